Source: an optimization exercise on an open RTL-to-GDS flow (aim: small area). Production flows keep margins and buffers that such runs may drop.
Function was checked by simulation only, so behaviour that the tests miss may differ from the original.
The runs stand in the order in which they began. Some may have run side by side, so a run need not build on the results above it, and the first need not be the original design.
Some runs may be left out. An edit can pass the tests and still lose a function that they never use.
Power and IR drop assume default switching activity.

==> flow/design.v <==
module fbw_fsync (
    input  wire        clk,
    input  wire        rst,
    input  wire        rx_valid,
    input  wire [7:0]  rx_data,
    output reg         pkt_valid,
    output wire [15:0] pkt_axisX,
    output wire [15:0] pkt_axisY,
    output wire [7:0]  pkt_button,
    output reg  [1:0]  fs_diag
);
    localparam [7:0] SENTINEL = 8'hAA;
    reg       in_frame;
    reg [2:0] fill;
    reg [7:0] buf1, buf2, buf3, buf4, buf5;    
    wire [7:0] chk = buf1 + buf2 + buf3 + buf4 + buf5;
    assign pkt_axisX  = {buf2, buf1};
    assign pkt_axisY  = {buf4, buf3};
    assign pkt_button = buf5;
    always @(*) begin
        pkt_valid = 1'b0;
        fs_diag   = 2'd0;
        if (!rst && rx_valid) begin
            if (!in_frame) begin
                if (rx_data != SENTINEL)
                    fs_diag = 2'd1;                
            end else if (fill == 3'd6) begin
                if (chk == rx_data)
                    pkt_valid = 1'b1;              
                else
                    fs_diag = 2'd2;                
            end
        end
    end
    always @(posedge clk) begin
        if (rst) begin
            in_frame <= 1'b0;
            fill     <= 3'd0;
        end else if (rx_valid) begin
            if (!in_frame) begin
                if (rx_data == SENTINEL) begin
                    in_frame <= 1'b1;
                    fill     <= 3'd1;
                end
            end else if (fill == 3'd6) begin
                in_frame <= 1'b0;
                fill     <= 3'd0;
            end else begin
                fill <= fill + 3'd1;
            end
        end
    end
    always @(posedge clk) begin
        if (!rst && rx_valid && in_frame) begin
            case (fill)
                3'd1: buf1 <= rx_data;
                3'd2: buf2 <= rx_data;
                3'd3: buf3 <= rx_data;
                3'd4: buf4 <= rx_data;
                3'd5: buf5 <= rx_data;
                default: ;
            endcase
        end
    end
endmodule
module fbw_unpack (
    input  wire        rst,
    input  wire        pl_valid,
    input  wire [7:0]  pl_len,
    input  wire [39:0] pl_data,
    output wire        upk_valid,
    output wire [15:0] upk_axisX,
    output wire [15:0] upk_axisY,
    output wire [7:0]  upk_button,
    output wire [1:0]  pl_diag
);
    localparam [7:0] PAYLOAD_LEN = 8'd5;
    wire take = !rst && pl_valid;
    assign upk_valid  = take && (pl_len == PAYLOAD_LEN);
    assign pl_diag    = (take && (pl_len != PAYLOAD_LEN)) ? 2'd3 : 2'd0;
    assign upk_axisX  = pl_data[15:0];
    assign upk_axisY  = pl_data[31:16];
    assign upk_button = pl_data[39:32];
endmodule
module fbw_axmap #(
    parameter integer TRAVEL = 45
) (
    input  wire [15:0] raw,
    output wire [7:0]  angle
);
    localparam integer CENTER   = 90;
    localparam integer AXIS_DIV = 32767;
    wire signed [15:0] raw_s = raw;
    wire signed [16:0] r     = (raw == 16'h8000) ? -17'sd32767 : raw_s;
    wire signed [25:0] prod  = r * TRAVEL;
    wire signed [25:0] delta = prod / AXIS_DIV;         
    wire signed [25:0] cent  = CENTER + delta;
    assign angle = (cent < 0)   ? 8'd0 :
                   (cent > 180) ? 8'd180 :
                                  cent[7:0];
endmodule
module fbw_fsafe #(
    parameter integer TRAVEL     = 45,
    parameter integer TIMEOUT_MS = 800
) (
    input  wire        clk,
    input  wire        rst,
    input  wire        pkt_valid,
    input  wire [15:0] pkt_axisX,
    input  wire [15:0] pkt_axisY,
    input  wire        poll,
    input  wire [31:0] now,
    output wire [39:0] servo_angle,
    output reg         servo_upd,
    output reg         failsafe
);
    localparam [7:0] CENTER = 8'd90;
    reg        link_state;       
    reg        ts_valid;
    reg [31:0] last_ts;
    reg        fresh;
    reg [7:0]  angle0, angle1, angle2, angle3, angle4;
    wire [7:0] ax, ay;
    fbw_axmap #(.TRAVEL(TRAVEL)) u_mapx (.raw(pkt_axisX), .angle(ax));
    fbw_axmap #(.TRAVEL(TRAVEL)) u_mapy (.raw(pkt_axisY), .angle(ay));
    wire [7:0] mix0 = ax;
    wire [7:0] mix1 = 8'd180 - ax;
    wire [7:0] mix2 = ay;
    wire [7:0] mix3 = ay;
    wire [7:0] mix4 = ay;
    wire [31:0] elapsed = now - last_ts;
    wire        expired = !ts_valid || (elapsed > TIMEOUT_MS);
    wire        force_n = poll && !pkt_valid && !fresh && expired;
    always @(*) begin
        servo_upd = 1'b0;
        failsafe  = link_state;
        if (rst) begin
            failsafe = 1'b1;
        end else if (pkt_valid) begin
            servo_upd = 1'b1;
            failsafe  = 1'b0;
        end else if (force_n) begin
            servo_upd = 1'b1;
            failsafe  = 1'b1;
        end
    end
    always @(posedge clk) begin
        if (rst) begin
            link_state <= 1'b1;
            ts_valid   <= 1'b0;
            fresh      <= 1'b0;
            angle0 <= CENTER;
            angle1 <= CENTER;
            angle2 <= CENTER;
            angle3 <= CENTER;
            angle4 <= CENTER;
        end else if (pkt_valid) begin
            link_state <= 1'b0;
            ts_valid   <= 1'b1;
            fresh      <= !poll;
            angle0 <= mix0;
            angle1 <= mix1;
            angle2 <= mix2;
            angle3 <= mix3;
            angle4 <= mix4;
        end else if (poll) begin
            fresh <= 1'b0;
            if (force_n) begin
                link_state <= 1'b1;
                angle0 <= CENTER;
                angle1 <= CENTER;
                angle2 <= CENTER;
                angle3 <= CENTER;
                angle4 <= CENTER;
            end
        end
    end
    always @(posedge clk) begin
        if (!rst && pkt_valid)
            last_ts <= now;
    end
    assign servo_angle = {angle4, angle3, angle2, angle1, angle0};
endmodule
module fbw_lcb (
    input  wire        clk,
    input  wire        rst,
    input  wire        rx_valid,
    input  wire [7:0]  rx_data,
    output wire        pkt_valid,
    output wire [15:0] pkt_axisX,
    output wire [15:0] pkt_axisY,
    output wire [7:0]  pkt_button,
    output wire [1:0]  fs_diag,
    input  wire        pl_valid,
    input  wire [7:0]  pl_len,
    input  wire [39:0] pl_data,
    output wire        upk_valid,
    output wire [15:0] upk_axisX,
    output wire [15:0] upk_axisY,
    output wire [7:0]  upk_button,
    output wire [1:0]  pl_diag,
    input  wire        poll,
    input  wire [31:0] now,
    output wire [39:0] servo_angle,
    output wire        servo_upd,
    output wire        failsafe
);
    fbw_fsync u_fsync (
        .clk(clk), .rst(rst),
        .rx_valid(rx_valid), .rx_data(rx_data),
        .pkt_valid(pkt_valid), .pkt_axisX(pkt_axisX), .pkt_axisY(pkt_axisY),
        .pkt_button(pkt_button), .fs_diag(fs_diag)
    );
    fbw_unpack u_unpack (
        .rst(rst),
        .pl_valid(pl_valid), .pl_len(pl_len), .pl_data(pl_data),
        .upk_valid(upk_valid), .upk_axisX(upk_axisX), .upk_axisY(upk_axisY),
        .upk_button(upk_button), .pl_diag(pl_diag)
    );
    fbw_fsafe #(.TRAVEL(45), .TIMEOUT_MS(800)) u_fsafe (
        .clk(clk), .rst(rst),
        .pkt_valid(upk_valid), .pkt_axisX(upk_axisX), .pkt_axisY(upk_axisY),
        .poll(poll), .now(now),
        .servo_angle(servo_angle), .servo_upd(servo_upd), .failsafe(failsafe)
    );
endmodule
==> flow/run.sh <==
#!/bin/bash
# synth_recipe.tcl (not shown) runs the flow's synth.tcl, then flattens the netlist and writes it again
# the make line also repeats each setting of config.mk as NAME=value (left out here)
make -C /OpenROAD-flow-scripts/flow DESIGN_CONFIG=/design/flow/config.mk WORK_HOME=/design/flow/orfs CLKGATE_MAP_FILE= SYNTH_SCRIPT=/design/flow/synth_recipe.tcl finish
==> flow/config.mk <==
export PLATFORM = sky130hd
export DESIGN_NAME = fbw_lcb
export DESIGN_NICKNAME = fbw_lcb
export VERILOG_FILES = /design/flow/design.v
export SDC_FILE = /design/flow/constraint.sdc
export NUM_CORES = 4
export LEC_CHECK = 0
export CAP_MARGIN = 20
export CORE_MARGIN = 2
export CORE_UTILIZATION = 40
export SLEW_MARGIN = 20
==> flow/constraint.sdc <==
create_clock -name core_clock -period 25.0 [get_ports {clk}]
set_input_delay 5.0000 -clock core_clock [delete_from_list [all_inputs] [get_ports {clk}]]
set_output_delay 5.0000 -clock core_clock [all_outputs]
set_load 0.01 [all_outputs]
==> metrics.csv, run 1 <==
stage,metric,value,unit
outcome,status,"complete, no violations",
worst_setup_path,Critical Path Fanout Max,20,
grt,initial antenna violation count,0,
timing,Final Hold Fails,0,
logic_synthesis,largest cells by area after synthesis,"edfxtp_1 (10%), ha_1 (9.7%), fa_1 (7.2%)",
floorplanning,die height,235.3,um
placed_design,Port Buffer Count,204,
worst_setup_path,Critical Path RT,25.24,ns
logic_synthesis,"Cell Area, Synth",21400,um2
grt,All-Layer GR Usage,23.52,%
timing,final worst slack,1.135,ns
drt,Routed WL per cell,18.59,um
drt,number of detailed-route iterations in the first pass,7,
grt,vias in the first global route,20883,
logic_synthesis,share of the synthesized area in the top cell type,10.10,%
floorplanning,die area,55360,um2
worst_setup_path,nature of the critical path endpoint,register,
clock_network,Skew-Pair Late Insertion Delay,0.36,ns
logic_synthesis,yosys warns,2,
finish,Filler cells,5324,
worst_setup_path,reg2reg path depth,42,
floorplanning,core footprint,52760,um2
clock_network,number of buffers created by CTS,9,
logic_synthesis,most frequent cell after synthesis,inv_1,
logic_synthesis,number of flops mapped to enable cells by yosys,72,
drt,vias per cell,5.975,
worst_setup_path,Slowest cell on crit path,a2111oi_0,
timing,Worst Tran Pin Value,1.044,ns
timing,f_max,41.90,MHz
min_path,hold path depth,1,
worst_setup_path,Worst path max stage delay,0.86,ns
placed_design,placed cells,3596,
finish,Layout Nets,3258,
placed_design,RD Place Congestion,0.9723,
finish,share of cells above drive strength 1,6.184,%
grt,largest net degree at the start of global routing,22,
drt,Routed WL,67.22,mm
logic_synthesis,sequential fraction of the synthesis area,12.91,%
worst_setup_path,critical path class,in -> reg,
grt,first-pass GRT wire length,108.9,mm
logic_synthesis,Synth cell types,125,
clock_network,clock sink total,102,
clock_network,CTS tree,done,
clock_network,clk slew on worst S/H paths,0.06,ns
worst_setup_path,CP arrival,24.11,ns
timing,Setup TNS,0,ns
logic_synthesis,Post-synth ARST share,0,%
drt,initial drt markers,1589,
timing,fin crit period,23.87,ns
placed_design,setup slack after placement,0.2631,ns
timing,Tcrit/Tclk final,95.46,%
floorplanning,num rows,84,
drt,vias after detailed routing,21607,
clock_network,maximum clock path buffer count,2,
run,Max-Cap Viols,0,
clock_network,H-tree levels,3,
grt,Congestion Overflow GR,0,
clock_network,root buffer cell,clkbuf_16,
finish,fin util,45.94,%
logic_synthesis,syn_area_per_cell,7.621,um2
logic_synthesis,main flop type after synthesis,edfxtp_1,
clock_network,Hold Buf Count CTS,0,
floorplanning,die span in x,235.3,um
logic_synthesis,"FF+latch count, synth",102,
timing,Final setup viols,0,
drt,# DRC,0,
floorplanning,starting density of the core,40.56,%
worst_setup_path,critical path launch point type,input pin,
logic_synthesis,Synth area leader,edfxtp_1,
finish,Non-Filler Instances,3616,
logic_synthesis,Synth Instances,2808,
min_path,worst min path class,reg -> reg,
timing,final-report max-slew violation count,0,
placed_design,post-DP HPWL,55.60,mm
finish,Layout area overhead,13.25,%
drt,DRT antenna net count,0,
logic_synthesis,list of most frequent post-synthesis cells,"inv_1 (266), nor2_1 (231), nand2_1 (227)",
floorplanning,I/O Pins,221,
timing,clk_skew,0.01083,ns
timing,relative slew slack,29.49,%
## routing by layer
metal | part of all wire (%) | up-vias | global-route usage [%] | routed length [um]
met5 | 0 | - | 0 | 0
met4 | 2.0 | 0 | 5.617 | 1363
met2 | 47 | 642 | 40.31 | 31500
met3 | 4.9 | 85 | 2.650 | 3262
met1 | 46 | 10401 | 31.60 | 31090
li1 | - | 10479 | - | -
## kinds of logic after synthesis
kind of cell	share of synthesized area, %
mux	1.824
xor+xnor	8.835
simple gates	25.37
fa+ha+maj	16.96
buf+inv	8.180
flops	12.91
compound gates	25.93
## through the flow
stage          hold slack, ns  area, um2
2_1_floorplan          0.4273      21400
3_3_place_gp           0.4344      23810
3_5_place_dp           0.4451      23810
4_1_cts                0.4599      24140
5_1_grt                0.4715      24230
6_report               0.4551      24240
## layout make-up
class / count / area [um2] / area share [%]
Inverter: 267 / 1002 / 4.135
Sequential cell: 102 / 2763 / 11.40
Antenna cell: 1 / 2.502 / 0.01033
Clock buffer: 10 / 229.0 / 0.9448
Tap cell: 688 / 860.8 / 3.552
Clock inverter: 6 / 100.1 / 0.4130
Multi-Input combinational cell: 2304 / 16980 / 70.07
Timing Repair Buffer: 238 / 2297 / 9.479
## sequential cells by signal (all words and copies together), names as in the netlist
register,count
u_fsync.fill,3
u_fsafe.link_state,1
u_fsafe.angle1,8
u_fsync.buf4,8
u_fsync.buf1,8
u_fsync.buf2,8
u_fsync.buf3,8
u_fsafe.last_ts,32
u_fsafe.fresh,1
u_fsync.buf5,8
u_fsafe.ts_valid,1
u_fsafe.angle2,8
u_fsafe.angle0,7
u_fsync.in_frame,1
## worst max-delay path: cells and delay by family
kind	cells	cell delay [ns]
compound gates	29	7.93
simple gates	15	5.42
fa+ha+maj	9	3.23
buf+inv	11	1.68
xor+xnor	3	0.82
## cells in the final DEF (no fill, tap or decap), types with 22 or more instances in the layout
cell type and n:
xnor2_1 143, mux2i_1 23, and2_1 36, a211oi_1 32, nand4_1 46, dfxtp_1 30
and3_1 40, o211ai_1 35, ha_1 166, nand2_1 227, o21a_1 23, a211o_1 23
fa_1 77, clkdlybuf4s50_1 204, nor4_1 34, a21oi_1 137, buf_4 34, xor2_1 70
a31oi_1 36, o21ai_0 129, or3_1 42, nand2b_1 28, edfxtp_1 72, a21boi_0 22
inv_1 266, or2_2 28, a21o_1 47, nor3_1 93, nand3_1 112, nor2_1 229
## timing repair
action,in CTS,in global routing
endpoints found under the hold margin,0,0
setup buffers,0,3
resized for setup,0,16
endpoints found under the setup margin,0,15
## path summary, 6_finish.rpt
path	from	end	slack [ns]
hold reg to reg	u_fsafe.link_state	u_fsafe.link_state	0.46
setup / recovery	pl_data[15]	u_fsafe.angle1[4]	1.13
setup reg to reg	u_fsafe.last_ts[1]	u_fsafe.angle1[6]	17.33
hold / removal	u_fsafe.link_state	u_fsafe.link_state	0.46
Power of run 1 is not shown: the default activity estimate is doubtful for this run.
==> inputs of run 2 (changes only) <==
==> flow/design.v (replaced) <==
module fbw_fsync (
    input  wire        clk,
    input  wire        rst,
    input  wire        rx_valid,
    input  wire [7:0]  rx_data,
    output wire        pkt_valid,
    output wire [15:0] pkt_axisX,
    output wire [15:0] pkt_axisY,
    output wire [7:0]  pkt_button,
    output wire [1:0]  fs_diag
);
    localparam [7:0] SENTINEL = 8'hAA;
    reg [2:0] fill;                      
    reg [7:0] b1, b2, b3, b4, b5;        
    reg [7:0] sum;                       
    wire idle = (fill == 3'd0);
    wire last = (fill == 3'd6);
    wire take = !rst && rx_valid;
    wire ok   = (sum == rx_data);
    assign pkt_axisX  = {b2, b1};
    assign pkt_axisY  = {b4, b3};
    assign pkt_button = b5;
    assign pkt_valid  = take && last && ok;
    assign fs_diag    = {take && last && !ok, take && idle && (rx_data != SENTINEL)};
    always @(posedge clk) begin
        if (rst)
            fill <= 3'd0;
        else if (rx_valid) begin
            if (idle)
                fill <= (rx_data == SENTINEL) ? 3'd1 : 3'd0;
            else if (last)
                fill <= 3'd0;
            else
                fill <= fill + 3'd1;
        end
    end
    always @(posedge clk) begin
        if (rx_valid) begin
            b1 <= b2;
            b2 <= b3;
            b3 <= b4;
            b4 <= b5;
            b5 <= rx_data;
        end
    end
    wire [7:0] sum_n;
    wire       sum_co;
    fbw_add #(.W(8)) u_sum (.a(sum & {8{!idle}}), .b(rx_data & {8{rx_valid && !idle}}), .ci(1'b0),
                            .s(sum_n), .co(sum_co));
    always @(posedge clk)
        sum <= sum_n;
endmodule
module fbw_unpack (
    input  wire        rst,
    input  wire        pl_valid,
    input  wire [7:0]  pl_len,
    input  wire [39:0] pl_data,
    output wire        upk_valid,
    output wire [15:0] upk_axisX,
    output wire [15:0] upk_axisY,
    output wire [7:0]  upk_button,
    output wire [1:0]  pl_diag
);
    localparam [7:0] PAYLOAD_LEN = 8'd5;
    wire take = !rst && pl_valid;
    assign upk_valid  = take && (pl_len == PAYLOAD_LEN);
    assign pl_diag    = (take && (pl_len != PAYLOAD_LEN)) ? 2'd3 : 2'd0;
    assign upk_axisX  = pl_data[15:0];
    assign upk_axisY  = pl_data[31:16];
    assign upk_button = pl_data[39:32];
endmodule
module fbw_add #(
    parameter integer W = 8
) (
    input  wire [W-1:0] a,
    input  wire [W-1:0] b,
    input  wire         ci,
    output wire [W-1:0] s,
    output wire         co
);
    wire [W:0] c;
    assign c[0] = ci;
    genvar i;
    generate
        for (i = 0; i < W; i = i + 1) begin : g_bit
            assign s[i]   = a[i] ^ b[i] ^ c[i];
            assign c[i+1] = (a[i] & b[i]) | (c[i] & (a[i] ^ b[i]));
        end
    endgenerate
    assign co = c[W];
endmodule
module fbw_axmap (
    input  wire [15:0] raw,
    output wire [6:0]  angle
);
    wire s = raw[15];
    wire [17:0] u;
    assign u[1:0] = raw[1:0];
    fbw_add #(.W(15)) u_u (.a({s, raw[15:2]}), .b(raw[14:0]), .ci(1'b0),
                           .s(u[16:2]), .co(u[17]));
    wire [21:0] p;
    assign p[2:0] = u[2:0];
    fbw_add #(.W(18)) u_p (.a({s, s, s, u[17:3]}), .b(u[17:0]), .ci(1'b0),
                           .s(p[20:3]), .co(p[21]));
    wire [6:0] q = p[21:15];
    wire [5:0] ys;
    wire       yc;
    fbw_add #(.W(6)) u_y (.a(p[5:0]), .b(q[5:0]), .ci(!s), .s(ys), .co(yc));
    wire c_pos = (&p[14:6]) & yc;
    wire c_neg = (|p[14:6]) | (yc & (|ys));
    wire c     = s ? c_neg : c_pos;
    wire co_unused;
    fbw_add #(.W(7)) u_a (.a(q), .b(7'd90), .ci(c), .s(angle), .co(co_unused));
endmodule
module fbw_fsafe #(
    parameter integer TRAVEL     = 45,
    parameter integer TIMEOUT_MS = 800
) (
    input  wire        clk,
    input  wire        rst,
    input  wire        pkt_valid,
    input  wire [15:0] pkt_axisX,
    input  wire [15:0] pkt_axisY,
    input  wire        poll,
    input  wire [31:0] now,
    output wire [39:0] servo_angle,
    output wire        servo_upd,
    output wire        failsafe
);
    reg        lk, qf;
    reg [31:0] last_ts;
    reg [6:0]  ax, ay;
    wire [6:0] mx, my;
    fbw_axmap u_mapx (.raw(pkt_axisX), .angle(mx));
    fbw_axmap u_mapy (.raw(pkt_axisY), .angle(my));
    wire [9:0] el;
    wire       nb;       
    fbw_add #(.W(10)) u_el (.a(now[9:0]), .b(~last_ts[9:0]), .ci(1'b1), .s(el), .co(nb));
    wire [31:10] bin = {last_ts[30:10] & ~now[30:10], !nb};
    wire        hi_zero = &(~(now[31:10] ^ last_ts[31:10] ^ bin));
    wire        expired = !hi_zero || (el > 10'd800);
    wire force_n = poll && !pkt_valid && (qf ? lk : expired);
    assign servo_upd = !rst && (pkt_valid || force_n);
    assign failsafe  = rst || (!pkt_valid && (lk || force_n));
    always @(posedge clk) begin
        lk <= failsafe;
        if (rst)
            qf <= 1'b1;
        else if (pkt_valid)
            qf <= !poll;
        else if (poll)
            qf <= qf && lk;
    end
    always @(posedge clk) begin
        if (pkt_valid) begin
            ax <= mx;
            ay <= my;
        end else if (rst || force_n) begin
            ax <= 7'd90;
            ay <= 7'd90;
        end
    end
    always @(posedge clk) begin
        if (pkt_valid)
            last_ts <= now;
    end
    wire [7:0] a0 = {ax[6:3] == 4'd0, ax};
    wire [7:0] a2 = {ay[6:3] == 4'd0, ay};
    assign servo_angle = {a2, a2, a2, 8'd180 - a0, a0};
endmodule
module fbw_lcb (
    input  wire        clk,
    input  wire        rst,
    input  wire        rx_valid,
    input  wire [7:0]  rx_data,
    output wire        pkt_valid,
    output wire [15:0] pkt_axisX,
    output wire [15:0] pkt_axisY,
    output wire [7:0]  pkt_button,
    output wire [1:0]  fs_diag,
    input  wire        pl_valid,
    input  wire [7:0]  pl_len,
    input  wire [39:0] pl_data,
    output wire        upk_valid,
    output wire [15:0] upk_axisX,
    output wire [15:0] upk_axisY,
    output wire [7:0]  upk_button,
    output wire [1:0]  pl_diag,
    input  wire        poll,
    input  wire [31:0] now,
    output wire [39:0] servo_angle,
    output wire        servo_upd,
    output wire        failsafe
);
    fbw_fsync u_fsync (
        .clk(clk), .rst(rst),
        .rx_valid(rx_valid), .rx_data(rx_data),
        .pkt_valid(pkt_valid), .pkt_axisX(pkt_axisX), .pkt_axisY(pkt_axisY),
        .pkt_button(pkt_button), .fs_diag(fs_diag)
    );
    fbw_unpack u_unpack (
        .rst(rst),
        .pl_valid(pl_valid), .pl_len(pl_len), .pl_data(pl_data),
        .upk_valid(upk_valid), .upk_axisX(upk_axisX), .upk_axisY(upk_axisY),
        .upk_button(upk_button), .pl_diag(pl_diag)
    );
    fbw_fsafe #(.TRAVEL(45), .TIMEOUT_MS(800)) u_fsafe (
        .clk(clk), .rst(rst),
        .pkt_valid(upk_valid), .pkt_axisX(upk_axisX), .pkt_axisY(upk_axisY),
        .poll(poll), .now(now),
        .servo_angle(servo_angle), .servo_upd(servo_upd), .failsafe(failsafe)
    );
endmodule
--- a/flow/config.mk
+++ b/flow/config.mk
@@ -5,6 +5,7 @@
 export SDC_FILE = /design/flow/constraint.sdc
 export NUM_CORES = 4
 export LEC_CHECK = 0
+export ABC_AREA = 1
 export CAP_MARGIN = 20
 export CORE_MARGIN = 2
 export CORE_UTILIZATION = 40
==> metrics.csv, run 2 <==
stage,metric,value,unit,change
clock_network,root buffer cell,clkbuf_16,,unchanged
logic_synthesis,sequential fraction of the synthesis area,38.17,%,was 12.91%
floorplanning,core footprint,18150,um2,"was 52,760 um2"
timing,Final setup viols,0,,unchanged
logic_synthesis,most frequent cell after synthesis,inv_1,,unchanged
drt,vias per cell,4.361,,was 5.975
clock_network,Skew-Pair Late Insertion Delay,0.34,ns,was 0.36 ns
drt,Routed WL,15.15,mm,was 67.22 mm
worst_setup_path,CP arrival,10.33,ns,was 24.11 ns
floorplanning,die area,19730,um2,"was 55,360 um2"
clock_network,CTS tree,done,,unchanged
logic_synthesis,"FF+latch count, synth",99,,was 102
placed_design,RD Place Congestion,0.8348,,was 0.9723
grt,first-pass GRT wire length,25.61,mm,was 108.9 mm
logic_synthesis,Synth Instances,717,,"was 2,808"
drt,initial drt markers,229,,"was 1,589"
clock_network,Hold Buf Count CTS,0,,unchanged
finish,number of flip-flops under the largest register name,32,,unchanged
clock_network,number of buffers created by CTS,9,,unchanged
floorplanning,starting density of the core,41.04,%,was 40.56%
logic_synthesis,largest cells by area after synthesis,"edfxtp_1 (35%), fa_1 (24%), inv_1 (10%)",,"was edfxtp_1 (10%), ha_1 (9.7%), fa_1 (7.2%)"
drt,Routed WL per cell,13.68,um,was 18.59 um
min_path,worst min path class,reg -> reg,,unchanged
drt,# DRC,0,,unchanged
grt,largest net degree at the start of global routing,47,,was 22
finish,Non-Filler Instances,1108,,"was 3,616"
worst_setup_path,critical path class,in -> out,,was in -> reg
clock_network,maximum clock path buffer count,2,,unchanged
floorplanning,I/O Pins,221,,unchanged
timing,final-report max-slew violation count,0,,unchanged
timing,f_max,65.24,MHz,was 41.90 MHz
clock_network,Resize count post-CTS,0,,unchanged
grt,vias in the first global route,5231,,"was 20,883"
worst_setup_path,Critical Path RT,20.00,ns,was 25.24 ns
outcome,status,"complete, no violations",,unchanged
timing,Final Hold Fails,0,,unchanged
worst_setup_path,critical path launch point type,input pin,,unchanged
min_path,destination of the worst hold path,u_fsync.b2[7],,was u_fsafe.link_state
timing,RSZ-0062 raised after global routing,false,,
floorplanning,num rows,49,,was 84
min_path,Worst Hold Launch,u_fsync.b3[7],,was u_fsafe.link_state
clock_network,clk slew on worst S/H paths,0.07,ns,was 0.06 ns
logic_synthesis,main flop type after synthesis,edfxtp_1,,unchanged
run,Max-Cap Viols,0,,unchanged
pwr,Leak,4.336,nW,
grt,Congestion Overflow GR,0,,unchanged
floorplanning,die height,140.5,um,was 235.3 um
logic_synthesis,yosys warns,2,,unchanged
clock_network,clock sink total,99,,was 102
placed_design,setup slack after placement,9.457,ns,was 0.2631 ns
grt,initial antenna violation count,0,,unchanged
logic_synthesis,Post-synth ARST share,0,%,unchanged
placed_design,placed cells,1092,,"was 3,596"
worst_setup_path,R2R Path Start,u_fsafe.last_ts[0],,was u_fsafe.last_ts[1]
timing,Worst Tran Pin Value,0.6735,ns,was 1.044 ns
worst_setup_path,Critical Path Fanout Max,3,,was 20
worst_setup_path,reg2reg path depth,24,,was 42
logic_synthesis,Synth area leader,edfxtp_1,,unchanged
finish,Layout area overhead,29.48,%,was 13.25%
timing,worst hold slack,0.4457,ns,was 0.4551 ns
worst_setup_path,Critical Path Start,now[0],,was pl_data[15]
drt,vias after detailed routing,4832,,"was 21,607"
placed_design,Port Buffer Count,204,,unchanged
clock_network,# Post-CTS Setup Buffers,0,,unchanged
logic_synthesis,Synth cell types,33,,was 125
timing,final worst slack,9.672,ns,was 1.135 ns
pwr,power per cell area,58.87,nW/um2,
timing,clk_skew,0.008428,ns,was 0.01083 ns
floorplanning,die span in x,140.5,um,was 235.3 um
logic_synthesis,syn_area_per_cell,10.39,um2,was 7.621 um2
finish,antenna diode count,0,,was 1
finish,"Most flops, register",u_fsafe.last_ts,,unchanged
worst_setup_path,Worst R2R Setup Slack,19.83,ns,was 17.33 ns
finish,fin util,53.14,%,was 45.94%
pwr,Max rail drop VDD,28.17,uV,
logic_synthesis,"Cell Area, Synth",7448,um2,"was 21,400 um2"
logic_synthesis,share of the synthesized area in the top cell type,34.67,%,was 10.10%
timing,fin crit period,15.33,ns,was 23.87 ns
timing,Setup TNS,0,ns,unchanged
logic_synthesis,number of flops mapped to enable cells by yosys,86,,was 72
finish,"commonest non-fill, non-tap cells in the layout","inv_1 (204), clkdlybuf4s50_1 (203), nand2_1 (93), fa_1 (89), edfxtp_1 (86)",,"was inv_1 (266), nor2_1 (229), nand2_1 (227), clkdlybuf4s50_1 (204), ha_1 (166)"
finish,share of cells above drive strength 1,3.982,%,was 6.184%
drt,DRT antenna net count,0,,unchanged
timing,Tcrit/Tclk final,61.31,%,was 95.46%
timing,relative slew slack,54.69,%,was 29.49%
logic_synthesis,list of most frequent post-synthesis cells,"inv_1 (204), nand2_1 (93), fa_1 (89)",,"was inv_1 (266), nor2_1 (231), nand2_1 (227)"
clock_network,H-tree levels,3,,unchanged
drt,number of detailed-route iterations in the first pass,4,,was 7
finish,Layout Nets,1096,,"was 3,258"
worst_setup_path,Reg2Reg Capture Point,u_fsafe.ax[1],,was u_fsafe.angle1[6]
finish,"most common cell after layout, fill and taps aside",inv_1,,unchanged
grt,All-Layer GR Usage,16.26,%,was 23.52%
min_path,hold path depth,0,,was 1
worst_setup_path,nature of the critical path endpoint,output port,,was register
placed_design,post-DP HPWL,12.60,mm,was 55.60 mm
finish,Filler cells,1645,,"was 5,324"
## run 2: cell count changes after synthesis, sizes merged, moves of 98 or more
cell   previous run  this run
nand2           227        96
ha              166        40
a21oi           142         6
o21ai           142         8
xnor2           145         4
nand3           112        14
nor2            231        54
## run 2: worst max-delay path, stage by stage
cell and delay (ns):
clkdlybuf4s50_1 0.48, inv_1 0.05, ha_1 0.21, fa_1 0.42
fa_1 0.43, fa_1 0.39, inv_1 0.08, fa_1 0.16
inv_1 0.05, fa_1 0.38, inv_1 0.08, fa_1 0.19
fa_1 0.17, inv_1 0.05, fa_1 0.41, fa_1 0.46
nor2_1 0.14, a21boi_0 0.19, nand2_1 0.07, nand3_1 0.14
nand2_4 0.08, a21oi_2 0.13, clkdlybuf4s50_1 0.58
## run 2: worst max-delay path by stage
stage	to
final	failsafe
after global routing	failsafe
after CTS	failsafe
after detailed placement	u_fsafe.ay[6]
after global placement	u_fsafe.ay[6]
after floorplan	u_fsafe.ax[6]
## run 2: layout make-up
type	count	area, um2	share of cell area (%)
Tap cell	229	286.5	2.971
Multi-Input combinational cell	351	3371	34.95
Inverter	207	777.0	8.057
Timing Repair Buffer	206	2052	21.28
Clock inverter	6	76.32	0.7914
Clock buffer	10	239.0	2.478
Sequential cell	99	2843	29.48
## run 2: power breakdown
part	internal, mW	switching (mW)
Sequential	0.186	0.00305
Combinational	0.107	0.125
Clock	0.0826	0.0645
## run 2: logic make-up (layout without fill, tap and decap cells)
kind of cell	Yosys count	count (layout)	synth area share [%]
compound gates	22	22	1.999
xor+xnor	12	12	1.411
fa+ha+maj	129	129	30.64
buf+inv	267	429	16.58
flops	99	99	38.17
simple gates	188	188	11.20
## run 2: metal layers
layer	global-route usage [%]	up-vias	wire (um)
li1	-	2431	-
met2	28.56	114	7608
met1	21.16	2276	6750
met3	3.077	11	668
met4	3.368	0	125
met5	0	-	0
## run 2: through the flow
step           power, mW  instance area, um2
2_1_floorplan     0.3512                7448
3_3_place_gp      0.4227                9329
3_5_place_dp      0.4254                9329
4_1_cts           0.5770                9644
5_1_grt           0.6249                9644
6_report          0.5677                9644
==> inputs of run 3 (changes only) <==
--- a/flow/design.v
+++ b/flow/design.v
@@ -43,10 +43,12 @@
             b5 <= rx_data;
         end
     end
+    wire [7:0] sa = sum & {8{!idle}};
+    wire [7:0] sb = rx_data & {8{rx_valid && !idle}};
     wire [7:0] sum_n;
-    wire       sum_co;
-    fbw_add #(.W(8)) u_sum (.a(sum & {8{!idle}}), .b(rx_data & {8{rx_valid && !idle}}), .ci(1'b0),
-                            .s(sum_n), .co(sum_co));
+    wire       sc1, sum_co;
+    fbw_ha u_sum0 (.a(sa[0]), .b(sb[0]), .s(sum_n[0]), .co(sc1));
+    fbw_add #(.W(7)) u_sum (.a(sa[7:1]), .b(sb[7:1]), .ci(sc1), .s(sum_n[7:1]), .co(sum_co));
     always @(posedge clk)
         sum <= sum_n;
 endmodule
@@ -69,6 +71,25 @@
     assign upk_axisY  = pl_data[31:16];
     assign upk_button = pl_data[39:32];
 endmodule
+module fbw_fa (
+    input  wire a,
+    input  wire b,
+    input  wire c,
+    output wire s,
+    output wire co
+);
+    assign s  = a ^ b ^ c;
+    assign co = (a & b) | (c & (a ^ b));
+endmodule
+module fbw_ha (
+    input  wire a,
+    input  wire b,
+    output wire s,
+    output wire co
+);
+    assign s  = a ^ b;
+    assign co = a & b;
+endmodule
 module fbw_add #(
     parameter integer W = 8
 ) (
@@ -83,8 +104,7 @@
     genvar i;
     generate
         for (i = 0; i < W; i = i + 1) begin : g_bit
-            assign s[i]   = a[i] ^ b[i] ^ c[i];
-            assign c[i+1] = (a[i] & b[i]) | (c[i] & (a[i] ^ b[i]));
+            fbw_fa u_fa (.a(a[i]), .b(b[i]), .c(c[i]), .s(s[i]), .co(c[i+1]));
         end
     endgenerate
     assign co = c[W];
@@ -95,13 +115,17 @@
 );
     wire s = raw[15];
     wire [17:0] u;
+    wire        uc3;
     assign u[1:0] = raw[1:0];
-    fbw_add #(.W(15)) u_u (.a({s, raw[15:2]}), .b(raw[14:0]), .ci(1'b0),
-                           .s(u[16:2]), .co(u[17]));
+    fbw_ha u_u2 (.a(raw[2]), .b(raw[0]), .s(u[2]), .co(uc3));
+    fbw_add #(.W(14)) u_u (.a({s, raw[15:3]}), .b(raw[14:1]), .ci(uc3),
+                           .s(u[16:3]), .co(u[17]));
     wire [21:0] p;
+    wire        pc4;
     assign p[2:0] = u[2:0];
-    fbw_add #(.W(18)) u_p (.a({s, s, s, u[17:3]}), .b(u[17:0]), .ci(1'b0),
-                           .s(p[20:3]), .co(p[21]));
+    fbw_ha u_p3 (.a(u[3]), .b(u[0]), .s(p[3]), .co(pc4));
+    fbw_add #(.W(17)) u_p (.a({s, s, s, u[17:4]}), .b(u[17:1]), .ci(pc4),
+                           .s(p[20:4]), .co(p[21]));
     wire [6:0] q = p[21:15];
     wire [5:0] ys;
     wire       yc;
@@ -109,8 +133,7 @@
     wire c_pos = (&p[14:6]) & yc;
     wire c_neg = (|p[14:6]) | (yc & (|ys));
     wire c     = s ? c_neg : c_pos;
-    wire co_unused;
-    fbw_add #(.W(7)) u_a (.a(q), .b(7'd90), .ci(c), .s(angle), .co(co_unused));
+    assign angle = q + 7'd90 + {6'd0, c};
 endmodule
 module fbw_fsafe #(
     parameter integer TRAVEL     = 45,
@@ -133,12 +156,10 @@
     wire [6:0] mx, my;
     fbw_axmap u_mapx (.raw(pkt_axisX), .angle(mx));
     fbw_axmap u_mapy (.raw(pkt_axisY), .angle(my));
-    wire [9:0] el;
-    wire       nb;       
-    fbw_add #(.W(10)) u_el (.a(now[9:0]), .b(~last_ts[9:0]), .ci(1'b1), .s(el), .co(nb));
-    wire [31:10] bin = {last_ts[30:10] & ~now[30:10], !nb};
-    wire        hi_zero = &(~(now[31:10] ^ last_ts[31:10] ^ bin));
-    wire        expired = !hi_zero || (el > 10'd800);
+    wire [31:0] el;
+    wire        el_co;
+    fbw_add #(.W(32)) u_el (.a(now), .b(~last_ts), .ci(1'b1), .s(el), .co(el_co));
+    wire expired = (|el[31:10]) || (el[9:0] > 10'd800);
     wire force_n = poll && !pkt_valid && (qf ? lk : expired);
     assign servo_upd = !rst && (pkt_valid || force_n);
     assign failsafe  = rst || (!pkt_valid && (lk || force_n));
==> flow/flow/run.sh (new file) <==
#!/bin/bash
set -euo pipefail
export BUFFER_PORTS_ARGS="-buffer_cell sky130_fd_sc_hd__buf_1"
bash standard.sh > standard.log 2>&1
==> flow/standard.sh (new file) <==
#!/bin/bash
# synth_recipe.tcl (not shown) runs the flow's synth.tcl, then flattens the netlist and writes it again
# the make line also repeats each setting of config.mk as NAME=value (left out here)
make -C /OpenROAD-flow-scripts/flow DESIGN_CONFIG=/design/flow/config.mk WORK_HOME=/design/flow/orfs CLKGATE_MAP_FILE= SYNTH_SCRIPT=/design/flow/synth_recipe.tcl "${@:-finish}"
--- a/flow/config.mk
+++ b/flow/config.mk
@@ -8,5 +8,8 @@
 export ABC_AREA = 1
 export CAP_MARGIN = 20
 export CORE_MARGIN = 2
-export CORE_UTILIZATION = 40
+export CORE_UTILIZATION = 70
+export CTS_BUF_LIST = sky130_fd_sc_hd__clkbuf_8
+export CTS_CLUSTER_SIZE = 10
 export SLEW_MARGIN = 20
+export SYNTH_HIERARCHICAL = 1
removed: flow/run.sh
==> metrics.csv, run 3 <==
stage,metric,value,unit,change
timing,relative slew slack,29.00,%,was 54.69%
timing,final-report max-slew violation count,0,,unchanged
clock_network,clk slew on worst S/H paths,0.10,ns,was 0.07 ns
min_path,worst min path class,reg -> reg,,unchanged
floorplanning,die span in x,105.2,um,was 140.5 um
finish,Layout area overhead,10.02,%,was 29.48%
clock_network,CTS tree,done,,unchanged
floorplanning,I/O Pins,221,,unchanged
drt,number of detailed-route iterations in the first pass,4,,unchanged
drt,vias per cell,5.034,,was 4.361
grt,vias in the first global route,4753,,"was 5,231"
finish,"Most flops, register",u_fsafe.last_ts,,unchanged
finish,"commonest non-fill, non-tap cells in the layout","buf_1 (203), fa_1 (113), inv_1 (104), nand2_1 (87), edfxtp_1 (86)",,"was inv_1 (204), clkdlybuf4s50_1 (203), nand2_1 (93), fa_1 (89), edfxtp_1 (86)"
finish,Layout Nets,983,,"was 1,096"
clock_network,Resize count post-CTS,0,,unchanged
finish,fin util,79.95,%,was 53.14%
finish,number of flip-flops under the largest register name,32,,unchanged
finish,Filler cells,624,,"was 1,645"
logic_synthesis,number of flops mapped to enable cells by yosys,86,,unchanged
placed_design,RD Place Congestion,0.8261,,was 0.8348
finish,share of cells above drive strength 1,5.052,%,was 3.982%
timing,RSZ-0062 raised after global routing,false,,unchanged
run,Max-Cap Viols,0,,unchanged
clock_network,Skew-Pair Late Insertion Delay,0.37,ns,was 0.34 ns
clock_network,Hold Buf Count CTS,0,,unchanged
drt,initial drt markers,244,,was 229
logic_synthesis,"Cell Area, Synth",7168,um2,was 7448 um2
clock_network,number of buffers created by CTS,9,,unchanged
floorplanning,starting density of the core,72.67,%,was 41.04%
worst_setup_path,Slowest cell on crit path,fa_1,,was clkdlybuf4s50_1
logic_synthesis,main flop type after synthesis,edfxtp_1,,unchanged
worst_setup_path,Critical Path Fanout Max,3,,unchanged
grt,first-pass GRT wire length,22.26,mm,was 25.61 mm
timing,f_max,41.76,MHz,was 65.24 MHz
grt,All-Layer GR Usage,25.88,%,was 16.26%
finish,antenna diode count,0,,unchanged
timing,clk_skew,0.01671,ns,was 0.008428 ns
timing,Worst Tran Pin Value,1.062,ns,was 0.6735 ns
pwr,total power,0.5345,mW,was 0.5677 mW
finish,"most common cell after layout, fill and taps aside",buf_1,,was inv_1
clock_network,# Post-CTS Setup Buffers,0,,unchanged
timing,fin crit period,23.95,ns,was 15.33 ns
logic_synthesis,largest cells by area after synthesis,"edfxtp_1 (36%), fa_1 (32%), buf_4 (6.2%)",,"was edfxtp_1 (35%), fa_1 (24%), inv_1 (10%)"
worst_setup_path,nature of the critical path endpoint,output port,,unchanged
grt,initial antenna violation count,0,,unchanged
logic_synthesis,most frequent cell after synthesis,fa_1,,was inv_1
timing,Final Hold Fails,0,,unchanged
logic_synthesis,share of the synthesized area in the top cell type,36.03,%,was 34.67%
grt,largest net degree at the start of global routing,44,,was 47
floorplanning,die area,11070,um2,"was 19,730 um2"
clock_network,maximum clock path buffer count,2,,unchanged
logic_synthesis,Synth cell types,31,,was 33
outcome,status,"complete, no violations",,unchanged
logic_synthesis,list of most frequent post-synthesis cells,"fa_1 (113), inv_1 (104), nand2_1 (87)",,"was inv_1 (204), nand2_1 (93), fa_1 (89)"
clock_network,root buffer cell,clkbuf_8,,was clkbuf_16
logic_synthesis,Synth Instances,610,,was 717
worst_setup_path,CP arrival,18.95,ns,was 10.33 ns
logic_synthesis,yosys warns,8,,was 2
timing,Tcrit/Tclk final,95.79,%,was 61.31%
clock_network,H-tree levels,3,,unchanged
timing,Final setup viols,0,,unchanged
worst_setup_path,critical path class,in -> out,,unchanged
pwr,Leak,3.194,nW,was 4.336 nW
logic_synthesis,"FF+latch count, synth",99,,unchanged
drt,Routed WL,13.61,mm,was 15.15 mm
timing,Setup TNS,0,ns,unchanged
floorplanning,num rows,36,,was 49
floorplanning,core footprint,9864,um2,"was 18,150 um2"
logic_synthesis,sequential fraction of the synthesis area,39.66,%,was 38.17%
placed_design,Port Buffer Count,204,,unchanged
clock_network,clock sink total,99,,unchanged
logic_synthesis,Post-synth ARST share,0,%,unchanged
drt,vias after detailed routing,4556,,"was 4,832"
worst_setup_path,most frequent CP cell,fa_1,,unchanged
placed_design,post-DP HPWL,11.36,mm,was 12.60 mm
worst_setup_path,critical path launch point type,input pin,,unchanged
logic_synthesis,Synth area leader,edfxtp_1,,unchanged
pwr,Max rail drop VDD,38.78,uV,was 28.17 uV
grt,Congestion Overflow GR,0,,unchanged
drt,DRT antenna net count,0,,unchanged
floorplanning,die height,105.2,um,was 140.5 um
pwr,power per cell area,67.77,nW/um2,was 58.87 nW/um2
worst_setup_path,Critical Path RT,20.00,ns,about the same
drt,Routed WL per cell,15.04,um,was 13.68 um
logic_synthesis,syn_area_per_cell,11.75,um2,was 10.39 um2
drt,# DRC,0,,unchanged
worst_setup_path,Worst path max stage delay,0.45,ns,was 0.58 ns
==> run 3: final timing paths <==
path / from / to / slack [ns] / cells after the start
max: now[0] / failsafe / 1.05 / 44
min: u_fsync.b4[7] / u_fsync.b3[7] / 0.45 / 0
max reg2reg: u_fsafe.last_ts[0] / u_fsafe.ax[3] / 10.16 / 41
min reg2reg: u_fsync.b4[7] / u_fsync.b3[7] / 0.45 / 0
==> run 3: kinds of logic after synthesis <==
group	count (synthesis)	share of synthesized area (%)
adders and majority gates	123	33.30
AOI/OAI and AO/OA	15	1.431
other	1	0.05231
DFF	99	39.66
buffers and inverters	166	11.99
and+or+nand+nor	193	11.76
xor gates and xnor gates	13	1.798
==> run 3: power breakdown <==
group	internal, mW	total (mW)	switching [mW]	leakage, nW
Sequential	0.185	0.188	0.00299	0.909
Clock	0.0490	0.109	0.0599	0.107
Combinational	0.102	0.237	0.135	2.18
==> run 3: per-layer routing <==
metal	share of wire (%)	GRT usage, %	vias up
li1	-	-	2137
met1	38	31.16	2219
met2	55	47.51	180
met3	6.0	3.805	20
met4	1.9	8.762	0
met5	0	0	-
==> run 3: layout make-up <==
class	instances	area [um2]	share of cell area (%)
well taps	133	166.4	2.110
repair buffers	206	782.0	9.916
multi-input cells	345	3472	44.03
clock inverters	7	93.84	1.190
flip-flops and latches	99	2843	36.05
inverters	106	405.4	5.140
clock buffers	9	123.9	1.571
==> run 3: modules after synthesis, one instance, submodules excluded, a selection <==
module,area (um2),flip-flops and latches,cells
fbw_unpack,362.8,0,54
fbw_ha,12.51,0,1
fbw_fa,20.02,0,1
fbw_axmap,250.2,0,49
fbw_fsync,1807,51,141
==> run 3: worst max-delay path: cells and delay by family <==
kind	cells	cell delay, ns
buffers and inverters	3	0.31
AND/OR/NAND/NOR	9	0.65
adder cells (fa/ha/maj)	32	12.93
==> run 3: through the flow <==
stage | hold slack, ns | std cells | area, um2 | setup WS, ns
floorplan | 0.4821 | 610 | 7168 | 2.133
global placement | 0.4266 | 889 | 7669 | 1.625
detailed placement | 0.4326 | 889 | 7669 | 1.205
CTS | 0.4575 | 905 | 7886 | 1.122
global route | 0.4748 | 905 | 7886 | 0.6338
finish | 0.4550 | 905 | 7886 | 1.053
==> inputs of run 4 (changes only) <==
--- a/flow/design.v
+++ b/flow/design.v
@@ -156,10 +156,14 @@
     wire [6:0] mx, my;
     fbw_axmap u_mapx (.raw(pkt_axisX), .angle(mx));
     fbw_axmap u_mapy (.raw(pkt_axisY), .angle(my));
-    wire [31:0] el;
-    wire        el_co;
-    fbw_add #(.W(32)) u_el (.a(now), .b(~last_ts), .ci(1'b1), .s(el), .co(el_co));
-    wire expired = (|el[31:10]) || (el[9:0] > 10'd800);
+    wire [9:0]  el;
+    wire        el_nb;       
+    wire [21:0] eh;
+    wire        eh_co;
+    fbw_add #(.W(10)) u_el (.a(now[9:0]), .b(~last_ts[9:0]), .ci(1'b1), .s(el), .co(el_nb));
+    fbw_add #(.W(22)) u_eh (.a(now[31:10]), .b(~last_ts[31:10]), .ci(1'b1), .s(eh), .co(eh_co));
+    wire hi_zero = !(|eh[21:1]) && (eh[0] ^ el_nb);
+    wire expired = !hi_zero || (el > 10'd800);
     wire force_n = poll && !pkt_valid && (qf ? lk : expired);
     assign servo_upd = !rst && (pkt_valid || force_n);
     assign failsafe  = rst || (!pkt_valid && (lk || force_n));
==> metrics.csv, run 4 <==
stage,metric,value,unit,change
clock_network,number of buffers created by CTS,9,,unchanged
clock_network,maximum clock path buffer count,2,,unchanged
timing,worst hold slack,0.4602,ns,was 0.4550 ns
timing,Tcrit/Tclk final,78.66,%,was 95.79%
min_path,destination of the worst hold path,u_fsync.b1[5],,was u_fsync.b3[7]
finish,Filler cells,637,,was 624
drt,Routed WL per cell,14.30,um,was 15.04 um
drt,initial drt markers,234,,was 244
drt,vias per cell,5.046,,was 5.034
floorplanning,die height,105.2,um,about the same
worst_setup_path,Worst path max stage delay,0.44,ns,was 0.45 ns
logic_synthesis,"FF+latch count, synth",99,,unchanged
grt,largest net degree at the start of global routing,44,,unchanged
logic_synthesis,syn_area_per_cell,11.76,um2,was 11.75 um2
pwr,Leak,3.189,nW,was 3.194 nW
min_path,Worst Hold Launch,u_fsync.b2[5],,was u_fsync.b4[7]
clock_network,clock sink total,99,,unchanged
placed_design,dpl cell area,7675,um2,was 7669 um2
floorplanning,num rows,36,,unchanged
worst_setup_path,CP arrival,14.67,ns,was 18.95 ns
drt,vias after detailed routing,4572,,"was 4,556"
placed_design,Port Buffer Count,204,,unchanged
placed_design,post-DP HPWL,10.68,mm,was 11.36 mm
clock_network,# Post-CTS Setup Buffers,0,,unchanged
logic_synthesis,Synth area leader,edfxtp_1,,unchanged
drt,number of detailed-route iterations in the first pass,4,,unchanged
floorplanning,die span in x,105.2,um,about the same
worst_setup_path,most frequent CP cell,fa_1,,unchanged
drt,# DRC,0,,unchanged
worst_setup_path,Critical Path Fanout Max,3,,unchanged
logic_synthesis,Synth cell types,33,,was 31
timing,fin crit period,19.67,ns,was 23.95 ns
pwr,Max rail drop VDD,41.09,uV,was 38.78 uV
clock_network,Hold Buf Count CTS,0,,unchanged
timing,final worst slack,5.334,ns,was 1.053 ns
timing,clk_skew,0.01229,ns,was 0.01671 ns
timing,Setup TNS,0,ns,unchanged
timing,Final setup viols,0,,unchanged
timing,Worst Tran Pin Value,0.7099,ns,was 1.062 ns
placed_design,setup slack after placement,5.372,ns,was 1.205 ns
clock_network,H-tree levels,3,,unchanged
logic_synthesis,largest cells by area after synthesis,"edfxtp_1 (36%), fa_1 (32%), buf_4 (6.2%)",,unchanged
clock_network,CTS tree,done,,unchanged
worst_setup_path,Worst R2R Setup Slack,14.42,ns,was 10.16 ns
logic_synthesis,main flop type after synthesis,edfxtp_1,,unchanged
floorplanning,I/O Pins,221,,unchanged
grt,All-Layer GR Usage,25.33,%,was 25.88%
logic_synthesis,sequential fraction of the synthesis area,39.64,%,was 39.66%
logic_synthesis,yosys warns,8,,unchanged
logic_synthesis,Synth Instances,610,,unchanged
floorplanning,die area,11070,um2,about the same
pwr,power per cell area,67.74,nW/um2,was 67.77 nW/um2
timing,Final Hold Fails,0,,unchanged
clock_network,root buffer cell,clkbuf_8,,unchanged
finish,antenna diode count,0,,unchanged
timing,f_max,50.85,MHz,was 41.76 MHz
worst_setup_path,Critical Path RT,20.00,ns,about the same
timing,final-report max-slew violation count,0,,unchanged
worst_setup_path,reg2reg path depth,29,,was 41
logic_synthesis,"Cell Area, Synth",7171,um2,was 7168 um2
logic_synthesis,share of the synthesized area in the top cell type,36.01,%,was 36.03%
logic_synthesis,number of flops mapped to enable cells by yosys,86,,unchanged
grt,Congestion Overflow GR,0,,unchanged
drt,Routed WL,12.95,mm,was 13.61 mm
clock_network,Resize count post-CTS,0,,unchanged
grt,initial antenna violation count,0,,unchanged
floorplanning,starting density of the core,72.69,%,was 72.67%
run,Max-Cap Viols,0,,unchanged
finish,share of cells above drive strength 1,4.916,%,was 5.052%
logic_synthesis,most frequent cell after synthesis,fa_1,,unchanged
grt,vias in the first global route,4863,,"was 4,753"
worst_setup_path,Reg2Reg Capture Point,u_fsafe.ax[0],,was u_fsafe.ax[3]
finish,Layout area overhead,10.05,%,was 10.02%
clock_network,Skew-Pair Late Insertion Delay,0.37,ns,about the same
finish,number of flip-flops under the largest register name,32,,unchanged
drt,DRT antenna net count,0,,unchanged
timing,RSZ-0062 raised after global routing,false,,unchanged
logic_synthesis,list of most frequent post-synthesis cells,"fa_1 (113), inv_1 (101), nand2_1 (87)",,"was fa_1 (113), inv_1 (104), nand2_1 (87)"
worst_setup_path,nature of the critical path endpoint,output port,,unchanged
worst_setup_path,critical path class,in -> out,,unchanged
placed_design,RD Place Congestion,0.8456,,was 0.8261
min_path,hold path depth,0,,unchanged
worst_setup_path,Critical Path Start,now[10],,was now[0]
worst_setup_path,R2R Path Start,u_fsafe.last_ts[10],,was u_fsafe.last_ts[0]
outcome,status,"complete, no violations",,unchanged
finish,"commonest non-fill, non-tap cells in the layout","buf_1 (203), fa_1 (113), inv_1 (101), nand2_1 (87), edfxtp_1 (86)",,"was buf_1 (203), fa_1 (113), inv_1 (104), nand2_1 (87), edfxtp_1 (86)"
finish,"Most flops, register",u_fsafe.last_ts,,unchanged
logic_synthesis,Post-synth ARST share,0,%,unchanged
worst_setup_path,critical path launch point type,input pin,,unchanged
worst_setup_path,Slowest cell on crit path,fa_1,,unchanged
grt,first-pass GRT wire length,21.99,mm,was 22.26 mm
pwr,total power,0.5346,mW,was 0.5345 mW
floorplanning,core footprint,9864,um2,unchanged
finish,Final Cell Area,7891,um2,was 7886 um2
finish,Layout Nets,984,,was 983
finish,"most common cell after layout, fill and taps aside",buf_1,,unchanged
min_path,worst min path class,reg -> reg,,unchanged
timing,relative slew slack,52.54,%,was 29.00%
clock_network,clk slew on worst S/H paths,0.10,ns,about the same
run 4: cell types whose count changed after synthesis, moves of 2 or more:
cell	before	now
nor2_2	1	3
o21ai_1	1	3
o21ai_2	4	2
and2_1	0	2
inv_1	104	101
run 4: kinds of logic (layout without fill, tap and decap cells):
family                   after synthesis  count (layout)  share of synthesized area [%]
AO/OA/AOI/OAI                         14              14                          1.256
AND/OR/NAND/NOR                      197             197                          12.16
other                                  1               2                        0.05230
XOR/XNOR                              13              13                          1.797
flip-flops                            99              99                          39.64
buffers and inverters                163             325                          11.80
adder cells (fa/ha/maj)              123             123                          33.29
run 4: per-module statistics from Yosys, one instance, submodules excluded, excerpt:
| module | flops+latches | cell area (um2) | cells | times used |
|---|---|---|---|---|
| fbw_ha | 0 | 12.51 | 1 | 5 |
| fbw_axmap | 0 | 250.2 | 49 | 2 |
| fbw_fsync | 51 | 1807 | 141 | 1 |
| fbw_unpack | 0 | 362.8 | 54 | 1 |
| fbw_fa | 0 | 20.02 | 1 | 113 |
run 4: power breakdown:
| part | switching [mW] | internal (mW) | leakage, nW |
|---|---|---|---|
| clock | 0.0611 | 0.0491 | 0.109 |
| combinational | 0.134 | 0.102 | 2.17 |
| sequential | 0.00280 | 0.185 | 0.909 |
| total | 0.198 | 0.337 | 3.19 |
run 4: metal layers:
| metal | routed length, um | track usage (%) | vias to the layer above |
|---|---|---|---|
| met4 | 255 | 9.524 | 0 |
| met1 | 5014 | 31.15 | 2232 |
| met3 | 715 | 3.154 | 25 |
| met2 | 6966 | 45.99 | 175 |
| li1 | - | - | 2140 |
| met5 | 0 | 0 | - |
run 4: metrics by stage:
| step | instances | utilization (%) |
|---|---|---|
| 3_5_place_dp | 890 | 77.80 |
| 5_1_grt | 906 | 80.00 |
| 4_1_cts | 906 | 80.00 |
| 6_report | 906 | 80.00 |
| 3_3_place_gp | 890 | 77.80 |
| 2_1_floorplan | 611 | - |
run 4: how the worst max path moves through the flow:
stage	end	slack, ns
after global placement	failsafe	5.53
after detailed placement	failsafe	5.37
after global routing	failsafe	4.98
after CTS	failsafe	5.34
final	failsafe	5.33
after floorplan	failsafe	6.00
run 4: worst max-delay path: cells and delay by family:
| kind | cells | cell delay [ns] |
|---|---|---|
| and+or+nand+nor | 8 | 0.59 |
| adders and majority gates | 22 | 8.85 |
| buffers and inverters | 2 | 0.23 |
run 4: area by class of cell:
type | instances | area, um2 | share of cell area (%)
multi-input cells | 349 | 3492 | 44.25
flip-flops and latches | 99 | 2843 | 36.02
repair buffers | 206 | 782.0 | 9.910
inverters | 103 | 391.6 | 4.963
well taps | 133 | 166.4 | 2.109
clock buffers | 9 | 123.9 | 1.570
clock inverters | 7 | 92.59 | 1.173
==> inputs of run 5 (changes only) <==
--- a/flow/config.mk
+++ b/flow/config.mk
@@ -5,7 +5,6 @@
 export SDC_FILE = /design/flow/constraint.sdc
 export NUM_CORES = 4
 export LEC_CHECK = 0
-export ABC_AREA = 1
 export CAP_MARGIN = 20
 export CORE_MARGIN = 2
 export CORE_UTILIZATION = 70
==> metrics.csv, run 5 <==
stage,metric,value,unit,change
outcome,status,"complete, no violations",,unchanged
worst_setup_path,critical path class,in -> out,,unchanged
clock_network,number of buffers created by CTS,9,,unchanged
drt,DRT antenna net count,0,,unchanged
floorplanning,core footprint,9639,um2,was 9864 um2
clock_network,H-tree levels,3,,unchanged
worst_setup_path,CP arrival,14.85,ns,was 14.67 ns
grt,vias in the first global route,4184,,"was 4,863"
logic_synthesis,main flop type after synthesis,edfxtp_1,,unchanged
worst_setup_path,Worst R2R Setup Slack,14.17,ns,was 14.42 ns
clock_network,Skew-Pair Late Insertion Delay,0.36,ns,was 0.37 ns
timing,final worst slack,5.145,ns,was 5.334 ns
logic_synthesis,yosys warns,8,,unchanged
timing,Final Hold Fails,0,,unchanged
timing,Tcrit/Tclk final,79.42,%,was 78.66%
drt,vias after detailed routing,4095,,"was 4,572"
floorplanning,die area,10630,um2,"was 11,070 um2"
floorplanning,die span in x,103.1,um,was 105.2 um
pwr,Max rail drop VDD,47.59,uV,was 41.09 uV
logic_synthesis,number of flops mapped to enable cells by yosys,86,,unchanged
drt,Routed WL,12.55,mm,was 12.95 mm
drt,# DRC,0,,unchanged
worst_setup_path,Critical Path Start,now[10],,unchanged
finish,share of cells above drive strength 1,5.495,%,was 4.916%
clock_network,CTS tree,done,,unchanged
grt,initial antenna violation count,0,,unchanged
worst_setup_path,Critical Path RT,20.00,ns,about the same
floorplanning,die height,103.1,um,was 105.2 um
worst_setup_path,R2R Path Start,u_fsafe.last_ts[10],,unchanged
logic_synthesis,"FF+latch count, synth",99,,unchanged
finish,"most common cell after layout, fill and taps aside",buf_1,,unchanged
worst_setup_path,reg2reg path depth,27,,was 29
worst_setup_path,Reg2Reg Capture Point,u_fsafe.ax[2],,was u_fsafe.ax[0]
logic_synthesis,Synth area leader,edfxtp_1,,unchanged
floorplanning,I/O Pins,221,,unchanged
pwr,Leak,2.749,nW,was 3.189 nW
timing,f_max,50.37,MHz,was 50.85 MHz
finish,antenna diode count,0,,unchanged
clock_network,clock sink total,99,,unchanged
logic_synthesis,most frequent cell after synthesis,fa_1,,unchanged
worst_setup_path,nature of the critical path endpoint,output port,,unchanged
grt,All-Layer GR Usage,24.32,%,was 25.33%
clock_network,clk slew on worst S/H paths,0.08,ns,was 0.10 ns
timing,Final setup viols,0,,unchanged
worst_setup_path,Worst setup endpoint,servo_upd,,was failsafe
logic_synthesis,Post-synth ARST share,0,%,unchanged
timing,clk_skew,0.01102,ns,was 0.01229 ns
min_path,worst min path class,reg -> reg,,unchanged
grt,largest net degree at the start of global routing,55,,was 44
finish,Filler cells,615,,was 637
logic_synthesis,"Cell Area, Synth",6874,um2,was 7171 um2
placed_design,RD Place Congestion,0.8399,,was 0.8456
logic_synthesis,Synth cell types,50,,was 33
placed_design,Port Buffer Count,204,,unchanged
logic_synthesis,largest cells by area after synthesis,"edfxtp_1 (38%), fa_1 (33%), buf_4 (6.3%)",,"was edfxtp_1 (36%), fa_1 (32%), buf_4 (6.2%)"
placed_design,dpl cell area,7376,um2,was 7675 um2
timing,RSZ-0062 raised after global routing,false,,unchanged
worst_setup_path,critical path launch point type,input pin,,unchanged
placed_design,setup slack after placement,5.211,ns,was 5.372 ns
grt,Congestion Overflow GR,0,,unchanged
clock_network,root buffer cell,clkbuf_8,,unchanged
timing,relative slew slack,53.53,%,was 52.54%
placed_design,post-DP HPWL,10.50,mm,was 10.68 mm
timing,final-report max-slew violation count,0,,unchanged
drt,initial drt markers,162,,was 234
logic_synthesis,Synth Instances,476,,was 610
drt,Routed WL per cell,16.30,um,was 14.30 um
grt,first-pass GRT wire length,19.47,mm,was 21.99 mm
clock_network,Hold Buf Count CTS,0,,unchanged
drt,vias per cell,5.318,,was 5.046
clock_network,# Post-CTS Setup Buffers,0,,unchanged
floorplanning,starting density of the core,71.31,%,was 72.69%
logic_synthesis,sequential fraction of the synthesis area,41.35,%,was 39.64%
logic_synthesis,syn_area_per_cell,14.44,um2,was 11.76 um2
finish,"Most flops, register",u_fsafe.last_ts,,unchanged
clock_network,Resize count post-CTS,0,,unchanged
finish,fin util,78.31,%,was 80.00%
drt,number of detailed-route iterations in the first pass,4,,unchanged
clock_network,maximum clock path buffer count,2,,unchanged
finish,"commonest non-fill, non-tap cells in the layout","buf_1 (203), fa_1 (113), edfxtp_1 (86), inv_1 (47)",,"was buf_1 (203), fa_1 (113), inv_1 (101), nand2_1 (87), edfxtp_1 (86)"
floorplanning,num rows,36,,unchanged
timing,fin crit period,19.85,ns,was 19.67 ns
timing,Worst Tran Pin Value,0.6951,ns,was 0.7099 ns
pwr,power per cell area,65.67,nW/um2,was 67.74 nW/um2
logic_synthesis,share of the synthesized area in the top cell type,37.57,%,was 36.01%
finish,number of flip-flops under the largest register name,32,,unchanged
finish,Layout area overhead,9.811,%,was 10.05%
run,Max-Cap Viols,0,,unchanged
timing,Setup TNS,0,ns,unchanged
finish,Final Cell Area,7548,um2,was 7891 um2
logic_synthesis,list of most frequent post-synthesis cells,"fa_1 (113), edfxtp_1 (86), buf_4 (58)",,"was fa_1 (113), inv_1 (101), nand2_1 (87)"
finish,Layout Nets,848,,was 984
worst_setup_path,Critical Path Fanout Max,2,,was 3
[run 5: how the worst min path moves through the flow]
| stage | from | endpoint | slack, ns | depth (start not counted) |
|---|---|---|---|---|
| after global placement | u_fsync.b2[1] | u_fsync.b1[1] | 0.43 | 0 |
| after floorplan | u_fsync.fill[2] | u_fsync.fill[2] | 0.47 | 2 |
| after global routing | u_fsync.b2[6] | u_fsync.b1[6] | 0.46 | 0 |
| final | u_fsync.b2[6] | u_fsync.b1[6] | 0.45 | 0 |
| after detailed placement | u_fsync.b4[5] | u_fsync.b3[5] | 0.43 | 0 |
| after CTS | u_fsync.b2[6] | u_fsync.b1[6] | 0.45 | 0 |
[run 5: cells by family after synthesis]
family                     Yosys count  share of synthesized area (%)
adders and majority gates          123                          34.73
buffers and inverters              106                          8.973
other                                1                        0.05455
and+or+nand+nor                     96                          8.718
AOI/OAI and AO/OA                   27                          3.113
DFF                                 99                          41.35
xor gates and xnor gates            24                          3.058
[run 5: Yosys stat by module (local to each module, per instance), a selection]
module / flops+latches / cells inside / times used
fbw_fsync: 51 / 100 / 1
fbw_fa: 0 / 1 / 113
fbw_unpack: 0 / 46 / 1
fbw_axmap: 0 / 27 / 2
fbw_ha: 0 / 1 / 5
[run 5: routing by layer]
layer  track usage [%]  vias up  wire length, um
met5                 0        -                0
met4             7.996        0              316
met3             3.797       22              847
met2             42.96      170             6569
met1             31.11     2036             4819
li1                  -     1867                -
[run 5: cell type report]
| cell class | count | area [um2] | share of cell area [%] |
|---|---|---|---|
| clock buffers | 10 | 137.6 | 1.823 |
| clock inverters | 6 | 35.03 | 0.4641 |
| inverters | 44 | 165.2 | 2.188 |
| multi-input cells | 272 | 3420 | 45.30 |
| flip-flops and latches | 99 | 2843 | 37.66 |
| well taps | 133 | 166.4 | 2.205 |
| repair buffers | 206 | 782.0 | 10.36 |
[run 5: per-stage QoR]
stage	hold WS, ns	power (mW)	cells
after floorplan	0.4710	0.3613	477
after global placement	0.4252	0.3959	754
after detailed placement	0.4302	0.4109	754
after CTS	0.4545	0.4993	770
after global routing	0.4617	0.5348	770
final	0.4503	0.4957	770
[run 5: where the power goes]
group          switching [mW]  total, mW  internal, mW
Clock                  0.0527     0.0907        0.0381
Combinational           0.116      0.218         0.102
Sequential            0.00236      0.187         0.185
Total                   0.171      0.496         0.324
[run 5: critical path, cell delays in order]
cell and delay [ns]:
buf_1 0.10, fa_1 0.45, fa_1 0.40, fa_1 0.39, fa_1 0.40, fa_1 0.40, fa_1 0.39, fa_1 0.38
fa_1 0.39, fa_1 0.38, fa_1 0.40, fa_1 0.41, fa_1 0.41, fa_1 0.42, fa_1 0.40, fa_1 0.40
fa_1 0.41, fa_1 0.41, fa_1 0.39, fa_1 0.39, fa_1 0.40, fa_1 0.40, fa_1 0.44, nor3_1 0.14
nand3_1 0.14, o311ai_2 0.34, a21oi_1 0.12, buf_1 0.15
==> inputs of run 6 (changes only) <==
--- a/flow/config.mk
+++ b/flow/config.mk
@@ -7,8 +7,7 @@
 export LEC_CHECK = 0
 export CAP_MARGIN = 20
 export CORE_MARGIN = 2
-export CORE_UTILIZATION = 70
-export CTS_BUF_LIST = sky130_fd_sc_hd__clkbuf_8
-export CTS_CLUSTER_SIZE = 10
+export CORE_UTILIZATION = 80
+export CTS_BUF_LIST = sky130_fd_sc_hd__clkbuf_4 sky130_fd_sc_hd__clkbuf_8
 export SLEW_MARGIN = 20
 export SYNTH_HIERARCHICAL = 1
==> metrics.csv, run 6 <==
stage,metric,value,unit,change
outcome,status,"complete, no violations",,unchanged
finish,Storage cell area,2843,um2,unchanged
placed_design,setup slack after placement,5.097,ns,was 5.211 ns
logic_synthesis,yosys warns,8,,unchanged
grt,All-Layer GR Usage,35.37,%,was 24.32%
finish,"Most flops, register",u_fsafe.last_ts,,unchanged
grt,grt peak-use layer,met2,,unchanged
timing,fin crit period,20.05,ns,was 19.85 ns
logic_synthesis,number of flops mapped to enable cells by yosys,86,,unchanged
worst_setup_path,reg2reg path depth,27,,unchanged
min_path,Worst Hold Launch,u_fsync.b5[3],,was u_fsync.b2[6]
floorplanning,core footprint,8258,um2,was 9639 um2
clock_network,maximum clock path buffer count,2,,unchanged
drt,vias per cell,6.020,,was 5.318
finish,"most common cell after layout, fill and taps aside",buf_1,,unchanged
grt,M1 GR Usage,41.97,%,was 31.11%
worst_setup_path,nature of the critical path endpoint,output port,,unchanged
worst_setup_path,Reg2Reg Capture Point,u_fsafe.ax[4],,was u_fsafe.ax[2]
clock_network,clock sink total,99,,unchanged
drt,number of detailed-route iterations in the first pass,5,,was 4
drt,# DRC,0,,unchanged
logic_synthesis,sequential fraction of the synthesis area,41.35,%,unchanged
clock_network,Resize count post-CTS,0,,unchanged
timing,Final setup viols,0,,unchanged
finish,multi-input logic area,3420,um2,unchanged
logic_synthesis,Synth area leader,edfxtp_1,,unchanged
logic_synthesis,Synth Instances,476,,unchanged
pwr,total power,0.5398,mW,was 0.4957 mW
worst_setup_path,most frequent CP cell,fa_1,,unchanged
timing,final worst slack,4.948,ns,was 5.145 ns
floorplanning,I/O Pins,221,,unchanged
finish,number of flip-flops under the largest register name,32,,unchanged
pwr,power per cell area,71.43,nW/um2,was 65.67 nW/um2
clock_network,Skew-Pair Late Insertion Delay,0.38,ns,was 0.36 ns
min_path,hold path depth,0,,unchanged
timing,clk_skew,0.01697,ns,was 0.01102 ns
worst_setup_path,Critical Path RT,20.00,ns,about the same
worst_setup_path,Worst path max stage delay,0.45,ns,about the same
clock_network,# Post-CTS Setup Buffers,0,,unchanged
placed_design,RD Place Congestion,0.8795,,was 0.8399
timing,Final Hold Fails,0,,unchanged
worst_setup_path,CP arrival,15.05,ns,was 14.85 ns
clock_network,H-tree levels,3,,unchanged
timing,relative slew slack,51.87,%,was 53.53%
logic_synthesis,Post-synth ARST share,0,%,unchanged
floorplanning,starting density of the core,83.24,%,was 71.31%
run,Max-Cap Viols,0,,unchanged
grt,met2 global-route usage,62.18,%,was 42.96%
clock_network,root buffer cell,clkbuf_8,,unchanged
logic_synthesis,share of the synthesized area in the top cell type,37.57,%,unchanged
worst_setup_path,worst path bufs/invs,2,,unchanged
timing,RSZ-0062 raised after global routing,false,,unchanged
logic_synthesis,largest cells by area after synthesis,"edfxtp_1 (38%), fa_1 (33%), buf_4 (6.3%)",,unchanged
drt,vias after detailed routing,4467,,"was 4,095"
worst_setup_path,Slowest cell on crit path,fa_1,,unchanged
worst_setup_path,critical path launch point type,input pin,,unchanged
finish,"commonest non-fill, non-tap cells in the layout","buf_1 (203), fa_1 (113), edfxtp_1 (86), inv_1 (44)",,"was buf_1 (203), fa_1 (113), edfxtp_1 (86), inv_1 (47)"
grt,Congestion Overflow GR,0,,unchanged
finish,Layout Nets,848,,unchanged
logic_synthesis,most frequent cell after synthesis,fa_1,,unchanged
floorplanning,die height,96.70,um,was 103.1 um
pwr,Max rail drop VDD,46.60,uV,was 47.59 uV
placed_design,post-DP HPWL,12.36,mm,was 10.50 mm
logic_synthesis,main flop type after synthesis,edfxtp_1,,unchanged
grt,first-pass GRT wire length,25.28,mm,was 19.47 mm
finish,antenna diode count,0,,unchanged
timing,Setup TNS,0,ns,unchanged
worst_setup_path,critical path class,in -> out,,unchanged
pwr,Leak,2.762,nW,was 2.749 nW
worst_setup_path,R2R Path Start,u_fsafe.last_ts[10],,unchanged
floorplanning,die span in x,96.70,um,was 103.1 um
logic_synthesis,Synth cell types,50,,unchanged
min_path,destination of the worst hold path,u_fsync.b4[3],,was u_fsync.b1[6]
clock_network,number of buffers created by CTS,9,,unchanged
worst_setup_path,Critical Path Fanout Max,2,,unchanged
timing,Worst Tran Pin Value,0.7199,ns,was 0.6951 ns
drt,Routed WL per cell,21.24,um,was 16.30 um
drt,Routed WL,15.76,mm,was 12.55 mm
placed_design,placed cells,726,,was 754
floorplanning,num rows,33,,was 36
grt,initial antenna violation count,0,,unchanged
logic_synthesis,"Cell Area, Synth",6874,um2,unchanged
logic_synthesis,syn_area_per_cell,14.44,um2,unchanged
finish,Non-Filler Instances,742,,was 770
drt,DRT antenna net count,0,,unchanged
floorplanning,die area,9350,um2,"was 10,630 um2"
logic_synthesis,"FF+latch count, synth",99,,unchanged
worst_setup_path,family with the most delay on the worst path,adder cells,,unchanged
clock_network,Hold Buf Count CTS,0,,unchanged
finish,share of cells above drive strength 1,5.965,%,was 5.495%
min_path,worst min path class,reg -> reg,,unchanged
clock_network,clk slew on worst S/H paths,0.11,ns,was 0.08 ns
logic_synthesis,list of most frequent post-synthesis cells,"fa_1 (113), edfxtp_1 (86), buf_4 (58)",,unchanged
finish,Layout area overhead,9.920,%,was 9.811%
clock_network,CTS tree,done,,unchanged
finish,Filler cells,304,,was 615
worst_setup_path,Worst R2R Setup Slack,13.94,ns,was 14.17 ns
finish,fin util,91.50,%,was 78.31%
timing,final-report max-slew violation count,0,,unchanged
grt,largest net degree at the start of global routing,55,,unchanged
timing,Tcrit/Tclk final,80.21,%,was 79.42%
timing,f_max,49.87,MHz,was 50.37 MHz
grt,met3 GRT Util,8.237,%,was 3.797%
grt,vias in the first global route,4975,,"was 4,184"
placed_design,Port Buffer Count,204,,unchanged
drt,initial drt markers,268,,was 162
## run 6: cell counts after synthesis
No cell type changed its count.
## run 6: how the worst max path moves through the flow
| stage | startpoint | end | slack, ns | cells after the start |
|---|---|---|---|---|
| after floorplan | now[10] | servo_upd | 5.88 | 26 |
| after global placement | now[10] | servo_upd | 5.44 | 28 |
| after detailed placement | now[10] | servo_upd | 5.10 | 28 |
| after CTS | now[10] | servo_upd | 5.03 | 28 |
| after global routing | now[10] | servo_upd | 4.71 | 28 |
| final | now[10] | servo_upd | 4.95 | 28 |
## run 6: power breakdown
group / internal, mW / switching [mW] / leakage (nW)
logic: 0.108 / 0.137 / 1.75
registers: 0.185 / 0.00272 / 0.909
clock network: 0.0406 / 0.0660 / 0.106
total: 0.334 / 0.206 / 2.76
## run 6: metrics by stage
step	cell area, um2	hold slack (ns)
final	7556	0.4495
after global placement	7341	0.4260
after detailed placement	7341	0.4301
after global routing	7556	0.4538
after floorplan	6878	0.4710
after CTS	7556	0.4476
## run 6: Yosys stat by module (local to each module, per instance), a selection
module	cells	flip-flops and latches	copies in the design
fbw_fsync	100	51	1
fbw_fa	1	0	113
fbw_ha	1	0	5
fbw_unpack	46	0	1
fbw_axmap	27	0	2
## run 6: per-layer routing
metal / routed length (um) / part of all wire, %
met1: 5154 / 33
met2: 8569 / 54
met3: 1414 / 9.0
met4: 619 / 3.9
met5: 0 / 0
## run 6: kinds of logic after synthesis
logic type | after synthesis | synth area share (%)
fa+ha+maj | 123 | 34.73
compound gates | 27 | 3.113
simple gates | 96 | 8.718
flops | 99 | 41.35
other cells | 1 | 0.05455
xor+xnor | 24 | 3.058
buf+inv | 106 | 8.973
## run 6: final cells by class
class	instances	area share, %
Multi-Input combinational cell	272	45.26
Inverter	44	2.186
Tap cell	105	1.739
Sequential cell	99	37.62
Timing Repair Buffer	206	10.35
Clock inverter	7	1.209
Clock buffer	9	1.639
==> inputs of run 7 (changes only) <==
==> flow/flow/run.sh (replaced) <==
#!/bin/bash
set -euo pipefail
export BUFFER_PORTS_ARGS="-buffer_cell sky130_fd_sc_hd__buf_1"
export CTS_ARGS="-sink_clustering_enable -repair_clock_nets -dont_use_dummy_load -buf_list sky130_fd_sc_hd__clkbuf_8"
bash standard.sh > standard.log 2>&1
--- a/flow/config.mk
+++ b/flow/config.mk
@@ -7,7 +7,8 @@
 export LEC_CHECK = 0
 export CAP_MARGIN = 20
 export CORE_MARGIN = 2
-export CORE_UTILIZATION = 80
-export CTS_BUF_LIST = sky130_fd_sc_hd__clkbuf_4 sky130_fd_sc_hd__clkbuf_8
+export CORE_UTILIZATION = 70
+export CTS_BUF_LIST = sky130_fd_sc_hd__clkbuf_8
+export CTS_CLUSTER_SIZE = 10
 export SLEW_MARGIN = 20
 export SYNTH_HIERARCHICAL = 1
==> metrics.csv, run 7 <==
stage,metric,value,unit,change
drt,initial drt markers,126,,was 268
drt,Routed WL per cell,16.43,um,was 21.24 um
worst_setup_path,Critical Path Fanout Max,2,,unchanged
finish,number of flip-flops under the largest register name,32,,unchanged
grt,vias in the first global route,4149,,"was 4,975"
finish,"commonest non-fill, non-tap cells in the layout","buf_1 (203), fa_1 (113), edfxtp_1 (86), inv_1 (44)",,unchanged
clock_network,root buffer cell,clkbuf_8,,unchanged
logic_synthesis,syn_area_per_cell,14.44,um2,unchanged
grt,initial antenna violation count,0,,unchanged
finish,antenna diode count,0,,unchanged
drt,Routed WL,12.54,mm,was 15.76 mm
finish,fin util,77.80,%,was 91.50%
logic_synthesis,Synth area leader,edfxtp_1,,unchanged
worst_setup_path,nature of the critical path endpoint,output port,,unchanged
clock_network,Hold Buf Count CTS,0,,unchanged
logic_synthesis,main flop type after synthesis,edfxtp_1,,unchanged
run,Max-Cap Viols,0,,unchanged
timing,relative slew slack,54.24,%,was 51.87%
clock_network,maximum clock path buffer count,2,,unchanged
grt,largest net degree at the start of global routing,55,,unchanged
finish,"Most flops, register",u_fsafe.last_ts,,unchanged
drt,DRT antenna net count,0,,unchanged
grt,first-pass GRT wire length,19.44,mm,was 25.28 mm
logic_synthesis,yosys warns,8,,unchanged
clock_network,H-tree levels,3,,unchanged
floorplanning,die height,103.1,um,was 96.70 um
floorplanning,starting density of the core,71.31,%,was 83.24%
logic_synthesis,list of most frequent post-synthesis cells,"fa_1 (113), edfxtp_1 (86), buf_4 (58)",,unchanged
clock_network,clk slew on worst S/H paths,0.08,ns,was 0.11 ns
timing,Worst Tran Pin Value,0.6844,ns,was 0.7199 ns
placed_design,placed cells,754,,was 726
pwr,Leak,2.721,nW,was 2.762 nW
drt,vias after detailed routing,4071,,"was 4,467"
clock_network,CTS tree,done,,unchanged
floorplanning,die span in x,103.1,um,was 96.70 um
timing,Setup TNS,0,ns,unchanged
drt,vias per cell,5.336,,was 6.020
logic_synthesis,"Cell Area, Synth",6874,um2,unchanged
finish,Layout area overhead,9.101,%,was 9.920%
timing,RSZ-0062 raised after global routing,false,,unchanged
worst_setup_path,CP arrival,14.83,ns,was 15.05 ns
timing,Tcrit/Tclk final,79.32,%,was 80.21%
worst_setup_path,critical path class,in -> out,,unchanged
timing,Final setup viols,0,,unchanged
logic_synthesis,Synth Instances,476,,unchanged
placed_design,RD Place Congestion,0.8399,,was 0.8795
outcome,status,"complete, no violations",,unchanged
placed_design,post-DP HPWL,10.50,mm,was 12.36 mm
clock_network,clock sink total,99,,unchanged
logic_synthesis,number of flops mapped to enable cells by yosys,86,,unchanged
logic_synthesis,sequential fraction of the synthesis area,41.35,%,unchanged
timing,f_max,50.43,MHz,was 49.87 MHz
floorplanning,die area,10630,um2,was 9350 um2
finish,Final Cell Area,7500,um2,was 7556 um2
logic_synthesis,Synth cell types,50,,unchanged
worst_setup_path,Critical Path RT,20.00,ns,about the same
timing,worst hold slack,0.4502,ns,was 0.4495 ns
pwr,power per cell area,64.58,nW/um2,was 71.43 nW/um2
finish,Non-Filler Instances,763,,was 742
floorplanning,core footprint,9639,um2,was 8258 um2
clock_network,Skew-Pair Late Insertion Delay,0.36,ns,was 0.38 ns
timing,final-report max-slew violation count,0,,unchanged
timing,final worst slack,5.170,ns,was 4.948 ns
finish,share of cells above drive strength 1,4.921,%,was 5.965%
grt,All-Layer GR Usage,24.44,%,was 35.37%
pwr,total power,0.4843,mW,was 0.5398 mW
timing,clk_skew,0.01702,ns,was 0.01697 ns
timing,fin crit period,19.83,ns,was 20.05 ns
clock_network,Resize count post-CTS,0,,unchanged
placed_design,dpl cell area,7376,um2,was 7341 um2
placed_design,Port Buffer Count,204,,unchanged
logic_synthesis,Post-synth ARST share,0,%,unchanged
drt,number of detailed-route iterations in the first pass,5,,unchanged
finish,"most common cell after layout, fill and taps aside",buf_1,,unchanged
finish,Layout Nets,848,,unchanged
finish,Filler cells,623,,was 304
floorplanning,I/O Pins,221,,unchanged
drt,# DRC,0,,unchanged
floorplanning,num rows,36,,was 33
min_path,worst min path class,reg -> reg,,unchanged
timing,Final Hold Fails,0,,unchanged
logic_synthesis,share of the synthesized area in the top cell type,37.57,%,unchanged
worst_setup_path,critical path launch point type,input pin,,unchanged
pwr,Max rail drop VDD,47.55,uV,was 46.60 uV
clock_network,# Post-CTS Setup Buffers,0,,unchanged
placed_design,setup slack after placement,5.211,ns,was 5.097 ns
clock_network,number of buffers created by CTS,9,,unchanged
logic_synthesis,most frequent cell after synthesis,fa_1,,unchanged
grt,Congestion Overflow GR,0,,unchanged
logic_synthesis,largest cells by area after synthesis,"edfxtp_1 (38%), fa_1 (33%), buf_4 (6.3%)",,unchanged
logic_synthesis,"FF+latch count, synth",99,,unchanged
-- run 7: path summary, 6_finish.rpt --
kind / from / endpoint / slack, ns / cells after the start
max: now[10] / servo_upd / 5.17 / 28
min: u_fsync.b2[6] / u_fsync.b1[6] / 0.45 / 0
max reg2reg: u_fsafe.last_ts[10] / u_fsafe.ay[2] / 14.21 / 27
min reg2reg: u_fsync.b2[6] / u_fsync.b1[6] / 0.45 / 0
-- run 7: power breakdown --
part           switching, mW  internal (mW)  total [mW]
Combinational          0.117          0.102       0.218
Sequential           0.00239          0.185       0.187
Clock                 0.0468         0.0323      0.0791
Total                  0.166          0.319       0.484
-- run 7: area by class of cell --
cell class | count | area (um2) | share of cell area, %
tap | 133 | 166.4 | 2.219
clock buffer | 9 | 123.9 | 1.652
multi-input combinational | 272 | 3420 | 45.60
timing repair buffer | 206 | 782.0 | 10.43
inverter | 44 | 165.2 | 2.202
sequential | 99 | 2843 | 37.90
-- run 7: metal layers --
metal	vias up	part of all wire [%]	global-route usage [%]
li1	1860	-	-
met1	2023	39	31.30
met2	164	52	42.61
met3	24	6.2	3.729
met4	0	2.5	9.211
met5	-	0	0
-- run 7: critical path, cell delays in order --
cell      delay, ns
buf_1          0.10
fa_1           0.45
fa_1           0.39
fa_1           0.39
fa_1           0.40
fa_1           0.40
fa_1           0.39
fa_1           0.38
fa_1           0.39
fa_1           0.39
fa_1           0.40
fa_1           0.41
fa_1           0.41
fa_1           0.42
fa_1           0.40
fa_1           0.39
fa_1           0.40
fa_1           0.41
fa_1           0.40
fa_1           0.39
fa_1           0.40
fa_1           0.40
fa_1           0.44
nor3_1         0.14
nand3_1        0.14
o311ai_2       0.34
a21oi_1        0.12
buf_1          0.15
-- run 7: cell families after synthesis --
group                      after synthesis  share of synthesized area (%)
AOI/OAI and AO/OA                       27                          3.113
xor gates and xnor gates                24                          3.058
adders and majority gates              123                          34.73
buffers and inverters                  106                          8.973
DFF                                     99                          41.35
other                                    1                        0.05455
and+or+nand+nor                         96                          8.718
-- run 7: modules after synthesis (local to each module, per instance), excerpt --
module	cell area, um2	cells	flip-flops and latches
fbw_axmap	186.4	27	0
fbw_fa	20.02	1	0
fbw_fsync	1747	100	51
fbw_ha	12.51	1	0
fbw_unpack	357.8	46	0
==> inputs of run 8 (changes only) <==
--- a/flow/design.v
+++ b/flow/design.v
@@ -109,32 +109,6 @@
     endgenerate
     assign co = c[W];
 endmodule
-module fbw_axmap (
-    input  wire [15:0] raw,
-    output wire [6:0]  angle
-);
-    wire s = raw[15];
-    wire [17:0] u;
-    wire        uc3;
-    assign u[1:0] = raw[1:0];
-    fbw_ha u_u2 (.a(raw[2]), .b(raw[0]), .s(u[2]), .co(uc3));
-    fbw_add #(.W(14)) u_u (.a({s, raw[15:3]}), .b(raw[14:1]), .ci(uc3),
-                           .s(u[16:3]), .co(u[17]));
-    wire [21:0] p;
-    wire        pc4;
-    assign p[2:0] = u[2:0];
-    fbw_ha u_p3 (.a(u[3]), .b(u[0]), .s(p[3]), .co(pc4));
-    fbw_add #(.W(17)) u_p (.a({s, s, s, u[17:4]}), .b(u[17:1]), .ci(pc4),
-                           .s(p[20:4]), .co(p[21]));
-    wire [6:0] q = p[21:15];
-    wire [5:0] ys;
-    wire       yc;
-    fbw_add #(.W(6)) u_y (.a(p[5:0]), .b(q[5:0]), .ci(!s), .s(ys), .co(yc));
-    wire c_pos = (&p[14:6]) & yc;
-    wire c_neg = (|p[14:6]) | (yc & (|ys));
-    wire c     = s ? c_neg : c_pos;
-    assign angle = q + 7'd90 + {6'd0, c};
-endmodule
 module fbw_fsafe #(
     parameter integer TRAVEL     = 45,
     parameter integer TIMEOUT_MS = 800
@@ -154,8 +128,39 @@
     reg [31:0] last_ts;
     reg [6:0]  ax, ay;
     wire [6:0] mx, my;
-    fbw_axmap u_mapx (.raw(pkt_axisX), .angle(mx));
-    fbw_axmap u_mapy (.raw(pkt_axisY), .angle(my));
+    genvar k;
+    generate
+        for (k = 0; k < 2; k = k + 1) begin : g_map
+            wire [15:0] raw = k ? pkt_axisY : pkt_axisX;
+            wire [6:0]  angle;
+        wire s = raw[15];
+        wire [17:0] u;
+        wire        uc3;
+        assign u[1:0] = raw[1:0];
+        fbw_ha u_u2 (.a(raw[2]), .b(raw[0]), .s(u[2]), .co(uc3));
+        fbw_add #(.W(14)) u_u (.a({s, raw[15:3]}), .b(raw[14:1]), .ci(uc3),
+                               .s(u[16:3]), .co(u[17]));
+        wire [21:0] p;
+        wire        pc4;
+        assign p[2:0] = u[2:0];
+        fbw_ha u_p3 (.a(u[3]), .b(u[0]), .s(p[3]), .co(pc4));
+        fbw_add #(.W(17)) u_p (.a({s, s, s, u[17:4]}), .b(u[17:1]), .ci(pc4),
+                               .s(p[20:4]), .co(p[21]));
+        wire [6:0] q = p[21:15];
+        wire [5:0] ys;
+        wire       yc;
+        fbw_add #(.W(6)) u_y (.a(p[5:0]), .b(q[5:0]), .ci(!s), .s(ys), .co(yc));
+        wire c_pos = (&p[14:6]) & yc;
+        wire c_neg = (|p[14:6]) | (yc & (|ys));
+        wire c     = s ? c_neg : c_pos;
+        assign angle = q + 7'd90 + {6'd0, c};
+            if (k) begin : g_y
+                assign my = angle;
+            end else begin : g_x
+                assign mx = angle;
+            end
+        end
+    endgenerate
     wire [9:0]  el;
     wire        el_nb;       
     wire [21:0] eh;
--- a/flow/config.mk
+++ b/flow/config.mk
@@ -8,7 +8,5 @@
 export CAP_MARGIN = 20
 export CORE_MARGIN = 2
 export CORE_UTILIZATION = 70
-export CTS_BUF_LIST = sky130_fd_sc_hd__clkbuf_8
-export CTS_CLUSTER_SIZE = 10
 export SLEW_MARGIN = 20
 export SYNTH_HIERARCHICAL = 1
==> metrics.csv, run 8 <==
stage,metric,value,unit,change
worst_setup_path,Worst R2R Setup Slack,14.13,ns,was 14.21 ns
clock_network,Skew-Pair Late Insertion Delay,0.36,ns,about the same
floorplanning,die height,103.0,um,was 103.1 um
logic_synthesis,Synth area leader,edfxtp_1,,unchanged
timing,Worst Tran Pin Value,0.7074,ns,was 0.6844 ns
timing,RSZ-0062 raised after global routing,false,,unchanged
worst_setup_path,critical path class,in -> out,,unchanged
logic_synthesis,number of flops mapped to enable cells by yosys,86,,unchanged
logic_synthesis,Synth Instances,479,,was 476
logic_synthesis,list of most frequent post-synthesis cells,"fa_1 (113), edfxtp_1 (86), buf_4 (58)",,unchanged
logic_synthesis,main flop type after synthesis,edfxtp_1,,unchanged
finish,Filler cells,647,,was 623
drt,vias per cell,5.397,,was 5.336
outcome,status,"complete, no violations",,unchanged
clock_network,# Post-CTS Setup Buffers,0,,unchanged
logic_synthesis,syn_area_per_cell,14.31,um2,was 14.44 um2
logic_synthesis,sequential fraction of the synthesis area,41.47,%,was 41.35%
drt,number of detailed-route iterations in the first pass,4,,was 5
placed_design,Port Buffer Count,204,,unchanged
timing,fin crit period,19.94,ns,was 19.83 ns
logic_synthesis,largest cells by area after synthesis,"edfxtp_1 (38%), fa_1 (33%), buf_4 (6.4%)",,"was edfxtp_1 (38%), fa_1 (33%), buf_4 (6.3%)"
worst_setup_path,CP arrival,14.94,ns,was 14.83 ns
grt,vias in the first global route,4129,,"was 4,149"
timing,Final Hold Fails,0,,unchanged
pwr,Leak,2.698,nW,was 2.721 nW
finish,Layout area overhead,9.053,%,was 9.101%
floorplanning,num rows,36,,unchanged
grt,All-Layer GR Usage,25.11,%,was 24.44%
timing,Final setup viols,0,,unchanged
floorplanning,die span in x,103.0,um,was 103.1 um
grt,Congestion Overflow GR,0,,unchanged
worst_setup_path,critical path launch point type,input pin,,unchanged
timing,Tcrit/Tclk final,79.75,%,was 79.32%
drt,Routed WL per cell,16.68,um,was 16.43 um
clock_network,clk slew on worst S/H paths,0.09,ns,was 0.08 ns
timing,clk_skew,0.02507,ns,was 0.01702 ns
clock_network,maximum clock path buffer count,2,,unchanged
drt,# DRC,0,,unchanged
clock_network,H-tree levels,3,,unchanged
finish,"Most flops, register",u_fsafe.last_ts,,unchanged
placed_design,RD Place Congestion,0.7786,,was 0.8399
pwr,Max rail drop VDD,38.79,uV,was 47.55 uV
drt,initial drt markers,144,,was 126
logic_synthesis,share of the synthesized area in the top cell type,37.67,%,was 37.57%
timing,final-report max-slew violation count,0,,unchanged
floorplanning,die area,10600,um2,"was 10,630 um2"
placed_design,dpl cell area,7352,um2,was 7376 um2
clock_network,clock sink total,99,,unchanged
finish,"most common cell after layout, fill and taps aside",buf_1,,unchanged
finish,number of flip-flops under the largest register name,32,,unchanged
floorplanning,I/O Pins,221,,unchanged
clock_network,root buffer cell,clkbuf_8,,unchanged
timing,Setup TNS,0,ns,unchanged
finish,antenna diode count,0,,unchanged
logic_synthesis,"Cell Area, Synth",6855,um2,was 6874 um2
finish,share of cells above drive strength 1,5.063,%,was 4.921%
drt,vias after detailed routing,4129,,"was 4,071"
logic_synthesis,Post-synth ARST share,0,%,unchanged
clock_network,CTS tree,done,,unchanged
logic_synthesis,"FF+latch count, synth",99,,unchanged
finish,Layout Nets,850,,was 848
worst_setup_path,nature of the critical path endpoint,output port,,unchanged
clock_network,Resize count post-CTS,0,,unchanged
logic_synthesis,most frequent cell after synthesis,fa_1,,unchanged
placed_design,post-DP HPWL,10.58,mm,was 10.50 mm
drt,DRT antenna net count,0,,unchanged
worst_setup_path,Critical Path Fanout Max,2,,unchanged
grt,largest net degree at the start of global routing,55,,unchanged
grt,initial antenna violation count,0,,unchanged
clock_network,Hold Buf Count CTS,0,,unchanged
clock_network,number of buffers created by CTS,9,,unchanged
floorplanning,core footprint,9639,um2,unchanged
min_path,worst min path class,reg -> reg,,unchanged
timing,relative slew slack,52.70,%,was 54.24%
worst_setup_path,Critical Path RT,20.00,ns,about the same
pwr,power per cell area,64.33,nW/um2,was 64.58 nW/um2
logic_synthesis,Synth cell types,47,,was 50
floorplanning,starting density of the core,71.12,%,was 71.31%
finish,"commonest non-fill, non-tap cells in the layout","buf_1 (203), fa_1 (113), edfxtp_1 (86), inv_1 (43)",,"was buf_1 (203), fa_1 (113), edfxtp_1 (86), inv_1 (44)"
timing,f_max,50.16,MHz,was 50.43 MHz
run,Max-Cap Viols,0,,unchanged
finish,Final Cell Area,7476,um2,was 7500 um2
grt,first-pass GRT wire length,19.95,mm,was 19.44 mm
drt,Routed WL,12.76,mm,was 12.54 mm
logic_synthesis,yosys warns,8,,unchanged
-- run 8: power by group --
part / total [mW] / internal (mW) / switching (mW)
Combinational: 0.216 / 0.0963 / 0.120
Clock: 0.0776 / 0.0323 / 0.0453
Sequential: 0.187 / 0.185 / 0.00244
Total: 0.481 / 0.313 / 0.167
-- run 8: critical path, stage by stage --
cell and delay [ns]:
buf_1 0.11, fa_1 0.47, fa_1 0.40, fa_1 0.40, fa_1 0.40, fa_1 0.42
fa_1 0.41, fa_1 0.43, fa_1 0.44, fa_1 0.40, fa_1 0.39, fa_1 0.40
fa_1 0.40, fa_1 0.40, fa_1 0.42, fa_1 0.39, fa_1 0.40, fa_1 0.41
fa_1 0.39, fa_1 0.39, fa_1 0.40, fa_1 0.41, fa_1 0.43, nor3_1 0.19
nand3_1 0.12, o31ai_2 0.23, a21oi_1 0.10, buf_1 0.17
-- run 8: cells by family after synthesis --
logic type	share of synthesized area, %
compound gates	3.139
xor+xnor	2.300
fa+ha+maj	34.82
buf+inv	9.016
flops	41.47
other cells	0.05470
simple gates	9.199
-- run 8: final cells by class --
class,count,area [um2],area share (%)
tap,133,166.4,2.226
inverter,43,161.4,2.159
multi-input combinational,275,3400,45.47
timing repair buffer,206,782.0,10.46
sequential,99,2843,38.03
clock buffer,9,123.9,1.657
-- run 8: worst paths after layout --
check / start / endpoint / depth (start not counted)
worst min-delay path: u_fsync.b5[3] / u_fsync.b4[3] / 0
worst max-delay path: now[10] / servo_upd / 28
worst min register to register: u_fsync.b5[3] / u_fsync.b4[3] / 0
worst max register to register: u_fsafe.last_ts[10] / u_fsafe.ax[5] / 27
-- run 8: per-stage QoR --
| step | cells | power (mW) | setup slack [ns] | hold WS (ns) | util, % |
|---|---|---|---|---|---|
| floorplan | 480 | 0.3549 | 5.925 | 0.4710 | - |
| global placement | 756 | 0.3900 | 5.438 | 0.4277 | 76.27 |
| detailed placement | 756 | 0.4060 | 5.099 | 0.4338 | 76.27 |
| CTS | 765 | 0.4843 | 5.061 | 0.4497 | 77.56 |
| global route | 765 | 0.5211 | 4.666 | 0.4578 | 77.56 |
| finish | 765 | 0.4810 | 5.064 | 0.4491 | 77.56 |
-- run 8: per-module statistics from Yosys (local to each module, per instance), excerpt --
module	flip-flops and latches	area, um2	times used
fbw_fa	0	20.02	113
fbw_ha	0	12.51	5
fbw_fsync	51	1747	1
fbw_unpack	0	357.8	1
-- run 8: metal layers --
| metal | up-vias | global-route usage, % | wire [um] |
|---|---|---|---|
| li1 | 1873 | - | - |
| met1 | 2069 | 33.62 | 5077 |
| met2 | 159 | 42.56 | 6646 |
| met3 | 28 | 4.814 | 749 |
| met4 | 0 | 7.490 | 284 |
| met5 | - | 0 | 0 |
==> inputs of run 9 (changes only) <==
==> flow/design.v (replaced) <==
module fbw_fa (
    input  wire a,
    input  wire b,
    input  wire c,
    output wire s,
    output wire co
);
    assign s  = a ^ b ^ c;
    assign co = (a & b) | (c & (a ^ b));
endmodule
module fbw_ha (
    input  wire a,
    input  wire b,
    output wire s,
    output wire co
);
    assign s  = a ^ b;
    assign co = a & b;
endmodule
module fbw_add #(
    parameter integer W = 8
) (
    input  wire [W-1:0] a,
    input  wire [W-1:0] b,
    input  wire         ci,
    output wire [W-1:0] s,
    output wire         co
);
    wire [W:0] c;
    assign c[0] = ci;
    genvar i;
    generate
        for (i = 0; i < W; i = i + 1) begin : g_bit
            fbw_fa u_fa (.a(a[i]), .b(b[i]), .c(c[i]), .s(s[i]), .co(c[i+1]));
        end
    endgenerate
    assign co = c[W];
endmodule
module fbw_lcb (
    input  wire        clk,
    input  wire        rst,
    input  wire        rx_valid,
    input  wire [7:0]  rx_data,
    output wire        pkt_valid,
    output wire [15:0] pkt_axisX,
    output wire [15:0] pkt_axisY,
    output wire [7:0]  pkt_button,
    output wire [1:0]  fs_diag,
    input  wire        pl_valid,
    input  wire [7:0]  pl_len,
    input  wire [39:0] pl_data,
    output wire        upk_valid,
    output wire [15:0] upk_axisX,
    output wire [15:0] upk_axisY,
    output wire [7:0]  upk_button,
    output wire [1:0]  pl_diag,
    input  wire        poll,
    input  wire [31:0] now,
    output wire [39:0] servo_angle,
    output wire        servo_upd,
    output wire        failsafe
);
    localparam [7:0] SENTINEL = 8'hAA;
    reg [2:0] fill;                      
    reg [7:0] b1, b2, b3, b4, b5;        
    reg [7:0] sum;                       
    wire idle = (fill == 3'd0);
    wire last = (fill == 3'd6);
    wire take = !rst && rx_valid;
    wire ok   = (sum == rx_data);
    assign pkt_axisX  = {b2, b1};
    assign pkt_axisY  = {b4, b3};
    assign pkt_button = b5;
    assign pkt_valid  = take && last && ok;
    assign fs_diag    = {take && last && !ok, take && idle && (rx_data != SENTINEL)};
    always @(posedge clk) begin
        if (rst)
            fill <= 3'd0;
        else if (rx_valid) begin
            if (idle)
                fill <= (rx_data == SENTINEL) ? 3'd1 : 3'd0;
            else if (last)
                fill <= 3'd0;
            else
                fill <= fill + 3'd1;
        end
    end
    always @(posedge clk) begin
        if (rx_valid) begin
            b1 <= b2;
            b2 <= b3;
            b3 <= b4;
            b4 <= b5;
            b5 <= rx_data;
        end
    end
    wire [7:0] sa = sum & {8{!idle}};
    wire [7:0] sb = rx_data & {8{rx_valid && !idle}};
    wire [7:0] sum_n;
    wire       sc1, sum_co;
    fbw_ha u_sum0 (.a(sa[0]), .b(sb[0]), .s(sum_n[0]), .co(sc1));
    fbw_add #(.W(7)) u_sum (.a(sa[7:1]), .b(sb[7:1]), .ci(sc1), .s(sum_n[7:1]), .co(sum_co));
    always @(posedge clk)
        sum <= sum_n;
    localparam [7:0] PAYLOAD_LEN = 8'd5;
    wire pl_take = !rst && pl_valid;
    assign upk_valid  = pl_take && (pl_len == PAYLOAD_LEN);
    assign pl_diag    = (pl_take && (pl_len != PAYLOAD_LEN)) ? 2'd3 : 2'd0;
    assign upk_axisX  = pl_data[15:0];
    assign upk_axisY  = pl_data[31:16];
    assign upk_button = pl_data[39:32];
    reg        lk, qf;
    reg [31:0] last_ts;
    reg [6:0]  ax, ay;
    wire [6:0] mx, my;
    genvar k;
    generate
        for (k = 0; k < 2; k = k + 1) begin : g_map
            wire [15:0] raw = k ? upk_axisY : upk_axisX;
            wire [6:0]  angle;
            wire        s = raw[15];
            wire [17:0] u;
            wire        uc3;
            assign u[1:0] = raw[1:0];
            fbw_ha u_u2 (.a(raw[2]), .b(raw[0]), .s(u[2]), .co(uc3));
            fbw_add #(.W(14)) u_u (.a({s, raw[15:3]}), .b(raw[14:1]), .ci(uc3),
                                   .s(u[16:3]), .co(u[17]));
            wire [21:0] p;
            wire        pc4;
            assign p[2:0] = u[2:0];
            fbw_ha u_p3 (.a(u[3]), .b(u[0]), .s(p[3]), .co(pc4));
            fbw_add #(.W(17)) u_p (.a({s, s, s, u[17:4]}), .b(u[17:1]), .ci(pc4),
                                   .s(p[20:4]), .co(p[21]));
            wire [6:0] q = p[21:15];
            wire [5:0] ys;
            wire       yc;
            fbw_add #(.W(6)) u_y (.a(p[5:0]), .b(q[5:0]), .ci(!s), .s(ys), .co(yc));
            wire c_pos = (&p[14:6]) & yc;
            wire c_neg = (|p[14:6]) | (yc & (|ys));
            wire c     = s ? c_neg : c_pos;
            assign angle = q + 7'd90 + {6'd0, c};
            if (k) begin : g_y
                assign my = angle;
            end else begin : g_x
                assign mx = angle;
            end
        end
    endgenerate
    wire [9:0]  el;
    wire        el_nb;       
    wire [21:0] eh;
    wire        eh_co;
    fbw_add #(.W(10)) u_el (.a(now[9:0]), .b(~last_ts[9:0]), .ci(1'b1), .s(el), .co(el_nb));
    fbw_add #(.W(22)) u_eh (.a(now[31:10]), .b(~last_ts[31:10]), .ci(1'b1), .s(eh), .co(eh_co));
    wire hi_zero = !(|eh[21:1]) && (eh[0] ^ el_nb);
    wire expired = !hi_zero || (el > 10'd800);
    wire force_n = poll && !upk_valid && (qf ? lk : expired);
    assign servo_upd = !rst && (upk_valid || force_n);
    assign failsafe  = rst || (!upk_valid && (lk || force_n));
    always @(posedge clk) begin
        lk <= failsafe;
        if (rst)
            qf <= 1'b1;
        else if (upk_valid)
            qf <= !poll;
        else if (poll)
            qf <= qf && lk;
    end
    always @(posedge clk) begin
        if (upk_valid) begin
            ax <= mx;
            ay <= my;
        end else if (rst || force_n) begin
            ax <= 7'd90;
            ay <= 7'd90;
        end
    end
    always @(posedge clk) begin
        if (upk_valid)
            last_ts <= now;
    end
    wire [7:0] a0 = {ax[6:3] == 4'd0, ax};
    wire [7:0] a2 = {ay[6:3] == 4'd0, ay};
    assign servo_angle = {a2, a2, a2, 8'd180 - a0, a0};
endmodule
==> metrics.csv, run 9 <==
stage,metric,value,unit,change
outcome,status,"complete, no violations",,unchanged
min_path,hold path depth,0,,unchanged
drt,# DRC,0,,unchanged
worst_setup_path,R2R Path Start,last_ts[10],,was u_fsafe.last_ts[10]
clock_network,number of buffers created by CTS,9,,unchanged
clock_network,clk slew on worst S/H paths,0.10,ns,was 0.09 ns
logic_synthesis,"FF+latch count, synth",99,,unchanged
pwr,power per cell area,62.65,nW/um2,was 64.33 nW/um2
clock_network,# Post-CTS Setup Buffers,0,,unchanged
logic_synthesis,syn_area_per_cell,14.22,um2,was 14.31 um2
logic_synthesis,share of the synthesized area in the top cell type,37.92,%,was 37.67%
grt,met2 global-route usage,42.68,%,was 42.56%
grt,largest net degree at the start of global routing,56,,was 55
floorplanning,I/O Pins,221,,unchanged
logic_synthesis,sequential fraction of the synthesis area,41.74,%,was 41.47%
min_path,worst min path class,reg -> reg,,unchanged
worst_setup_path,Worst path max stage delay,0.44,ns,was 0.47 ns
clock_network,H-tree levels,3,,unchanged
timing,worst hold slack,0.4446,ns,was 0.4491 ns
floorplanning,die span in x,102.6,um,was 103.0 um
timing,Setup TNS,0,ns,unchanged
grt,met3 GRT Util,5.424,%,was 4.814%
finish,Layout Nets,851,,was 850
worst_setup_path,Reg2Reg Capture Point,ax[2],,was u_fsafe.ax[5]
logic_synthesis,number of flops mapped to enable cells by yosys,86,,unchanged
floorplanning,starting density of the core,73.01,%,was 71.12%
floorplanning,core footprint,9328,um2,was 9639 um2
grt,first-pass GRT wire length,19.93,mm,was 19.95 mm
worst_setup_path,CP arrival,14.95,ns,was 14.94 ns
logic_synthesis,list of most frequent post-synthesis cells,"fa_1 (113), edfxtp_1 (86), buf_4 (58)",,unchanged
logic_synthesis,Synth area leader,edfxtp_1,,unchanged
floorplanning,num rows,35,,was 36
finish,"most common cell after layout, fill and taps aside",buf_1,,unchanged
logic_synthesis,"Cell Area, Synth",6810,um2,was 6855 um2
clock_network,Hold Buf Count CTS,0,,unchanged
logic_synthesis,Post-synth ARST share,0,%,unchanged
finish,"commonest non-fill, non-tap cells in the layout","buf_1 (203), fa_1 (113), edfxtp_1 (86), inv_1 (42), nand2_1 (17)",,"was buf_1 (203), fa_1 (113), edfxtp_1 (86), inv_1 (43)"
worst_setup_path,nature of the critical path endpoint,output port,,unchanged
timing,RSZ-0062 raised after global routing,false,,unchanged
floorplanning,die area,10530,um2,"was 10,600 um2"
clock_network,CTS tree,done,,unchanged
grt,M1 GR Usage,34.08,%,was 33.62%
drt,vias per cell,5.394,,was 5.397
timing,fin crit period,19.95,ns,was 19.94 ns
worst_setup_path,Slowest cell on crit path,fa_1,,unchanged
worst_setup_path,Critical Path Fanout Max,3,,was 2
finish,Layout area overhead,9.002,%,was 9.053%
finish,"Most flops, register",last_ts,,was u_fsafe.last_ts
worst_setup_path,Worst path depth,28,,unchanged
timing,Worst Tran Pin Value,0.6464,ns,was 0.7074 ns
run,Max-Cap Viols,0,,unchanged
timing,Final Hold Fails,0,,unchanged
placed_design,setup slack after placement,5.034,ns,was 5.099 ns
logic_synthesis,Synth cell types,42,,was 47
logic_synthesis,main flop type after synthesis,edfxtp_1,,unchanged
min_path,destination of the worst hold path,b3[5],,was u_fsync.b4[3]
clock_network,root buffer cell,clkbuf_8,,unchanged
finish,share of cells above drive strength 1,2.844,%,was 5.063%
clock_network,Skew-Pair Late Insertion Delay,0.37,ns,was 0.36 ns
drt,Routed WL,12.65,mm,was 12.76 mm
timing,relative slew slack,56.77,%,was 52.70%
timing,final-report max-slew violation count,0,,unchanged
drt,vias after detailed routing,4110,,"was 4,129"
grt,vias in the first global route,4233,,"was 4,129"
floorplanning,die height,102.6,um,was 103.0 um
worst_setup_path,most frequent CP cell,fa_1,,unchanged
worst_setup_path,critical path class,in -> out,,unchanged
drt,Routed WL per cell,16.59,um,was 16.68 um
worst_setup_path,critical path launch point type,input pin,,unchanged
logic_synthesis,Synth Instances,479,,unchanged
clock_network,clock sink total,99,,unchanged
finish,antenna diode count,0,,unchanged
drt,DRT antenna net count,0,,unchanged
finish,number of flip-flops under the largest register name,32,,unchanged
min_path,Worst Hold Launch,b4[5],,was u_fsync.b5[3]
timing,f_max,50.12,MHz,was 50.16 MHz
worst_setup_path,Worst R2R Setup Slack,14.14,ns,was 14.13 ns
clock_network,maximum clock path buffer count,2,,unchanged
grt,Congestion Overflow GR,0,,unchanged
worst_setup_path,Critical Path RT,20.00,ns,about the same
logic_synthesis,yosys warns,7,,was 8
placed_design,RD Place Congestion,0.8159,,was 0.7786
clock_network,Resize count post-CTS,0,,unchanged
logic_synthesis,largest cells by area after synthesis,"edfxtp_1 (38%), fa_1 (33%), buf_4 (6.4%)",,unchanged
pwr,Leak,2.706,nW,was 2.698 nW
drt,initial drt markers,133,,was 144
timing,clk_skew,0.03768,ns,was 0.02507 ns
placed_design,post-DP HPWL,10.63,mm,was 10.58 mm
worst_setup_path,family with the most delay on the worst path,adder cells,,unchanged
pwr,Max rail drop VDD,33.47,uV,was 38.79 uV
timing,Final setup viols,0,,unchanged
grt,All-Layer GR Usage,25.27,%,was 25.11%
logic_synthesis,most frequent cell after synthesis,fa_1,,unchanged
placed_design,Port Buffer Count,204,,unchanged
grt,initial antenna violation count,0,,unchanged
timing,Tcrit/Tclk final,79.80,%,was 79.75%
drt,number of detailed-route iterations in the first pass,4,,unchanged
timing,final worst slack,5.050,ns,was 5.064 ns
worst_setup_path,reg2reg path depth,27,,unchanged
grt,grt peak-use layer,met2,,unchanged
worst_setup_path,worst path bufs/invs,2,,unchanged
## run 9: Yosys stat by module, one instance, submodules excluded, excerpt
module | flops+latches | cells inside | area, um2
fbw_lcb | 99 | 361 | 4486
fbw_ha | 0 | 1 | 12.51
fbw_fa | 0 | 1 | 20.02
## run 9: area by class of cell
type | count | area (um2)
tap | 129 | 161.4
timing repair buffer | 207 | 789.5
fill | 612 | 1904
inverter | 43 | 161.4
clock buffer | 9 | 123.9
sequential | 99 | 2843
multi-input combinational | 275 | 3344
## run 9: cells by family (layout without fill, tap and decap cells)
family,count (synthesis),in the layout,share of synthesized area [%]
xor gates and xnor gates,20,20,2.572
and+or+nand+nor,103,103,8.874
DFF,99,99,41.74
adders and majority gates,123,123,35.05
other,1,2,0.05506
buffers and inverters,106,259,9.204
AOI/OAI and AO/OA,27,27,2.499
## run 9: worst max-delay path by stage
stage,start,end,slack [ns]
after floorplan,now[10],failsafe,5.86
after global placement,now[10],servo_upd,5.32
after detailed placement,now[10],servo_upd,5.03
after CTS,now[10],servo_upd,5.03
after global routing,now[10],failsafe,4.71
final,now[10],servo_upd,5.05
## run 9: layer usage
layer | vias to the layer above | share of wire [%]
li1 | 1869 | -
met1 | 2048 | 40
met2 | 174 | 51
met3 | 19 | 7.5
met4 | 0 | 1.5
met5 | - | 0
## run 9: power breakdown
part,total [mW],internal (mW),switching (mW)
sequential,0.187,0.185,0.00250
combinational,0.200,0.0893,0.111
clock,0.0779,0.0323,0.0456
## run 9: through the flow
stage | power [mW] | cell area (um2) | std cells | utilization, %
2_1_floorplan | 0.3422 | 6814 | 480 | -
3_3_place_gp | 0.3815 | 7300 | 753 | 78.26
3_5_place_dp | 0.3933 | 7300 | 753 | 78.26
4_1_cts | 0.4702 | 7423 | 762 | 79.58
5_1_grt | 0.5066 | 7423 | 762 | 79.58
6_report | 0.4651 | 7423 | 762 | 79.58
==> inputs of run 10 (changes only) <==
==> flow/flow/run.sh (replaced) <==
#!/bin/bash
set -euo pipefail
export BUFFER_PORTS_ARGS="-buffer_cell sky130_fd_sc_hd__buf_1"
export CTS_ARGS="-sink_clustering_enable -repair_clock_nets -dont_use_dummy_load -buf_list sky130_fd_sc_hd__clkbuf_8 -sink_clustering_size 25 -sink_clustering_max_diameter 150"
bash standard.sh > standard.log 2>&1
==> metrics.csv, run 10 <==
stage,metric,value,unit,change
outcome,status,"complete, no violations",,unchanged
placed_design,post-DP HPWL,10.63,mm,unchanged
grt,largest net degree at the start of global routing,56,,unchanged
logic_synthesis,Post-synth ARST share,0,%,unchanged
timing,relative slew slack,56.77,%,unchanged
logic_synthesis,Synth area leader,edfxtp_1,,unchanged
worst_setup_path,most frequent CP cell,fa_1,,unchanged
clock_network,# Post-CTS Setup Buffers,0,,unchanged
worst_setup_path,Worst path max stage delay,0.44,ns,about the same
clock_network,root buffer cell,clkbuf_8,,unchanged
clock_network,Resize count post-CTS,0,,unchanged
finish,"Most flops, register",last_ts,,unchanged
floorplanning,die span in x,102.6,um,unchanged
worst_setup_path,nature of the critical path endpoint,output port,,unchanged
finish,Layout Nets,851,,unchanged
clock_network,number of buffers created by CTS,9,,unchanged
clock_network,CTS tree,done,,unchanged
timing,Setup TNS,0,ns,unchanged
worst_setup_path,worst path bufs/invs,2,,unchanged
pwr,Clock power frac,16.8,%,about the same
timing,RSZ-0062 raised after global routing,false,,unchanged
clock_network,clk slew on worst S/H paths,0.10,ns,about the same
timing,worst hold slack,0.4446,ns,unchanged
timing,Final setup viols,0,,unchanged
worst_setup_path,family with the most delay on the worst path,adder cells,,unchanged
worst_setup_path,Critical Path RT,20.00,ns,about the same
clock_network,maximum clock path buffer count,2,,unchanged
worst_setup_path,Critical Path Start,now[10],,unchanged
logic_synthesis,yosys warns,7,,unchanged
timing,Tcrit/Tclk final,79.80,%,unchanged
worst_setup_path,critical path launch point type,input pin,,unchanged
floorplanning,starting density of the core,73.01,%,unchanged
finish,number of flip-flops under the largest register name,32,,unchanged
finish,Storage cell area,2843,um2,unchanged
drt,Routed WL per cell,16.59,um,unchanged
run,Max-Cap Viols,0,,unchanged
pwr,combinational share of power,43.0,%,about the same
floorplanning,die area,10530,um2,unchanged
logic_synthesis,most frequent cell after synthesis,fa_1,,unchanged
pwr,Leak,2.706,nW,unchanged
min_path,Worst Hold Launch,b4[5],,unchanged
placed_design,RD Place Congestion,0.8159,,unchanged
pwr,Switching Fraction,34.10,%,unchanged
clock_network,clock sink total,99,,unchanged
pwr,Sequential Power Share,40.3,%,about the same
logic_synthesis,syn_area_per_cell,14.22,um2,unchanged
placed_design,dpl cell area,7300,um2,unchanged
drt,initial drt markers,133,,unchanged
placed_design,Port Buffer Count,204,,unchanged
finish,"commonest non-fill, non-tap cells in the layout","buf_1 (203), fa_1 (113), edfxtp_1 (86), inv_1 (42), nand2_1 (17)",,unchanged
worst_setup_path,Slowest cell on crit path,fa_1,,unchanged
clock_network,H-tree levels,3,,unchanged
drt,vias after detailed routing,4110,,unchanged
drt,DRT antenna net count,0,,unchanged
finish,Final Cell Area,7423,um2,unchanged
floorplanning,num rows,35,,unchanged
logic_synthesis,list of most frequent post-synthesis cells,"fa_1 (113), edfxtp_1 (86), buf_4 (58)",,unchanged
drt,Routed WL,12.65,mm,unchanged
floorplanning,die height,102.6,um,unchanged
logic_synthesis,main flop type after synthesis,edfxtp_1,,unchanged
timing,final-report max-slew violation count,0,,unchanged
worst_setup_path,critical path class,in -> out,,unchanged
timing,Final Hold Fails,0,,unchanged
finish,fin util,79.58,%,unchanged
logic_synthesis,"Cell Area, Synth",6810,um2,unchanged
pwr,Max rail drop VDD,33.47,uV,unchanged
grt,vias in the first global route,4233,,unchanged
logic_synthesis,"FF+latch count, synth",99,,unchanged
pwr,total power,0.4651,mW,unchanged
logic_synthesis,largest cells by area after synthesis,"edfxtp_1 (38%), fa_1 (33%), buf_4 (6.4%)",,unchanged
drt,vias per cell,5.394,,unchanged
grt,Congestion Overflow GR,0,,unchanged
grt,All-Layer GR Usage,25.27,%,unchanged
timing,f_max,50.12,MHz,unchanged
logic_synthesis,sequential fraction of the synthesis area,41.74,%,unchanged
logic_synthesis,number of flops mapped to enable cells by yosys,86,,unchanged
floorplanning,I/O Pins,221,,unchanged
logic_synthesis,Synth cell types,42,,unchanged
worst_setup_path,R2R Path Start,last_ts[10],,unchanged
min_path,worst min path class,reg -> reg,,unchanged
timing,Worst Tran Pin Value,0.6464,ns,unchanged
clock_network,Hold Buf Count CTS,0,,unchanged
pwr,Pint,0.3065,mW,unchanged
logic_synthesis,share of the synthesized area in the top cell type,37.92,%,unchanged
grt,first-pass GRT wire length,19.93,mm,unchanged
floorplanning,core footprint,9328,um2,unchanged
finish,multi-input logic area,3344,um2,unchanged
pwr,Net Sw Power,0.1586,mW,unchanged
logic_synthesis,Synth Instances,479,,unchanged
clock_network,Skew-Pair Late Insertion Delay,0.37,ns,about the same
timing,fin crit period,19.95,ns,unchanged
drt,# DRC,0,,unchanged
drt,number of detailed-route iterations in the first pass,4,,unchanged
worst_setup_path,Critical Path Fanout Max,3,,unchanged
finish,share of cells above drive strength 1,2.844,%,unchanged
finish,antenna diode count,0,,unchanged
worst_setup_path,CP arrival,14.95,ns,about the same
timing,clk_skew,0.03768,ns,unchanged
pwr,power per cell area,62.65,nW/um2,unchanged
finish,Layout area overhead,9.002,%,unchanged
grt,initial antenna violation count,0,,unchanged
finish,"most common cell after layout, fill and taps aside",buf_1,,unchanged
finish,Filler cells,612,,unchanged
## run 10: cell counts after synthesis
Identical to the previous run, type by type.
## run 10: cell families (layout without fill, tap and decap cells)
kind of cell / after synthesis / count (layout) / share of synthesized area [%]
other cells: 1 / 2 / 0.05506
flops: 99 / 99 / 41.74
xor+xnor: 20 / 20 / 2.572
simple gates: 103 / 103 / 8.874
compound gates: 27 / 27 / 2.499
buf+inv: 106 / 259 / 9.204
fa+ha+maj: 123 / 123 / 35.05
## run 10: stage by stage
stage	setup WS, ns	std cells
after floorplan	5.860	480
after global placement	5.319	753
after global routing	4.711	762
after detailed placement	5.034	753
after CTS	5.028	762
final	5.050	762
## run 10: layer usage
layer	up-vias	part of all wire [%]	GRT usage (%)
li1	1869	-	-
met1	2048	40	34.08
met2	174	51	42.68
met3	19	7.5	5.424
met4	0	1.5	6.667
met5	-	0	0
## run 10: cell type report
| class | count | share of cell area (%) |
|---|---|---|
| Tap cell | 129 | 2.174 |
| Clock buffer | 9 | 1.669 |
| Inverter | 43 | 2.174 |
| Sequential cell | 99 | 38.29 |
| Multi-Input combinational cell | 275 | 45.05 |
| Timing Repair Buffer | 207 | 10.64 |
## run 10: worst paths after layout
check	to	slack, ns	cells past startpoint
min reg2reg	b3[5]	0.44	0
max reg2reg	ax[2]	14.14	27
max	servo_upd	5.05	28
min	b3[5]	0.44	0
## run 10: Yosys stat by module (local to each module, per instance), excerpt
module | cells inside | flops+latches | cell area (um2) | times used
fbw_lcb | 361 | 99 | 4486 | 1
fbw_fa | 1 | 0 | 20.02 | 113
fbw_ha | 1 | 0 | 12.51 | 5
## run 10: power groups by stage
stage	clock network, mW	registers, mW	logic (mW)
2_1_floorplan	0	0.193	0.149
3_3_place_gp	0	0.191	0.191
3_5_place_dp	0	0.191	0.202
4_1_cts	0.0799	0.187	0.203
5_1_grt	0.0851	0.188	0.234
6_report	0.0779	0.187	0.200
## run 10: worst register-to-register path, stage by stage, from the launching register on
cell and delay [ns]:
edfxtp_1 0.32, inv_1 0.05, fa_1 0.40, fa_1 0.39, fa_1 0.42, fa_1 0.41, fa_1 0.40, fa_1 0.39
fa_1 0.39, fa_1 0.39, fa_1 0.38, fa_1 0.41, fa_1 0.40, fa_1 0.39, fa_1 0.40, fa_1 0.39
fa_1 0.39, fa_1 0.40, fa_1 0.39, fa_1 0.41, fa_1 0.42, fa_1 0.39, fa_1 0.40, fa_1 0.44
nor3_1 0.15, nand3_1 0.12, o31ai_1 0.41, nand3b_1 0.55
==> inputs of run 11 (changes only) <==
==> flow/flow/run.sh (replaced) <==
#!/bin/bash
set -euo pipefail
export BUFFER_PORTS_ARGS="-buffer_cell sky130_fd_sc_hd__buf_1"
export CTS_ARGS="-sink_clustering_enable -repair_clock_nets -dont_use_dummy_load -buf_list sky130_fd_sc_hd__clkbuf_16 -sink_clustering_size 50 -sink_clustering_max_diameter 300"
bash standard.sh > standard.log 2>&1
==> metrics.csv, run 11 <==
stage,metric,value,unit,change
grt,largest net degree at the start of global routing,56,,unchanged
floorplanning,die span in x,102.6,um,unchanged
placed_design,post-DP HPWL,10.63,mm,unchanged
timing,worst hold slack,0.4414,ns,was 0.4446 ns
timing,final-report max-slew violation count,0,,unchanged
logic_synthesis,syn_area_per_cell,14.22,um2,unchanged
clock_network,clock sink total,99,,unchanged
clock_network,root buffer cell,clkbuf_16,,was clkbuf_8
finish,antenna diode count,0,,unchanged
logic_synthesis,sequential fraction of the synthesis area,41.74,%,unchanged
drt,DRT antenna net count,0,,unchanged
timing,clk_skew,0.02292,ns,was 0.03768 ns
logic_synthesis,yosys warns,7,,unchanged
timing,Final Hold Fails,0,,unchanged
floorplanning,I/O Pins,221,,unchanged
clock_network,Skew-Pair Late Insertion Delay,0.34,ns,was 0.37 ns
timing,Setup TNS,0,ns,unchanged
drt,# DRC,0,,unchanged
logic_synthesis,list of most frequent post-synthesis cells,"fa_1 (113), edfxtp_1 (86), buf_4 (58)",,unchanged
drt,Routed WL,12.82,mm,was 12.65 mm
logic_synthesis,Synth area leader,edfxtp_1,,unchanged
logic_synthesis,"FF+latch count, synth",99,,unchanged
floorplanning,core footprint,9328,um2,unchanged
placed_design,RD Place Congestion,0.8159,,unchanged
pwr,Max rail drop VDD,34.22,uV,was 33.47 uV
worst_setup_path,critical path launch point type,input pin,,unchanged
logic_synthesis,Synth Instances,479,,unchanged
floorplanning,die height,102.6,um,unchanged
clock_network,H-tree levels,3,,unchanged
logic_synthesis,Post-synth ARST share,0,%,unchanged
outcome,status,"complete, no violations",,unchanged
clock_network,Hold Buf Count CTS,0,,unchanged
finish,"commonest non-fill, non-tap cells in the layout","buf_1 (203), fa_1 (113), edfxtp_1 (86), inv_1 (42), nand2_1 (17)",,unchanged
grt,vias in the first global route,4246,,"was 4,233"
worst_setup_path,CP arrival,14.98,ns,was 14.95 ns
drt,vias per cell,5.433,,was 5.394
logic_synthesis,share of the synthesized area in the top cell type,37.92,%,unchanged
logic_synthesis,"Cell Area, Synth",6810,um2,unchanged
drt,number of detailed-route iterations in the first pass,4,,unchanged
clock_network,clk slew on worst S/H paths,0.07,ns,was 0.10 ns
worst_setup_path,nature of the critical path endpoint,output port,,unchanged
finish,Layout area overhead,10.49,%,was 9.002%
timing,RSZ-0062 raised after global routing,false,,unchanged
worst_setup_path,Critical Path Fanout Max,3,,unchanged
grt,first-pass GRT wire length,20.39,mm,was 19.93 mm
drt,Routed WL per cell,16.82,um,was 16.59 um
worst_setup_path,Critical Path RT,20.00,ns,about the same
finish,share of cells above drive strength 1,2.844,%,unchanged
worst_setup_path,Worst R2R Setup Slack,14.09,ns,was 14.14 ns
timing,Worst Tran Pin Value,0.6627,ns,was 0.6464 ns
finish,"most common cell after layout, fill and taps aside",buf_1,,unchanged
drt,initial drt markers,140,,was 133
worst_setup_path,critical path class,in -> out,,unchanged
grt,Congestion Overflow GR,0,,unchanged
floorplanning,die area,10530,um2,unchanged
logic_synthesis,Synth cell types,42,,unchanged
clock_network,number of buffers created by CTS,9,,unchanged
finish,"Most flops, register",last_ts,,unchanged
clock_network,Resize count post-CTS,0,,unchanged
run,Max-Cap Viols,0,,unchanged
finish,Layout Nets,851,,unchanged
floorplanning,starting density of the core,73.01,%,unchanged
timing,Tcrit/Tclk final,79.93,%,was 79.80%
logic_synthesis,number of flops mapped to enable cells by yosys,86,,unchanged
timing,fin crit period,19.98,ns,was 19.95 ns
grt,All-Layer GR Usage,25.94,%,was 25.27%
logic_synthesis,main flop type after synthesis,edfxtp_1,,unchanged
placed_design,Port Buffer Count,204,,unchanged
finish,number of flip-flops under the largest register name,32,,unchanged
pwr,total power,0.5029,mW,was 0.4651 mW
timing,relative slew slack,55.69,%,was 56.77%
logic_synthesis,most frequent cell after synthesis,fa_1,,unchanged
logic_synthesis,largest cells by area after synthesis,"edfxtp_1 (38%), fa_1 (33%), buf_4 (6.4%)",,unchanged
timing,Final setup viols,0,,unchanged
drt,vias after detailed routing,4140,,"was 4,110"
pwr,power per cell area,66.84,nW/um2,was 62.65 nW/um2
timing,f_max,50.04,MHz,was 50.12 MHz
grt,initial antenna violation count,0,,unchanged
clock_network,CTS tree,done,,unchanged
floorplanning,num rows,35,,unchanged
finish,fin util,80.67,%,was 79.58%
pwr,Leak,2.752,nW,was 2.706 nW
min_path,worst min path class,reg -> reg,,unchanged
clock_network,# Post-CTS Setup Buffers,0,,unchanged
clock_network,maximum clock path buffer count,2,,unchanged
[run 11: area by class of cell]
class / instances / area, um2
Multi-Input combinational cell: 275 / 3344
Sequential cell: 99 / 2843
Fill cell: 590 / 1803
Timing Repair Buffer: 207 / 789.5
Clock buffer: 9 / 225.2
Inverter: 43 / 161.4
Tap cell: 129 / 161.4
[run 11: final timing paths]
path                from   endpoint  cells past startpoint
max              now[10]  servo_upd                     28
min                b4[5]      b3[5]                      0
max reg2reg  last_ts[10]      ax[2]                     27
min reg2reg        b4[5]      b3[5]                      0
[run 11: cells by family (layout without fill, tap and decap cells)]
family | count (synthesis) | after routing | share of synthesized area (%)
AO/OA/AOI/OAI | 27 | 27 | 2.499
XOR/XNOR | 20 | 20 | 2.572
adder cells (fa/ha/maj) | 123 | 123 | 35.05
buffers and inverters | 106 | 259 | 9.204
flip-flops | 99 | 99 | 41.74
other | 1 | 2 | 0.05506
AND/OR/NAND/NOR | 103 | 103 | 8.874
[run 11: power by group]
part	switching (mW)	internal (mW)	total, mW
logic	0.112	0.0898	0.202
registers	0.00249	0.185	0.188
clock network	0.0504	0.0634	0.114
[run 11: critical path, stage by stage]
cell	delay, ns
buf_1	0.10
fa_1	0.43
fa_1	0.39
fa_1	0.44
fa_1	0.42
fa_1	0.41
fa_1	0.39
fa_1	0.39
fa_1	0.39
fa_1	0.38
fa_1	0.41
fa_1	0.40
fa_1	0.39
fa_1	0.39
fa_1	0.40
fa_1	0.39
fa_1	0.40
fa_1	0.40
fa_1	0.41
fa_1	0.42
fa_1	0.39
fa_1	0.40
fa_1	0.44
nor3_1	0.15
nand3_1	0.12
o31ai_1	0.42
a21oi_1	0.16
buf_1	0.15
[run 11: Yosys stat by module (local to each module, per instance), excerpt]
module | flops+latches | cells inside | copies in the design | area, um2
fbw_lcb | 99 | 361 | 1 | 4486
fbw_fa | 0 | 1 | 113 | 20.02
fbw_ha | 0 | 1 | 5 | 12.51
[run 11: through the flow]
| step | setup WS (ns) | instances | instance area, um2 |
|---|---|---|---|
| finish | 5.016 | 762 | 7525 |
| detailed placement | 5.034 | 753 | 7300 |
| floorplan | 5.860 | 480 | 6814 |
| global placement | 5.319 | 753 | 7300 |
| CTS | 5.049 | 762 | 7525 |
| global route | 4.744 | 762 | 7525 |
[run 11: routing by layer]
metal	routed length (um)	GRT usage (%)	part of all wire, %
met1	5031	35.29	39
met2	6701	44.34	52
met3	865	4.542	6.7
met4	220	6.667	1.7
met5	0	0	0

==> afterwards: timing with drivers on the ports <==
No port has a modelled driver above. Below, the same layouts with a new extraction and two added sets of constraints. Step 1 (the two cells are an assumption about what drives the block):
set clk [get_ports {clk}]
set_driving_cell -lib_cell sky130_fd_sc_hd__clkbuf_16 $clk
set_driving_cell -lib_cell sky130_fd_sc_hd__buf_2 [delete_from_list [all_inputs] $clk]
Step 2 also shifts input and output timing later by t, the mid clock arrival at the registers, as if the neighbouring blocks saw the same clock. Three values: ideal ports, drivers, drivers and shift; two values: the first two.
| run | t (ns) | setup slack, ns | clock arrival spread, ns |
|---|---|---|---|
| run 1 | 0.400 | 1.135 / 1.163 / 0.763 | 0.016 / 0.016 |
| run 2 | 0.379 | 9.672 / 9.643 / 9.487 | 0.009 / 0.009 |
| run 3 | 0.391 | 1.053 / 1.033 / 1.033 | 0.018 / 0.018 |
| run 4 | 0.401 | 5.334 / 5.312 / 5.312 | 0.013 / 0.013 |
| run 5 | 0.383 | 5.145 / 5.116 / 5.116 | 0.012 / 0.013 |
| run 6 | 0.403 | 4.948 / 4.928 / 4.928 | 0.022 / 0.022 |
| run 7 | 0.384 | 5.170 / 5.141 / 5.141 | 0.022 / 0.022 |
| run 8 | 0.376 | 5.063 / 5.035 / 5.035 | 0.025 / 0.025 |
| run 9 | 0.379 | 5.050 / 5.026 / 5.026 | 0.038 / 0.038 |
| run 10 | 0.379 | 5.050 / 5.026 / 5.026 | 0.038 / 0.038 |
| run 11 | 0.367 | 5.016 / 4.992 / 4.992 | 0.023 / 0.024 |
After both steps every run listed still meets setup and hold. For run 1, which loses most, drivers alone change the setup slack by +0.028 ns; drivers and shift together by -0.372 ns.
